What follows belongs to an exercise in optimizing a design on an open flow for small area; a production flow would make more cautious choices. Only simulation tests tie the RTL to the original design; equivalence was not proved. Order is by start time. A run may have started before the one above it ended, and the first run may already hold edits. Not every run is shown, and edits may drop behaviour that the tests do not exercise. The clock input has no modelled driver; a real chip could not lean on it and would need a root buffer or a full tree.

File: design.v
module tc_debounce #(
    parameter N_HIST = 8
) (
    input  wire clk,
    input  wire rst,
    input  wire sample,
    input  wire raw_in,
    output wire db_n         
);
    reg [N_HIST-1:0] hist;
    reg              db;
    wire [N_HIST-1:0] hist_n;
    generate
        if (N_HIST == 1) begin : g_one
            assign hist_n = raw_in;
        end else begin : g_many
            assign hist_n = {hist[N_HIST-2:0], raw_in};
        end
    endgenerate
    assign db_n = (hist_n == {N_HIST{1'b1}}) ? 1'b1 :
                  (hist_n == {N_HIST{1'b0}}) ? 1'b0 : db;
    always @(posedge clk) begin
        if (rst) begin
            hist <= {N_HIST{1'b0}};
            db   <= 1'b0;
        end else if (sample) begin
            hist <= hist_n;
            db   <= db_n;
        end
    end
endmodule
module tc_edge_detector (
    input  wire clk,
    input  wire rst,
    input  wire sample,
    input  wire db_n,
    output wire rise
);
    reg prev;
    assign rise = ~prev & db_n;
    always @(posedge clk) begin
        if (rst)
            prev <= 1'b0;
        else if (sample)
            prev <= db_n;
    end
endmodule
module tc_dual_counter_timer #(
    parameter CNT_W = 8,
    parameter TMR_W = 16
) (
    input  wire             clk,
    input  wire             rst,
    input  wire             sample,
    input  wire             rise,
    input  wire             expire,
    output wire [CNT_W-1:0] cnt_e,    
    output wire [TMR_W-1:0] tmr_a     
);
    reg [CNT_W-1:0] cnt;
    reg [TMR_W-1:0] tmr;
    wire             cnt_max = (cnt == {CNT_W{1'b1}});
    wire [TMR_W-1:0] tmr_r   = rise ? {TMR_W{1'b0}} : tmr;
    assign cnt_e = (rise && !cnt_max) ? cnt + 1'b1 : cnt;
    assign tmr_a = (cnt_e != {CNT_W{1'b0}}) ? tmr_r + 1'b1 : tmr_r;
    always @(posedge clk) begin
        if (rst) begin
            cnt <= {CNT_W{1'b0}};
            tmr <= {TMR_W{1'b0}};
        end else if (sample) begin
            if (expire) begin
                cnt <= {CNT_W{1'b0}};
                tmr <= {TMR_W{1'b0}};
            end else begin
                cnt <= cnt_e;
                tmr <= tmr_a;
            end
        end
    end
endmodule
module tc_window_expiry_comparator #(
    parameter TMR_W         = 16,
    parameter WINDOW_CYCLES = 500
) (
    input  wire [TMR_W-1:0] tmr_a,
    output wire             expire
);
    assign expire = (tmr_a >= WINDOW_CYCLES);
endmodule
module tc_tap_to_output_mux #(
    parameter CNT_W = 8
) (
    input  wire             expire,
    input  wire [CNT_W-1:0] cnt_e,
    output reg  [1:0]       act
);
    localparam [1:0] ACT_NONE       = 2'd0;
    localparam [1:0] ACT_OUT1_LONG  = 2'd1;
    localparam [1:0] ACT_OUT2_LONG  = 2'd2;
    localparam [1:0] ACT_OUT3_SHORT = 2'd3;
    always @(*) begin
        if (!expire)
            act = ACT_NONE;
        else if (cnt_e == 2)
            act = ACT_OUT1_LONG;
        else if (cnt_e == 3)
            act = ACT_OUT2_LONG;
        else if (cnt_e == 4)
            act = ACT_OUT3_SHORT;
        else
            act = ACT_NONE;
    end
endmodule
module tc_pulse_generator #(
    parameter PREM_W  = 16,
    parameter P_LONG  = 500,
    parameter P_SHORT = 250
) (
    input  wire       clk,
    input  wire       rst,
    input  wire       sample,
    input  wire       busy_tick,
    input  wire [1:0] act,
    output wire       busy,
    output wire [2:0] out
);
    localparam [PREM_W-1:0] PREM_LONG  = P_LONG;
    localparam [PREM_W-1:0] PREM_SHORT = P_SHORT;
    reg [PREM_W-1:0] prem;
    reg [2:0]        out_r;
    assign busy = (prem != {PREM_W{1'b0}});
    assign out  = out_r;
    always @(posedge clk) begin
        if (rst) begin
            prem  <= {PREM_W{1'b0}};
            out_r <= 3'b000;
        end else if (busy_tick) begin
            if (prem == 1) begin
                prem  <= {PREM_W{1'b0}};
                out_r <= 3'b000;
            end else begin
                prem  <= prem - 1'b1;
            end
        end else if (sample) begin
            case (act)
                2'd1: begin out_r <= 3'b001; prem <= PREM_LONG;  end
                2'd2: begin out_r <= 3'b010; prem <= PREM_LONG;  end
                2'd3: begin out_r <= 3'b100; prem <= PREM_SHORT; end
                default: begin out_r <= 3'b000; prem <= {PREM_W{1'b0}}; end
            endcase
        end
    end
endmodule
module tap_controller #(
    parameter N_HIST        = 8,
    parameter CNT_W         = 8,
    parameter TMR_W         = 16,
    parameter WINDOW_CYCLES = 500,
    parameter P_LONG        = 500,
    parameter P_SHORT       = 250,
    parameter PREM_W        = 16
) (
    input  wire clk,
    input  wire rst,
    input  wire tick,
    input  wire raw_in,
    output wire out1,
    output wire out2,
    output wire out3
);
    wire busy;
    wire sample_tick = tick & ~busy;
    wire busy_tick   = tick &  busy;
    wire db_n;
    tc_debounce #(.N_HIST(N_HIST)) u_debounce (
        .clk      (clk),
        .rst      (rst),
        .sample   (sample_tick),
        .raw_in   (raw_in),
        .db_n     (db_n)
    );
    wire rise;
    tc_edge_detector u_edge (
        .clk      (clk),
        .rst      (rst),
        .sample   (sample_tick),
        .db_n     (db_n),
        .rise     (rise)
    );
    wire [CNT_W-1:0] cnt_e;
    wire [TMR_W-1:0] tmr_a;
    wire             expire;
    tc_dual_counter_timer #(.CNT_W(CNT_W), .TMR_W(TMR_W)) u_cnt_tmr (
        .clk      (clk),
        .rst      (rst),
        .sample   (sample_tick),
        .rise     (rise),
        .expire   (expire),
        .cnt_e    (cnt_e),
        .tmr_a    (tmr_a)
    );
    tc_window_expiry_comparator #(.TMR_W(TMR_W), .WINDOW_CYCLES(WINDOW_CYCLES)) u_expiry (
        .tmr_a    (tmr_a),
        .expire   (expire)
    );
    wire [1:0] act;
    tc_tap_to_output_mux #(.CNT_W(CNT_W)) u_mux (
        .expire   (expire),
        .cnt_e    (cnt_e),
        .act      (act)
    );
    wire [2:0] out;
    tc_pulse_generator #(.PREM_W(PREM_W), .P_LONG(P_LONG), .P_SHORT(P_SHORT)) u_pulse (
        .clk       (clk),
        .rst       (rst),
        .sample    (sample_tick),
        .busy_tick (busy_tick),
        .act       (act),
        .busy      (busy),
        .out       (out)
    );
    assign out1 = out[0];
    assign out2 = out[1];
    assign out3 = out[2];
endmodule
File: run.sh
#!/bin/bash
# synth_recipe.tcl (not shown) runs the flow's synth.tcl, then flattens the netlist and writes it again
# the make line also repeats each setting of config.mk as NAME=value (left out here)
make -C /OpenROAD-flow-scripts/flow DESIGN_CONFIG=/design/flow/config.mk WORK_HOME=/design/flow/orfs CLKGATE_MAP_FILE= SYNTH_SCRIPT=/design/flow/synth_recipe.tcl finish
File: config.mk
export PLATFORM = sky130hd
export DESIGN_NAME = tap_controller
export DESIGN_NICKNAME = tap_controller
export VERILOG_FILES = /design/flow/design.v
export SDC_FILE = /design/flow/constraint.sdc
export NUM_CORES = 4
export LEC_CHECK = 0
export CAP_MARGIN = 20
export CORE_MARGIN = 2
export CORE_UTILIZATION = 40
export SLEW_MARGIN = 20
File: constraint.sdc
create_clock -name core_clock -period 10.0 [get_ports {clk}]
set_input_delay 2.0000 -clock core_clock [delete_from_list [all_inputs] [get_ports {clk}]]
set_output_delay 2.0000 -clock core_clock [all_outputs]
set_load 0.01 [all_outputs]
==> report_table.html, run 1 <==
<table>
<tr><th>Metric</th><th>Value</th></tr>
<tr><th colspan="2">Yosys</th></tr>
<tr><td>Post-synthesis cell count</td><td>401</td></tr>
<tr><td>Synth top area cells</td><td>dfxtp_1 (33%), nand2_1 (5.5%), nor2_1 (5.0%)</td></tr>
<tr><td>Async set-reset flop share out of synthesis</td><td>0</td></tr>
<tr><td>Number of distinct standard cells referenced by the synthesized netlist</td><td>64</td></tr>
<tr><td>Combinational family with the most area after synthesis</td><td>simple AND/OR/NAND/NOR gates</td></tr>
<tr><td>Average footprint of a synthesized cell</td><td>7.79 um2</td></tr>
<tr><td>Simple-gate area share of the yosys netlist</td><td>0.310</td></tr>
<tr><td>Yosys warning total</td><td>5</td></tr>
<tr><td>Register bit count reported by yosys</td><td>51</td></tr>
<tr><td>Largest area contributor in the netlist</td><td>dfxtp_1</td></tr>
<tr><td>Post-synthesis cell area</td><td>0.00312 mm2</td></tr>
<tr><td>EDFF count, synth</td><td>0</td></tr>
<tr><td>Sequential share of the synthesized area</td><td>0.327</td></tr>
<tr><td>Nets in the synthesized netlist</td><td>410</td></tr>
<tr><td>Post-synthesis xor/xnor area fraction</td><td>0.0589</td></tr>
<tr><td>Yosys top cell area share</td><td>0.327</td></tr>
<tr><td>Area fraction in compound gates after synthesis</td><td>0.226</td></tr>
<tr><td>Adder-Cell Fraction of Synth Area</td><td>0.0200</td></tr>
<tr><td>Main synth FF type</td><td>dfxtp_1</td></tr>
<tr><td>Mux contribution to synthesized area</td><td>0.0128</td></tr>
<tr><th colspan="2">STA</th></tr>
<tr><td>Setup repair after global routing missed its margin</td><td>no</td></tr>
<tr><td>Post-route fraction of the period consumed by the critical path</td><td>0.654</td></tr>
<tr><td>Sum Neg Setup Slack</td><td>0 ps</td></tr>
<tr><td>Final hold viol count</td><td>0</td></tr>
<tr><td>Count of final max-slew check failures</td><td>0</td></tr>
<tr><td>Worst-margin pin slew</td><td>923 ps</td></tr>
<tr><td>Post-Route Hold Slack</td><td>473 ps</td></tr>
<tr><td>F_max</td><td>153 MHz</td></tr>
<tr><td>Final number of setup-violating endpoints</td><td>0</td></tr>
<tr><td>Minimum clock period after layout</td><td>6540 ps</td></tr>
<tr><td>Worst setup skew after layout</td><td>11.5 ps</td></tr>
<tr><td>Headroom to the max-slew limit</td><td>0.383</td></tr>
<tr><th colspan="2">Run status</th></tr>
<tr><td>Outcome</td><td>timing/DRC/antenna clean</td></tr>
<tr><th colspan="2">Routing</th></tr>
<tr><td>Via count of the routed design</td><td>2852</td></tr>
<tr><td>Antenna-violating nets left</td><td>0</td></tr>
<tr><td>DR WL/cell</td><td>14.5 um</td></tr>
<tr><td>Routed WL</td><td>7180 um</td></tr>
<tr><td>Initial DRT Pass Iterations</td><td>5</td></tr>
<tr><td>Average vias per placed instance</td><td>5.75</td></tr>
<tr><td>Number of DRC violations after detailed-routing iteration 0</td><td>239</td></tr>
<tr><td>Number of remaining DRC errors</td><td>0</td></tr>
<tr><th colspan="2">Clock network</th></tr>
<tr><td>Number of buffers inserted for hold repair after clock tree synthesis</td><td>0</td></tr>
<tr><td>Clock transition at the registers of the reported paths</td><td>100 ps</td></tr>
<tr><td>Maximum buffer depth of the clock tree</td><td>2</td></tr>
<tr><td>TritonCTS clock tree</td><td>done</td></tr>
<tr><td>Sink Count</td><td>51</td></tr>
<tr><td>Buffer type at the clock tree root</td><td>clkbuf_8</td></tr>
<tr><td>Insertion delay to the later sink of the worst-skew pair</td><td>310 ps</td></tr>
<tr><td>Post-cts repair resize count</td><td>0</td></tr>
<tr><td>Number of buffers created by CTS</td><td>5</td></tr>
<tr><td>Depth of the CTS H-tree</td><td>2</td></tr>
<tr><td>Post-CTS Setup Bufs</td><td>0</td></tr>
<tr><th colspan="2">Placed design</th></tr>
<tr><td>Port Buf Inserts</td><td>6</td></tr>
<tr><td>Placer Congestion</td><td>0.861</td></tr>
<tr><td>Final HPWL from detailed placement</td><td>4930 um</td></tr>
<tr><th colspan="2">Worst setup path</th></tr>
<tr><td>Setup crit end kind</td><td>flip-flop</td></tr>
<tr><td>Crit path max fanout</td><td>18</td></tr>
<tr><td>Crit path kind</td><td>in2reg</td></tr>
<tr><td>Worst Setup Start Kind</td><td>input pin</td></tr>
<tr><td>Data arrival time of the critical path</td><td>6730 ps</td></tr>
<tr><td>Critical path required time</td><td>10190 ps</td></tr>
<tr><th colspan="2">Floorplanning</th></tr>
<tr><td>Die W</td><td>92.4 um</td></tr>
<tr><td>Number of placement rows</td><td>32</td></tr>
<tr><td>Die ar.</td><td>0.00853 mm2</td></tr>
<tr><td>Initial Utilization</td><td>0.409</td></tr>
<tr><td>Count of pins on the block boundary</td><td>7</td></tr>
<tr><td>Core area</td><td>0.00765 mm2</td></tr>
<tr><td>Chip Height</td><td>92.4 um</td></tr>
<tr><th colspan="2">GRT</th></tr>
<tr><td>All-layer global routing usage</td><td>0.174</td></tr>
<tr><td>Maximum number of pins on one net before global-route repair</td><td>33</td></tr>
<tr><td>Global route overflow</td><td>0</td></tr>
<tr><td>Vias in the first global route</td><td>2551</td></tr>
<tr><td>Antenna violations before repair</td><td>0</td></tr>
<tr><td>Global-route wire length before repair</td><td>12200 um</td></tr>
<tr><th colspan="2">Finish</th></tr>
<tr><td>Commonest cells after routing, fill and taps aside</td><td>dfxtp_1 (51), nand2_1 (46), nor2_1 (42)</td></tr>
<tr><td>Nets</td><td>402</td></tr>
<tr><td>Synthesis-to-finish area growth</td><td>7.61%</td></tr>
<tr><td>Diode insertion count for antenna repair</td><td>0</td></tr>
<tr><td>Most common cell after layout, fill and taps aside</td><td>dfxtp_1</td></tr>
<tr><td>Fraction of final layout cells sized beyond drive strength 1</td><td>0.0685</td></tr>
<tr><th colspan="2">Run</th></tr>
<tr><td>Total of max-cap violations</td><td>0</td></tr>
<tr><th colspan="2">Min path</th></tr>
<tr><td>Hold/Removal Path Class</td><td>reg2reg</td></tr>
</table>
## logic make-up (layout without fill, tap and decap cells)
logic type	after synthesis	in the layout
and+or+nand+nor	189	189
AOI/OAI and AO/OA	97	97
DFF	51	51
buffers and inverters	34	27
xor gates and xnor gates	21	21
adders and majority gates	5	5
muxes	4	4
## flip-flops by register name, indices dropped and copies added, names as in the netlist
signal	cells
u_cnt_tmr.cnt	8
u_cnt_tmr.tmr	16
u_debounce.hist	7
u_edge.prev	1
u_pulse.out_r	3
u_pulse.prem	16
## cell usage after synthesis (all sizes together) (2+ instances only)
cell type,n
a211oi,5
a21o,3
a21oi,27
a22o,3
a22oi,4
a31o,3
a31oi,9
a41oi,3
and2,11
and3,5
buf,8
clkbuf,15
dfxtp,51
ha,5
inv,11
mux2i,4
nand2,46
nand2b,10
nand3,17
nand3b,3
nand4,5
nand4b,2
nor2,43
nor3,21
nor4,10
nor4b,3
o211ai,2
o21ai,19
o22ai,3
o31ai,2
or3,7
or4,3
xnor2,13
xor2,8
## path summary, 6_finish.rpt
kind         cells after the start                       endpoint  slack (ps)                            start
max                             18   u_pulse.prem[8]$_SDFFE_PP0P_        3460                           raw_in
min                              2  u_pulse.out_r[2]$_SDFFE_PP0P_         470    u_pulse.out_r[2]$_SDFFE_PP0P_
max reg2reg                     17   u_pulse.prem[8]$_SDFFE_PP0P_        5260  u_debounce.hist[5]$_SDFFE_PP0P_
min reg2reg                      2  u_pulse.out_r[2]$_SDFFE_PP0P_         470    u_pulse.out_r[2]$_SDFFE_PP0P_
## critical path: stages
cell,delay [ps]
clkdlybuf4s50_1,450
nand4_2,160
or3_1,500
and2_1,240
ha_1,220
nand3_1,170
or4b_2,730
a22oi_1,220
o221ai_1,150
mux2i_1,180
o211ai_1,210
a21oi_2,670
nand2b_1,200
ha_1,220
nand2_1,70
nand2_1,80
o21ai_0,170
a211oi_1,90
## routing by layer
layer  global-route usage  up-vias  wire length (um)  part of all wire
met2                0.285       82              3220              0.45
met3               0.0285        7               320             0.045
met1                0.241     1321              3570              0.50
met4               0.0410        0                66            0.0092
li1                     -     1442                 -                 -
met5                    0        -                 0                 0
## per-stage QoR
step	utilization	area (um2)	worst slack (ps)	cells
2_1_floorplan	-	3120	4110	401
3_3_place_gp	0.422	3230	3280	488
3_5_place_dp	0.422	3230	3150	488
4_1_cts	0.440	3360	3490	496
5_1_grt	0.440	3360	3070	496
6_report	0.440	3360	3460	496
## cell type report
cell class,instances,area [um2]
clock buffers,5,68.8
clock inverters,3,67.6
fillers,764,4290
inverters,11,41.3
multi-input cells,316,1960
flip-flops and latches,51,1020
well taps,102,128
repair buffers,8,75.1
Power of run 1 is not shown: the default activity estimate is doubtful for this run.
==> inputs of run 2 (changes only) <==
==> design.v (replaced) <==
module tap_controller (
    input  wire clk,
    input  wire rst,
    input  wire tick,
    input  wire raw_in,
    output wire out1,
    output wire out2,
    output wire out3
);
    reg       db;
    reg [2:0] dbc;
    reg [2:0] cnt;      
    reg [8:0] tmr_r;
    localparam [8:0] T_POL = 9'b010101010;
    wire [8:0] tmr = tmr_r ^ T_POL;
    reg [2:0] out_r;
    wire busy   = |out_r;
    wire sample = tick & ~busy;
    wire diff   = raw_in ^ db;
    wire full   = diff & (&dbc);           
    wire rise   = full & raw_in;
    localparam [8:0] T_LOAD = 9'b111010011;
    wire t_end  = &{~tmr[8], ~tmr[7], ~tmr[6], tmr[5], tmr[4], ~tmr[3], tmr[2], ~tmr[0]};
    wire t_end3 = &{tmr[8], tmr[7], ~tmr[6], tmr[5], ~tmr[3], ~tmr[0]};
    wire [8:0] tmr_adv = {tmr[7], ~tmr[8], tmr[5:0], tmr[6] ^ (tmr[1] | ~tmr[0])};
    wire cnt_nz = cnt[1] | cnt[0];
    wire cnt_2  = cnt[1] & ~cnt[0];
    wire cnt_3  = cnt[2] & ~cnt[1];
    wire cnt_4  = ~cnt[2] & cnt[1] & cnt[0];
    wire expire = cnt_nz & ~rise & t_end;
    wire done   = out_r[2] ? t_end3 : t_end;
    always @(posedge clk) begin
        if (tick)
            tmr_r <= ((sample & rise) ? T_LOAD : tmr_adv) ^ T_POL;
    end
    always @(posedge clk) begin
        if (rst) begin
            db    <= 1'b0;
            dbc   <= 3'd0;
            cnt   <= 3'd0;
            out_r <= 3'b000;
        end else if (sample) begin
            db  <= db ^ full;
            dbc <= diff ? dbc + 3'd1 : 3'd0;
            if (rise)
                cnt <= {cnt[1:0], cnt[2] | cnt[1] | ~cnt[0]};
            else if (expire)
                cnt <= 3'd0;
            if (expire)
                out_r <= {cnt_4, cnt_3, cnt_2};
        end else if (tick & done) begin
            out_r <= 3'b000;
        end
    end
    assign out1 = out_r[0];
    assign out2 = out_r[1];
    assign out3 = out_r[2];
endmodule
--- a/config.mk
+++ b/config.mk
@@ -8,4 +8,4 @@
 export CAP_MARGIN = 20
-export CORE_MARGIN = 2
-export CORE_UTILIZATION = 40
+export CORE_AREA = 2 2 62 62
+export DIE_AREA = 0 0 64 64
 export SLEW_MARGIN = 20
==> run 2 against run 1 <==
Effect of this change: die area shrank 52%; global-route usage shrank 8.5 points; maximum frequency grew 66%; count of clock-buffer cells in the layout shrank 2; sequential share of layout area grew 17 points; via count shrank 78%; highest routed layer unchanged; synthesized cell count shrank 79%; still clean on timing, DRC and antenna; critical path depth shrank 14; first-iteration DRC count shrank 69%; largest cell class is now flip-flops and latches.
==> report_table.html, run 2 <==
<table>
<tr><th>Metric</th><th>Value</th></tr>
<tr><th colspan="2">GRT</th></tr>
<tr><td>Global route overflow</td><td>0 (unchanged)</td></tr>
<tr><td>Global-route wire length before repair</td><td>2820 um (was 12200 um)</td></tr>
<tr><td>Vias in the first global route</td><td>613 (was 2551)</td></tr>
<tr><td>Antenna violations before repair</td><td>0 (unchanged)</td></tr>
<tr><td>All-layer global routing usage</td><td>0.0890 (was 0.174)</td></tr>
<tr><td>Maximum number of pins on one net before global-route repair</td><td>13 (was 33)</td></tr>
<tr><th colspan="2">Finish</th></tr>
<tr><td>Filler cell count</td><td>354 (was 764)</td></tr>
<tr><td>Footprint of the multi-input gates</td><td>383 um2 (was 0.00196 mm2)</td></tr>
<tr><td>Synthesis-to-finish area growth</td><td>14.4% (was 7.61%)</td></tr>
<tr><td>Sequential Area</td><td>470 um2 (was 0.00102 mm2)</td></tr>
<tr><td>Diode insertion count for antenna repair</td><td>0 (unchanged)</td></tr>
<tr><td>Max FFs per register</td><td>9</td></tr>
<tr><td>Fraction of final layout cells sized beyond drive strength 1</td><td>0.122 (was 0.0685)</td></tr>
<tr><td>Register with the most flip-flops</td><td>tmr_r</td></tr>
<tr><td>Core occupancy in the finished layout</td><td>0.296 (was 0.440)</td></tr>
<tr><td>Commonest cells after routing, fill and taps aside</td><td>nand2_1 (16), dfxtp_1 (10), edfxtp_1 (9) (was dfxtp_1 (51), nand2_1 (46), nor2_1 (42))</td></tr>
<tr><td>Nets</td><td>97 (was 402)</td></tr>
<tr><td>Most common cell after layout, fill and taps aside</td><td>nand2_1 (was dfxtp_1)</td></tr>
<tr><th colspan="2">Routing</th></tr>
<tr><td>Number of DRC violations after detailed-routing iteration 0</td><td>73 (was 239)</td></tr>
<tr><td>Routed WL</td><td>1610 um (was 7180 um)</td></tr>
<tr><td>Via count of the routed design</td><td>626 (was 2852)</td></tr>
<tr><td>Initial DRT Pass Iterations</td><td>4 (was 5)</td></tr>
<tr><td>Average vias per placed instance</td><td>4.60 (was 5.75)</td></tr>
<tr><td>Antenna-violating nets left</td><td>0 (unchanged)</td></tr>
<tr><td>DR WL/cell</td><td>11.8 um (was 14.5 um)</td></tr>
<tr><td>Number of remaining DRC errors</td><td>0 (unchanged)</td></tr>
<tr><th colspan="2">Clock network</th></tr>
<tr><td>TritonCTS clock tree</td><td>done (unchanged)</td></tr>
<tr><td>Clock transition at the registers of the reported paths</td><td>110 ps (was 100 ps)</td></tr>
<tr><td>Post-cts repair resize count</td><td>0 (unchanged)</td></tr>
<tr><td>Maximum buffer depth of the clock tree</td><td>2 (unchanged)</td></tr>
<tr><td>Depth of the CTS H-tree</td><td>1 (was 2)</td></tr>
<tr><td>Number of buffers inserted for hold repair after clock tree synthesis</td><td>0 (unchanged)</td></tr>
<tr><td>Sink Count</td><td>19 (was 51)</td></tr>
<tr><td>Post-CTS Setup Bufs</td><td>0 (unchanged)</td></tr>
<tr><td>Insertion delay to the later sink of the worst-skew pair</td><td>290 ps (was 310 ps)</td></tr>
<tr><td>Buffer type at the clock tree root</td><td>clkbuf_4 (was clkbuf_8)</td></tr>
<tr><td>Number of buffers created by CTS</td><td>3 (was 5)</td></tr>
<tr><th colspan="2">STA</th></tr>
<tr><td>Headroom to the max-slew limit</td><td>0.500 (was 0.383)</td></tr>
<tr><td>Post-route fraction of the period consumed by the critical path</td><td>0.394 (was 0.654)</td></tr>
<tr><td>Final hold viol count</td><td>0 (unchanged)</td></tr>
<tr><td>Setup repair after global routing missed its margin</td><td>no (unchanged)</td></tr>
<tr><td>F_max</td><td>254 MHz (was 153 MHz)</td></tr>
<tr><td>Minimum clock period after layout</td><td>3940 ps (was 6540 ps)</td></tr>
<tr><td>Worst setup skew after layout</td><td>3.26 ps (was 11.5 ps)</td></tr>
<tr><td>Worst-margin pin slew</td><td>747 ps (was 923 ps)</td></tr>
<tr><td>Count of final max-slew check failures</td><td>0 (unchanged)</td></tr>
<tr><td>Final number of setup-violating endpoints</td><td>0 (unchanged)</td></tr>
<tr><td>Sum Neg Setup Slack</td><td>0 ps (unchanged)</td></tr>
<tr><th colspan="2">Worst setup path</th></tr>
<tr><td>Worst Path Buf+Inv</td><td>1 (unchanged)</td></tr>
<tr><td>Critical path cell sequence</td><td>clkdlybuf4s50_1, nor4b_2, nand2_1, and2_1 (was clkdlybuf4s50_1, nand4_2, or3_1, and2_1, ha_1, nand3_1, or4b_2, a22oi_1, o221ai_1, mux2i_1, o211ai_1, a21oi_2, nand2b_1, ha_1, nand2_1, nand2_1, o21ai_0, a211oi_1)</td></tr>
<tr><td>Crit path max fanout</td><td>12 (was 18)</td></tr>
<tr><td>Crit path kind</td><td>in2reg (unchanged)</td></tr>
<tr><td>Critical path required time</td><td>10060 ps (was 10190 ps)</td></tr>
<tr><td>Kind of cell adding the most delay to the critical path</td><td>simple AND/OR/NAND/NOR gates (unchanged)</td></tr>
<tr><td>Worst Setup Start Kind</td><td>input pin (unchanged)</td></tr>
<tr><td>Setup crit end kind</td><td>flip-flop (unchanged)</td></tr>
<tr><td>Critical Path Max Stage Delay</td><td>750 ps (was 730 ps)</td></tr>
<tr><td>Data arrival time of the critical path</td><td>4000 ps (was 6730 ps)</td></tr>
<tr><td>Crit path max-delay cell type</td><td>clkdlybuf4s50_1 (was or4b_2)</td></tr>
<tr><th colspan="2">Yosys</th></tr>
<tr><td>Yosys top cell area share</td><td>0.309 (was 0.327)</td></tr>
<tr><td>Largest area contributor in the netlist</td><td>edfxtp_1 (was dfxtp_1)</td></tr>
<tr><td>Sequential share of the synthesized area</td><td>0.537 (was 0.327)</td></tr>
<tr><td>Count leader, synth</td><td>nand2_1 (was dfxtp_1)</td></tr>
<tr><td>Main synth FF type</td><td>dfxtp_1 (unchanged)</td></tr>
<tr><td>Post-synthesis cell area</td><td>876 um2 (was 0.00312 mm2)</td></tr>
<tr><td>Register bit count reported by yosys</td><td>19 (was 51)</td></tr>
<tr><td>Yosys warning total</td><td>1 (was 5)</td></tr>
<tr><td>Average footprint of a synthesized cell</td><td>10.6 um2 (was 7.79 um2)</td></tr>
<tr><td>Synth top area cells</td><td>edfxtp_1 (31%), dfxtp_1 (23%), nand2_1 (6.9%) (was dfxtp_1 (33%), nand2_1 (5.5%), nor2_1 (5.0%))</td></tr>
<tr><td>Post-synthesis cell count</td><td>83 (was 401)</td></tr>
<tr><td>Async set-reset flop share out of synthesis</td><td>0 (unchanged)</td></tr>
<tr><td>Number of distinct standard cells referenced by the synthesized netlist</td><td>31 (was 64)</td></tr>
<tr><td>Most frequent cells after synthesis</td><td>nand2_1 (16), dfxtp_1 (10), edfxtp_1 (9) (was dfxtp_1 (51), nand2_1 (46), nor2_1 (42))</td></tr>
<tr><td>Nets in the synthesized netlist</td><td>89 (was 410)</td></tr>
<tr><td>EDFF count, synth</td><td>9 (was 0)</td></tr>
<tr><th colspan="2">Run</th></tr>
<tr><td>Total of max-cap violations</td><td>0 (unchanged)</td></tr>
<tr><th colspan="2">Placed design</th></tr>
<tr><td>Port Buf Inserts</td><td>6 (unchanged)</td></tr>
<tr><td>Final HPWL from detailed placement</td><td>1200 um (was 4930 um)</td></tr>
<tr><td>Placer Congestion</td><td>0.795 (was 0.861)</td></tr>
<tr><th colspan="2">Floorplanning</th></tr>
<tr><td>Chip Height</td><td>64 um (was 92.4 um)</td></tr>
<tr><td>Initial Utilization</td><td>0.258 (was 0.409)</td></tr>
<tr><td>Number of placement rows</td><td>21 (was 32)</td></tr>
<tr><td>Core area</td><td>0.00339 mm2 (was 0.00765 mm2)</td></tr>
<tr><td>Die W</td><td>64 um (was 92.4 um)</td></tr>
<tr><td>Die ar.</td><td>0.00410 mm2 (was 0.00853 mm2)</td></tr>
<tr><td>Count of pins on the block boundary</td><td>7 (unchanged)</td></tr>
<tr><th colspan="2">Min path</th></tr>
<tr><td>Hold/Removal Path Class</td><td>reg2reg (unchanged)</td></tr>
<tr><th colspan="2">Run status</th></tr>
<tr><td>Outcome</td><td>timing/DRC/antenna clean (unchanged)</td></tr>
</table>
run 2: cell types whose count changed after synthesis, moves of 10 or more:
| cell | previous run | this run |
|---|---|---|
| nor2_1 | 42 | 5 |
| and2_1 | 11 | 1 |
| nor3_1 | 20 | 1 |
| o21ai_0 | 17 | 4 |
| a21oi_1 | 24 | 4 |
| inv_1 | 11 | 0 |
| nor4_1 | 10 | 0 |
| xnor2_1 | 13 | 2 |
| clkbuf_1 | 15 | 2 |
| nand3_1 | 17 | 3 |
| dfxtp_1 | 51 | 10 |
| nand2_1 | 46 | 16 |
run 2: layer usage:
layer / up-vias / GRT usage / wire (um)
li1: 322 / - / -
met1: 298 / 0.113 / 802
met2: 4 / 0.137 / 751
met3: 2 / 0.0123 / 26
met4: 0 / 0.0652 / 29
met5: - / 0 / 0
run 2: worst min-delay path: stages (launching register included):
cell     delay, ps
dfxtp_1        340
nand2_1         60
a21oi_1         50
run 2: per-stage QoR:
stage / instance area [um2] / hold WS [ps] / setup WS [ps] / std cells
CTS: 1000 / 488 / 6040 / 136
global placement: 975 / 471 / 5810 / 132
floorplan: 876 / 439 / 6790 / 83
global route: 1000 / 507 / 5860 / 136
detailed placement: 975 / 473 / 5710 / 132
finish: 1000 / 488 / 6060 / 136
run 2: worst paths after layout:
| kind | endpoint | depth (start not counted) | from | slack, ps |
|---|---|---|---|---|
| worst min register to register | flip-flop | 2 | flip-flop | 490 |
| worst max register to register | tmr_r[7]$_DFFE_PP_ | 3 | out_r[2]$_SDFFE_PP0P_ | 8120 |
| worst max-delay path | tmr_r[7]$_DFFE_PP_ | 4 | tick | 6060 |
| worst min-delay path | flip-flop | 2 | flip-flop | 490 |
run 2: final cells by class:
type / count / share of cell area
flip-flops and latches: 19 / 0.469
multi-input cells: 60 / 0.382
repair buffers: 6 / 0.0599
well taps: 46 / 0.0574
clock buffers: 3 / 0.0225
clock inverters: 1 / 0.00499
inverters: 1 / 0.00375
run 2: kinds of logic after synthesis:
group / share of synthesized area
AOI/OAI and AO/OA: 0.123
xor gates and xnor gates: 0.0200
adders and majority gates: 0.0286
buffers and inverters: 0.0257
DFF: 0.537
and+or+nand+nor: 0.266
Power of run 2 is not shown: the default activity estimate is doubtful for this run.
==> inputs of run 3 (changes only) <==
--- a/config.mk
+++ b/config.mk
@@ -9,2 +9,4 @@
 export CORE_AREA = 2 2 62 62
+export CTS_CLUSTER_DIAMETER = 100
+export CTS_CLUSTER_SIZE = 30
 export DIE_AREA = 0 0 64 64
==> run 3 against run 2 <==
Effect of this change: worst setup slack unchanged; synthesized cell count is the same; global-route usage is the same; count of clock-buffer cells in the layout did not move; synthesized area did not move; final cell count stayed put; die area stayed put.
==> report_table.html, run 3 <==
<table>
<tr><th>Metric</th><th>Value</th></tr>
<tr><th colspan="2">Run status</th></tr>
<tr><td>Outcome</td><td>timing/DRC/antenna clean (unchanged)</td></tr>
<tr><th colspan="2">Worst setup path</th></tr>
<tr><td>Register-to-Register Path Depth</td><td>3 (unchanged)</td></tr>
<tr><td>Crit path max fanout</td><td>12 (unchanged)</td></tr>
<tr><td>Worst Setup Start Kind</td><td>input pin (unchanged)</td></tr>
<tr><td>Worst-case register-to-register setup slack</td><td>8120 ps (about the same)</td></tr>
<tr><td>Data arrival time of the critical path</td><td>4000 ps (about the same)</td></tr>
<tr><td>Critical path required time</td><td>10060 ps (about the same)</td></tr>
<tr><td>Origin of the worst setup path</td><td>tick (unchanged)</td></tr>
<tr><td>Setup crit end kind</td><td>flip-flop (unchanged)</td></tr>
<tr><td>Launch point of the worst reg-to-reg path</td><td>out_r[2]$_SDFFE_PP0P_ (unchanged)</td></tr>
<tr><td>Endpoint of the most critical register-to-register path</td><td>tmr_r[7]$_DFFE_PP_ (unchanged)</td></tr>
<tr><td>Crit path kind</td><td>in2reg (unchanged)</td></tr>
<tr><td>Timing endpoint of the critical path</td><td>tmr_r[7]$_DFFE_PP_ (unchanged)</td></tr>
<tr><th colspan="2">Min path</th></tr>
<tr><td>Hold/Removal Path Class</td><td>reg2reg (unchanged)</td></tr>
<tr><th colspan="2">Placed design</th></tr>
<tr><td>Placed standard-cell area</td><td>975 um2 (unchanged)</td></tr>
<tr><td>Placer Congestion</td><td>0.795 (unchanged)</td></tr>
<tr><td>Final HPWL from detailed placement</td><td>1200 um (unchanged)</td></tr>
<tr><td>Pre-CTS setup slack</td><td>5710 ps (unchanged)</td></tr>
<tr><td>Port Buf Inserts</td><td>6 (unchanged)</td></tr>
<tr><th colspan="2">STA</th></tr>
<tr><td>Minimum clock period after layout</td><td>3940 ps (unchanged)</td></tr>
<tr><td>Worst setup skew after layout</td><td>3.26 ps (unchanged)</td></tr>
<tr><td>Count of final max-slew check failures</td><td>0 (unchanged)</td></tr>
<tr><td>Final number of setup-violating endpoints</td><td>0 (unchanged)</td></tr>
<tr><td>Post-route fraction of the period consumed by the critical path</td><td>0.394 (unchanged)</td></tr>
<tr><td>Final hold viol count</td><td>0 (unchanged)</td></tr>
<tr><td>F_max</td><td>254 MHz (unchanged)</td></tr>
<tr><td>Setup repair after global routing missed its margin</td><td>no (unchanged)</td></tr>
<tr><td>Final worst setup slack</td><td>6060 ps (unchanged)</td></tr>
<tr><td>Worst-margin pin slew</td><td>747 ps (unchanged)</td></tr>
<tr><td>Sum Neg Setup Slack</td><td>0 ps (unchanged)</td></tr>
<tr><td>Headroom to the max-slew limit</td><td>0.500 (unchanged)</td></tr>
<tr><th colspan="2">Finish</th></tr>
<tr><td>Most common cell after layout, fill and taps aside</td><td>nand2_1 (unchanged)</td></tr>
<tr><td>Filler cell count</td><td>354 (unchanged)</td></tr>
<tr><td>Fraction of final layout cells sized beyond drive strength 1</td><td>0.122 (unchanged)</td></tr>
<tr><td>Nets</td><td>97 (unchanged)</td></tr>
<tr><td>Post-route cell area</td><td>0.00100 mm2 (unchanged)</td></tr>
<tr><td>Register with the most flip-flops</td><td>tmr_r (unchanged)</td></tr>
<tr><td>Max FFs per register</td><td>9 (unchanged)</td></tr>
<tr><td>Diode insertion count for antenna repair</td><td>0 (unchanged)</td></tr>
<tr><td>Synthesis-to-finish area growth</td><td>14.4% (unchanged)</td></tr>
<tr><td>Commonest cells after routing, fill and taps aside</td><td>nand2_1 (16), dfxtp_1 (10), edfxtp_1 (9) (unchanged)</td></tr>
<tr><th colspan="2">Routing</th></tr>
<tr><td>Number of DRC violations after detailed-routing iteration 0</td><td>73 (unchanged)</td></tr>
<tr><td>Antenna-violating nets left</td><td>0 (unchanged)</td></tr>
<tr><td>Number of remaining DRC errors</td><td>0 (unchanged)</td></tr>
<tr><td>Routed WL</td><td>1610 um (unchanged)</td></tr>
<tr><td>Via count of the routed design</td><td>626 (unchanged)</td></tr>
<tr><td>DR WL/cell</td><td>11.8 um (unchanged)</td></tr>
<tr><td>Initial DRT Pass Iterations</td><td>4 (unchanged)</td></tr>
<tr><td>Average vias per placed instance</td><td>4.60 (unchanged)</td></tr>
<tr><th colspan="2">Yosys</th></tr>
<tr><td>Number of distinct standard cells referenced by the synthesized netlist</td><td>31 (unchanged)</td></tr>
<tr><td>Post-synthesis cell count</td><td>83 (unchanged)</td></tr>
<tr><td>EDFF count, synth</td><td>9 (unchanged)</td></tr>
<tr><td>Yosys warning total</td><td>1 (unchanged)</td></tr>
<tr><td>Synth top area cells</td><td>edfxtp_1 (31%), dfxtp_1 (23%), nand2_1 (6.9%) (unchanged)</td></tr>
<tr><td>Largest area contributor in the netlist</td><td>edfxtp_1 (unchanged)</td></tr>
<tr><td>Yosys top cell area share</td><td>0.309 (unchanged)</td></tr>
<tr><td>Count leader, synth</td><td>nand2_1 (unchanged)</td></tr>
<tr><td>Nets in the synthesized netlist</td><td>89 (unchanged)</td></tr>
<tr><td>Async set-reset flop share out of synthesis</td><td>0 (unchanged)</td></tr>
<tr><td>Most frequent cells after synthesis</td><td>nand2_1 (16), dfxtp_1 (10), edfxtp_1 (9) (unchanged)</td></tr>
<tr><td>Sequential share of the synthesized area</td><td>0.537 (unchanged)</td></tr>
<tr><td>Post-synthesis cell area</td><td>876 um2 (unchanged)</td></tr>
<tr><td>Average footprint of a synthesized cell</td><td>10.6 um2 (unchanged)</td></tr>
<tr><td>Main synth FF type</td><td>dfxtp_1 (unchanged)</td></tr>
<tr><td>Register bit count reported by yosys</td><td>19 (unchanged)</td></tr>
<tr><th colspan="2">GRT</th></tr>
<tr><td>Maximum number of pins on one net before global-route repair</td><td>13 (unchanged)</td></tr>
<tr><td>Global-route wire length before repair</td><td>2820 um (unchanged)</td></tr>
<tr><td>Vias in the first global route</td><td>613 (unchanged)</td></tr>
<tr><td>Antenna violations before repair</td><td>0 (unchanged)</td></tr>
<tr><td>All-layer global routing usage</td><td>0.0890 (unchanged)</td></tr>
<tr><td>Global route overflow</td><td>0 (unchanged)</td></tr>
<tr><th colspan="2">Floorplanning</th></tr>
<tr><td>Chip Height</td><td>64 um (unchanged)</td></tr>
<tr><td>Initial Utilization</td><td>0.258 (unchanged)</td></tr>
<tr><td>Core area</td><td>0.00339 mm2 (unchanged)</td></tr>
<tr><td>Die ar.</td><td>0.00410 mm2 (unchanged)</td></tr>
<tr><td>Die W</td><td>64 um (unchanged)</td></tr>
<tr><td>Number of placement rows</td><td>21 (unchanged)</td></tr>
<tr><td>Count of pins on the block boundary</td><td>7 (unchanged)</td></tr>
<tr><th colspan="2">Clock network</th></tr>
<tr><td>Maximum buffer depth of the clock tree</td><td>2 (unchanged)</td></tr>
<tr><td>Clock transition at the registers of the reported paths</td><td>110 ps (about the same)</td></tr>
<tr><td>Post-CTS Setup Bufs</td><td>0 (unchanged)</td></tr>
<tr><td>Depth of the CTS H-tree</td><td>1 (unchanged)</td></tr>
<tr><td>Buffer type at the clock tree root</td><td>clkbuf_4 (unchanged)</td></tr>
<tr><td>Number of buffers created by CTS</td><td>3 (unchanged)</td></tr>
<tr><td>Insertion delay to the later sink of the worst-skew pair</td><td>290 ps (about the same)</td></tr>
<tr><td>Sink Count</td><td>19 (unchanged)</td></tr>
<tr><td>Number of buffers inserted for hold repair after clock tree synthesis</td><td>0 (unchanged)</td></tr>
<tr><td>Post-cts repair resize count</td><td>0 (unchanged)</td></tr>
<tr><td>TritonCTS clock tree</td><td>done (unchanged)</td></tr>
<tr><th colspan="2">Run</th></tr>
<tr><td>Total of max-cap violations</td><td>0 (unchanged)</td></tr>
</table>
## run 3: worst min-delay path by stage
stage | cells after the start | startpoint | to
after global placement | 2 | cnt[2]$_SDFFE_PP0P_ | cnt[2]$_SDFFE_PP0P_
after global routing | 2 | flip-flop | flip-flop
after floorplan | 2 | cnt[2]$_SDFFE_PP0P_ | cnt[2]$_SDFFE_PP0P_
final | 2 | flip-flop | flip-flop
after detailed placement | 2 | flip-flop | flip-flop
after CTS | 2 | flip-flop | flip-flop
## run 3: layout make-up
type,instances,area [um2],area share
tap,46,57.6,0.0574
timing repair buffer,6,60.1,0.0599
sequential,19,470,0.469
inverter,1,3.75,0.00375
clock inverter,1,5.00,0.00499
multi-input combinational,60,383,0.382
clock buffer,3,22.5,0.0225
## run 3: stage by stage
| stage | std cells | hold slack (ps) | util |
|---|---|---|---|
| 6_report | 136 | 488 | 0.296 |
| 5_1_grt | 136 | 507 | 0.296 |
| 4_1_cts | 136 | 488 | 0.296 |
| 3_5_place_dp | 132 | 473 | 0.288 |
| 3_3_place_gp | 132 | 471 | 0.288 |
| 2_1_floorplan | 83 | 439 | - |
## run 3: kinds of logic (layout without fill, tap and decap cells)
logic type      count (synthesis)  count (layout)  synth area share
xor+xnor                        2               2            0.0200
flops                          19              19             0.537
fa+ha+maj                       2               2            0.0286
compound gates                 16              16             0.123
buf+inv                         4              11            0.0257
simple gates                   40              40             0.266
## run 3: critical path, stage by stage
cell             delay [ps]
clkdlybuf4s50_1         750
nor4b_2                 700
nand2_1                 300
and2_1                  250
## run 3: metal layers
metal	up-vias	GRT usage	wire length (um)
met4	0	0.0652	29
met2	4	0.137	751
li1	322	-	-
met3	2	0.0123	26
met5	-	0	0
met1	298	0.113	802
Power of run 3 is not shown: the default activity estimate is doubtful for this run.
==> inputs of run 4 (changes only) <==
==> flow/run.sh (new file) <==
#!/bin/bash
# Own layout flow.
#  1. the standard synthesis (standard.sh synth), unchanged.
#  2. The combinational logic of that netlist is mapped again for area
#     with ABC (remap.ys, abc_area.script). The registers are left as
#     they are: same cells, same instance names.
#  3. the standard layout of the re-mapped netlist (standard.sh), with
#     the input and output ports buffered by the smallest buffer.
# Each tool writes its full output to a log file of its own here.
set -euo pipefail
W=$(pwd)
F=$W/flow
R=$W/orfs/results/$FLOW_PLATFORM/tap_controller/base
LIB=$FLOW_HOME/platforms/$FLOW_PLATFORM/lib/sky130_fd_sc_hd__tt_025C_1v80.lib

bash standard.sh synth > $W/flow_1_synth.log 2>&1
cp $R/1_2_yosys.v $W/netlist_standard.v

# Combinational cells of the library as Verilog modules, for techmap.
yosys -q -l $W/flow_2_cells.log -p "read_liberty -ignore_miss_func $LIB; write_verilog -noattr $W/cells_all.v" > /dev/null 2>&1
python3 $F/split_cells.py $W/cells_all.v $W/cells_comb.v \
    $FLOW_HOME/platforms/$FLOW_PLATFORM/config.mk $W/dont_use.txt > $W/flow_3_split.log 2>&1

sed -e "s|@LIB@|$LIB|g" -e "s|@W@|$W|g" -e "s|@F@|$F|g" \
    -e "s|@DONT_USE@|$(cat $W/dont_use.txt)|g" $F/remap.ys > $W/remap.ys
yosys -l $W/flow_4_remap.log -s $W/remap.ys > /dev/null 2>&1

# Hand the re-mapped netlist to the rest of the standard flow.
cp $W/netlist_remapped.v $R/1_2_yosys.v
rm -f $R/1_synth.odb $R/1_synth.sdc
BUFFER_PORTS_ARGS="-buffer_cell sky130_fd_sc_hd__buf_1" \
    bash standard.sh > $W/flow_5_layout.log 2>&1
==> flow/abc_area.script (new file) <==
strash; dc2; dch -f; amap; topo
==> flow/remap.ys (new file) <==
read_liberty -lib @LIB@
read_verilog @W@/netlist_standard.v
hierarchy -top tap_controller
techmap -map @W@/cells_comb.v
techmap
opt -purge
abc -liberty @LIB@ @DONT_USE@ -script @F@/abc_area.script
opt_clean -purge
setundef -zero
hilomap -singleton -hicell sky130_fd_sc_hd__conb_1 HI -locell sky130_fd_sc_hd__conb_1 LO
splitnets
opt_clean -purge
check -assert -mapped
stat -liberty @LIB@
write_verilog -noattr -noexpr -nohex -nodec @W@/netlist_remapped.v
==> flow/split_cells.py (new file) <==
# Keeps the combinational cell modules of a Verilog dump of the liberty
# (argv[1] -> argv[2]) and writes the platform's DONT_USE_CELLS (from
# config.mk, argv[3]) as yosys abc -dont_use options to argv[4].
import re, sys
text = open(sys.argv[1]).read()
mods = re.findall(r'(module\s+(\w+)\(.*?endmodule\n)', text, re.S)
comb = [m for m, n in mods if 'always' not in m and ' reg ' not in m and 'assign' in m]
open(sys.argv[2], 'w').write(''.join(comb))
cfg = open(sys.argv[3]).read()
m = re.search(r'DONT_USE_CELLS\s*\+?=\s*((?:[^\n]*\\\n)*[^\n]*)', cfg)
names = m.group(1).replace('\\\n', ' ').split()
open(sys.argv[4], 'w').write(' '.join('-dont_use ' + n for n in names))
print(len(comb), 'combinational cells;', len(names), 'dont_use cells')
==> standard.sh (new file) <==
#!/bin/bash
# synth_recipe.tcl (not shown) runs the flow's synth.tcl, then flattens the netlist and writes it again
# the make line also repeats each setting of config.mk as NAME=value (left out here)
make -C /OpenROAD-flow-scripts/flow DESIGN_CONFIG=/design/flow/config.mk WORK_HOME=/design/flow/orfs CLKGATE_MAP_FILE= SYNTH_SCRIPT=/design/flow/synth_recipe.tcl "${@:-finish}"
--- a/config.mk
+++ b/config.mk
@@ -9,4 +9,2 @@
 export CORE_AREA = 2 2 62 62
-export CTS_CLUSTER_DIAMETER = 100
-export CTS_CLUSTER_SIZE = 30
 export DIE_AREA = 0 0 64 64
removed: run.sh
==> run 4 against run 3 <==
Effect of this change: first-iteration DRC count fell by 44%; core utilization decreased by 3.9 points; synthesized cell count down 6.0%; final cell count down 1.5%.
==> report_table.html, run 4 <==
<table>
<tr><th>Metric</th><th>Value</th></tr>
<tr><th colspan="2">Yosys</th></tr>
<tr><td>Yosys warning total</td><td>1 (unchanged)</td></tr>
<tr><td>Post-synthesis cell area</td><td>763 um2 (was 876 um2)</td></tr>
<tr><td>Average footprint of a synthesized cell</td><td>9.79 um2 (was 10.6 um2)</td></tr>
<tr><td>Post-synthesis cell count</td><td>78 (was 83)</td></tr>
<tr><td>Nets in the synthesized netlist</td><td>82 (was 89)</td></tr>
<tr><th colspan="2">Finish</th></tr>
<tr><td>Footprint of the multi-input gates</td><td>267 um2 (was 383 um2)</td></tr>
<tr><td>Synthesis-to-finish area growth</td><td>14.1% (was 14.4%)</td></tr>
<tr><td>Fraction of final layout cells sized beyond drive strength 1</td><td>0.0455 (was 0.122)</td></tr>
<tr><td>Diode insertion count for antenna repair</td><td>0 (unchanged)</td></tr>
<tr><td>Filler cell count</td><td>376 (was 354)</td></tr>
<tr><td>Nets</td><td>93 (was 97)</td></tr>
<tr><td>Register with the most flip-flops</td><td>tmr_r (unchanged)</td></tr>
<tr><td>Commonest cells after routing, fill and taps aside</td><td>nor2_1 (12), nand2_1 (12), dfxtp_1 (10) (was nand2_1 (16), dfxtp_1 (10), edfxtp_1 (9))</td></tr>
<tr><td>Max FFs per register</td><td>9 (unchanged)</td></tr>
<tr><td>Sequential Area</td><td>470 um2 (unchanged)</td></tr>
<tr><th colspan="2">Worst setup path</th></tr>
<tr><td>Setup crit end kind</td><td>flip-flop (unchanged)</td></tr>
<tr><td>Worst Setup Start Kind</td><td>input pin (unchanged)</td></tr>
<tr><td>Critical path required time</td><td>10160 ps (was 10060 ps)</td></tr>
<tr><td>Crit path max fanout</td><td>11 (was 12)</td></tr>
<tr><td>Crit path kind</td><td>in2reg (unchanged)</td></tr>
<tr><td>Data arrival time of the critical path</td><td>4050 ps (was 4000 ps)</td></tr>
<tr><th colspan="2">Run status</th></tr>
<tr><td>Outcome</td><td>timing/DRC/antenna clean (unchanged)</td></tr>
<tr><th colspan="2">GRT</th></tr>
<tr><td>Global route overflow</td><td>0 (unchanged)</td></tr>
<tr><td>Maximum number of pins on one net before global-route repair</td><td>12 (was 13)</td></tr>
<tr><td>Vias in the first global route</td><td>596 (was 613)</td></tr>
<tr><td>Global-route wire length before repair</td><td>2530 um (was 2820 um)</td></tr>
<tr><td>Antenna violations before repair</td><td>0 (unchanged)</td></tr>
<tr><td>All-layer global routing usage</td><td>0.0767 (was 0.0890)</td></tr>
<tr><th colspan="2">Clock network</th></tr>
<tr><td>Clock transition at the registers of the reported paths</td><td>100 ps (was 110 ps)</td></tr>
<tr><td>Insertion delay to the later sink of the worst-skew pair</td><td>290 ps (about the same)</td></tr>
<tr><td>Post-CTS Setup Bufs</td><td>0 (unchanged)</td></tr>
<tr><td>Depth of the CTS H-tree</td><td>1 (unchanged)</td></tr>
<tr><td>Number of buffers created by CTS</td><td>3 (unchanged)</td></tr>
<tr><td>Sink Count</td><td>19 (unchanged)</td></tr>
<tr><td>Post-cts repair resize count</td><td>0 (unchanged)</td></tr>
<tr><td>Maximum buffer depth of the clock tree</td><td>2 (unchanged)</td></tr>
<tr><td>TritonCTS clock tree</td><td>done (unchanged)</td></tr>
<tr><td>Buffer type at the clock tree root</td><td>clkbuf_4 (unchanged)</td></tr>
<tr><td>Number of buffers inserted for hold repair after clock tree synthesis</td><td>0 (unchanged)</td></tr>
<tr><th colspan="2">Routing</th></tr>
<tr><td>Antenna-violating nets left</td><td>0 (unchanged)</td></tr>
<tr><td>Number of remaining DRC errors</td><td>0 (unchanged)</td></tr>
<tr><td>Average vias per placed instance</td><td>4.41 (was 4.60)</td></tr>
<tr><td>Via count of the routed design</td><td>591 (was 626)</td></tr>
<tr><td>Initial DRT Pass Iterations</td><td>4 (unchanged)</td></tr>
<tr><td>Routed WL</td><td>1420 um (was 1610 um)</td></tr>
<tr><td>DR WL/cell</td><td>10.6 um (was 11.8 um)</td></tr>
<tr><td>Number of DRC violations after detailed-routing iteration 0</td><td>41 (was 73)</td></tr>
<tr><th colspan="2">STA</th></tr>
<tr><td>Post-route fraction of the period consumed by the critical path</td><td>0.389 (was 0.394)</td></tr>
<tr><td>Headroom to the max-slew limit</td><td>0.625 (was 0.500)</td></tr>
<tr><td>Worst-margin pin slew</td><td>562 ps (was 747 ps)</td></tr>
<tr><td>Final number of setup-violating endpoints</td><td>0 (unchanged)</td></tr>
<tr><td>Minimum clock period after layout</td><td>3890 ps (was 3940 ps)</td></tr>
<tr><td>Final hold viol count</td><td>0 (unchanged)</td></tr>
<tr><td>Setup repair after global routing missed its margin</td><td>no (unchanged)</td></tr>
<tr><td>Worst setup skew after layout</td><td>8.12 ps (was 3.26 ps)</td></tr>
<tr><td>Sum Neg Setup Slack</td><td>0 ps (unchanged)</td></tr>
<tr><td>Count of final max-slew check failures</td><td>0 (unchanged)</td></tr>
<tr><td>F_max</td><td>257 MHz (was 254 MHz)</td></tr>
<tr><td>Post-Route Hold Slack</td><td>470 ps (was 488 ps)</td></tr>
<tr><th colspan="2">Placed design</th></tr>
<tr><td>Port Buf Inserts</td><td>6 (unchanged)</td></tr>
<tr><td>Placer Congestion</td><td>0.876 (was 0.795)</td></tr>
<tr><td>Final HPWL from detailed placement</td><td>1130 um (was 1200 um)</td></tr>
<tr><th colspan="2">Run</th></tr>
<tr><td>Total of max-cap violations</td><td>0 (unchanged)</td></tr>
<tr><th colspan="2">Floorplanning</th></tr>
<tr><td>Die ar.</td><td>0.00410 mm2 (unchanged)</td></tr>
<tr><td>Chip Height</td><td>64 um (unchanged)</td></tr>
<tr><td>Number of placement rows</td><td>21 (unchanged)</td></tr>
<tr><td>Count of pins on the block boundary</td><td>7 (unchanged)</td></tr>
<tr><td>Die W</td><td>64 um (unchanged)</td></tr>
<tr><td>Core area</td><td>0.00339 mm2 (unchanged)</td></tr>
<tr><td>Initial Utilization</td><td>0.225 (was 0.258)</td></tr>
<tr><th colspan="2">Min path</th></tr>
<tr><td>Hold/Removal Path Class</td><td>reg2reg (unchanged)</td></tr>
</table>
## run 4: critical path: stages
cell	delay (ps)
buf_1	420
nand3_1	330
nor2_1	220
clkinv_1	120
nor2_1	280
clkinv_1	300
o41ai_1	190
o22ai_1	180
## run 4: final timing paths
path | to | slack (ps) | start | cells past startpoint
min reg2reg | flip-flop | 470 | flip-flop | 2
max reg2reg | cnt[2]$_SDFFE_PP0P_ | 7920 | out_r[0]$_SDFFE_PP0P_ | 8
max | cnt[2]$_SDFFE_PP0P_ | 6110 | tick | 8
min | flip-flop | 470 | flip-flop | 2
## run 4: metrics by stage
| stage | setup slack (ps) | cell area, um2 | utilization | std cells |
|---|---|---|---|---|
| CTS | 6090 | 871 | 0.257 | 134 |
| detailed placement | 5760 | 843 | 0.249 | 130 |
| floorplan | 6710 | 763 | - | 78 |
| finish | 6110 | 871 | 0.257 | 134 |
| global route | 5790 | 871 | 0.257 | 134 |
| global placement | 5900 | 843 | 0.249 | 130 |
## run 4: layout make-up
type                       count  share of cell area
clock buffer                   3              0.0259
clock inverter                 1             0.00575
inverter                       7              0.0302
multi-input combinational     52               0.306
sequential                    19               0.540
tap                           46              0.0661
timing repair buffer           6              0.0259
## run 4: routing by layer
metal  track usage  share of wire
met3        0.0176          0.035
met5             0              0
met1        0.0977           0.48
met2         0.115           0.47
met4        0.0516          0.012
Power of run 4 is not shown: the default activity estimate is doubtful for this run.
==> inputs of run 5 (changes only) <==
==> flow/run.sh (replaced) <==
#!/bin/bash
# Own layout flow.
#  1. the standard synthesis (standard.sh synth), unchanged.
#  2. The combinational logic of that netlist is mapped again for area by
#     ABC, once with each script in abc_scripts.txt; the smallest result is
#     kept if Yosys proves it equivalent to the standard netlist (else the
#     standard netlist is kept). The registers are left as they are: same
#     cells, same instance names.
#  3. the standard layout of that netlist (standard.sh), with the input
#     and output ports buffered by the smallest buffer.
# Each tool writes its full output to a log file of its own here.
set -euo pipefail
W=$(pwd)
F=$W/flow
R=$W/orfs/results/$FLOW_PLATFORM/tap_controller/base
LIB=$FLOW_HOME/platforms/$FLOW_PLATFORM/lib/sky130_fd_sc_hd__tt_025C_1v80.lib

bash standard.sh synth > $W/flow_1_synth.log 2>&1
cp $R/1_2_yosys.v $W/netlist_standard.v

# The library's cells as Verilog modules: all of them (for the proof) and
# the combinational ones (for techmap).
yosys -q -l $W/flow_2_cells.log -p "read_liberty -ignore_miss_func $LIB; write_verilog -noattr $W/cells_all.v" > /dev/null 2>&1
python3 $F/split_cells.py $W/cells_all.v $W/cells_comb.v \
    $FLOW_HOME/platforms/$FLOW_PLATFORM/config.mk $W/dont_use.txt > $W/flow_3_split.log 2>&1

mkdir -p $W/remap
i=0
while IFS= read -r S; do
  i=$((i + 1))
  echo "$S" > $W/remap/abc_$i.script
  sed -e "s|@LIB@|$LIB|g" -e "s|@IN@|$W/netlist_standard.v|" \
      -e "s|@COMB@|$W/cells_comb.v|" -e "s|@SCRIPT@|$W/remap/abc_$i.script|" \
      -e "s|@DONT_USE@|$(cat $W/dont_use.txt)|" -e "s|@OUT@|$W/remap/netlist_$i.v|" \
      $F/remap.ys > $W/remap/remap_$i.ys
done < $F/abc_scripts.txt
seq 1 $i | xargs -P ${NUM_CORES:-4} -I{} sh -c \
  "timeout 300 yosys -l $W/remap/flow_4_remap_{}.log -s $W/remap/remap_{}.ys > /dev/null 2>&1 || true"

python3 $F/pick.py $W/remap $i > $W/flow_5_pick.log 2>&1
BEST=$(tail -1 $W/flow_5_pick.log)
CHOSEN=$W/netlist_standard.v
if [[ -n "$BEST" ]]; then
  sed -e "s|@CELLS@|$W/cells_all.v|" -e "s|@GOLD@|$W/netlist_standard.v|" \
      -e "s|@GATE@|$W/remap/netlist_$BEST.v|" $F/equiv.ys > $W/equiv.ys
  if yosys -l $W/flow_6_equiv.log -s $W/equiv.ys > /dev/null 2>&1; then
    CHOSEN=$W/remap/netlist_$BEST.v
  fi
fi
echo "chosen: $CHOSEN" >> $W/flow_5_pick.log

# Hand the chosen netlist to the rest of the standard flow.
cp $CHOSEN $W/netlist_chosen.v
cp $CHOSEN $R/1_2_yosys.v
rm -f $R/1_synth.odb $R/1_synth.sdc
BUFFER_PORTS_ARGS="-buffer_cell sky130_fd_sc_hd__buf_1" \
    bash standard.sh > $W/flow_7_layout.log 2>&1
==> flow/abc_scripts.txt (new file) <==
strash; dc2; dch -f; amap; topo
strash; dch; map -a; topo
strash; dc2; dch -f; map -a; topo
strash; &get -n; &dch; &nf -a; &put; topo
strash; dc2; &get -n; &dch -f; &nf -a; &put; topo
strash; balance; rewrite; refactor; balance; rewrite; rewrite -z; balance; refactor -z; rewrite -z; balance; dch -f; amap; topo
strash; dc2; dch -f; amap; topo; strash; dch -f; amap; topo
strash; &get -n; &syn2; &dch -f; &nf -a; &put; topo
strash; &get -n; &deepsyn -J 100 -T 30 -S 1; &put; dch -f; amap; topo
strash; &get -n; &deepsyn -J 100 -T 30 -S 2; &put; dch -f; amap; topo
strash; &get -n; &deepsyn -J 100 -T 30 -S 3; &put; dch -f; amap; topo
strash; &get -n; &deepsyn -J 100 -T 30 -S 4; &put; dch -f; amap; topo
strash; &get -n; &deepsyn -J 100 -T 30 -S 5; &put; dch -f; amap; topo
strash; &get -n; &deepsyn -J 100 -T 30 -S 6; &put; dch -f; amap; topo
strash; &get -n; &deepsyn -J 300 -T 30 -S 1; &put; dch -f; map -a; topo
strash; &get -n; &deepsyn -J 300 -T 30 -S 2; &put; dch -f; map -a; topo
==> flow/equiv.ys (new file) <==
# Proves the re-mapped netlist equivalent to the standard one. Both use the
# same register instances, so the proof is combinational.
read_verilog @CELLS@
read_verilog @GOLD@
rename tap_controller gold
read_verilog @GATE@
rename tap_controller gate
proc
flatten
rename -hide w:_*
opt_clean
equiv_make gold gate equiv
hierarchy -top equiv
equiv_simple
equiv_induct
equiv_status -assert
==> flow/pick.py (new file) <==
# Prints the areas of the re-mapped netlists in argv[1] (1..argv[2]) and,
# last, the number of the smallest.
import os, re, sys
d, n = sys.argv[1], int(sys.argv[2])
best = None
for i in range(1, n + 1):
    p = os.path.join(d, 'netlist_%d.v.stat' % i)
    if not os.path.exists(p) or not os.path.exists(os.path.join(d, 'netlist_%d.v' % i)):
        print(i, 'no result'); continue
    m = re.findall(r'Chip area for module .*?:\s*([\d.]+)', open(p).read())
    if not m:
        print(i, 'no area'); continue
    a = float(m[-1]); print(i, a)
    if best is None or a < best[0]:
        best = (a, i)
print(best[1] if best else '')
==> flow/remap.ys (replaced) <==
read_liberty -lib @LIB@
read_verilog @IN@
hierarchy -top tap_controller
techmap -map @COMB@
techmap
opt -purge
abc -liberty @LIB@ @DONT_USE@ -script @SCRIPT@
opt_clean -purge
setundef -zero
hilomap -singleton -hicell sky130_fd_sc_hd__conb_1 HI -locell sky130_fd_sc_hd__conb_1 LO
splitnets
opt_clean -purge
check -assert -mapped
tee -o @OUT@.stat stat -liberty @LIB@
write_verilog -noattr -noexpr -nohex -nodec @OUT@
removed: flow/abc_area.script
==> run 5 against run 4 <==
Effect of this change: sequential share of layout area up 0.79 points; clock skew decreased by 6.1 ps; synthesized area fell by 1.5%; flip-flop and latch count did not move; worst setup slack worse by 470 ps; register-to-register slack worse by 450 ps; core utilization is 0.37 points lower; via count is 4.1% lower; count of clock-buffer cells in the layout increased by 1; cell area fell by 1.4%; final cell count shrank 2.2%; worst hold slack gained 22 ps; critical endpoint is now cnt[0]$_SDFFE_PP0P_; highest routed layer is now met3.
==> report_table.html, run 5 <==
<table>
<tr><th>Metric</th><th>Value</th></tr>
<tr><th colspan="2">Worst setup path</th></tr>
<tr><td>Worst-case register-to-register setup slack</td><td>7470 ps (was 7920 ps)</td></tr>
<tr><td>Launch point of the worst reg-to-reg path</td><td>out_r[2]$_SDFFE_PP0P_ (was out_r[0]$_SDFFE_PP0P_)</td></tr>
<tr><td>Register-to-Register Path Depth</td><td>9 (was 8)</td></tr>
<tr><td>Setup crit end kind</td><td>flip-flop (unchanged)</td></tr>
<tr><td>Critical path required time</td><td>10170 ps (was 10160 ps)</td></tr>
<tr><td>Crit path max fanout</td><td>11 (unchanged)</td></tr>
<tr><td>Origin of the worst setup path</td><td>tick (unchanged)</td></tr>
<tr><td>Data arrival time of the critical path</td><td>4530 ps (was 4050 ps)</td></tr>
<tr><td>Worst Setup Start Kind</td><td>input pin (unchanged)</td></tr>
<tr><td>Crit path kind</td><td>in2reg (unchanged)</td></tr>
<tr><td>Endpoint of the most critical register-to-register path</td><td>cnt[0]$_SDFFE_PP0P_ (was cnt[2]$_SDFFE_PP0P_)</td></tr>
<tr><th colspan="2">STA</th></tr>
<tr><td>F_max</td><td>229 MHz (was 257 MHz)</td></tr>
<tr><td>Headroom to the max-slew limit</td><td>0.459 (was 0.625)</td></tr>
<tr><td>Count of final max-slew check failures</td><td>0 (unchanged)</td></tr>
<tr><td>Worst setup skew after layout</td><td>2.07 ps (was 8.12 ps)</td></tr>
<tr><td>Setup repair after global routing missed its margin</td><td>no (unchanged)</td></tr>
<tr><td>Minimum clock period after layout</td><td>4360 ps (was 3890 ps)</td></tr>
<tr><td>Post-route fraction of the period consumed by the critical path</td><td>0.436 (was 0.389)</td></tr>
<tr><td>Worst-margin pin slew</td><td>805 ps (was 562 ps)</td></tr>
<tr><td>Final number of setup-violating endpoints</td><td>0 (unchanged)</td></tr>
<tr><td>Final hold viol count</td><td>0 (unchanged)</td></tr>
<tr><td>Sum Neg Setup Slack</td><td>0 ps (unchanged)</td></tr>
<tr><td>Final worst setup slack</td><td>5640 ps (was 6110 ps)</td></tr>
<tr><th colspan="2">Routing</th></tr>
<tr><td>Average vias per placed instance</td><td>4.33 (was 4.41)</td></tr>
<tr><td>Via count of the routed design</td><td>567 (was 591)</td></tr>
<tr><td>Routed WL</td><td>1380 um (was 1420 um)</td></tr>
<tr><td>DR WL/cell</td><td>10.5 um (was 10.6 um)</td></tr>
<tr><td>Initial DRT Pass Iterations</td><td>4 (unchanged)</td></tr>
<tr><td>Number of remaining DRC errors</td><td>0 (unchanged)</td></tr>
<tr><td>Number of DRC violations after detailed-routing iteration 0</td><td>16 (was 41)</td></tr>
<tr><td>Antenna-violating nets left</td><td>0 (unchanged)</td></tr>
<tr><th colspan="2">Yosys</th></tr>
<tr><td>Nets in the synthesized netlist</td><td>79 (was 82)</td></tr>
<tr><td>Yosys warning total</td><td>1 (unchanged)</td></tr>
<tr><td>Post-synthesis cell count</td><td>75 (was 78)</td></tr>
<tr><td>Average footprint of a synthesized cell</td><td>10.0 um2 (was 9.79 um2)</td></tr>
<tr><td>Post-synthesis cell area</td><td>752 um2 (was 763 um2)</td></tr>
<tr><th colspan="2">Floorplanning</th></tr>
<tr><td>Die ar.</td><td>0.00410 mm2 (unchanged)</td></tr>
<tr><td>Core area</td><td>0.00339 mm2 (unchanged)</td></tr>
<tr><td>Initial Utilization</td><td>0.222 (was 0.225)</td></tr>
<tr><td>Count of pins on the block boundary</td><td>7 (unchanged)</td></tr>
<tr><td>Die W</td><td>64 um (unchanged)</td></tr>
<tr><td>Number of placement rows</td><td>21 (unchanged)</td></tr>
<tr><td>Chip Height</td><td>64 um (unchanged)</td></tr>
<tr><th colspan="2">Clock network</th></tr>
<tr><td>Post-CTS Setup Bufs</td><td>0 (unchanged)</td></tr>
<tr><td>Maximum buffer depth of the clock tree</td><td>2 (unchanged)</td></tr>
<tr><td>Number of buffers inserted for hold repair after clock tree synthesis</td><td>0 (unchanged)</td></tr>
<tr><td>Sink Count</td><td>19 (unchanged)</td></tr>
<tr><td>Clock transition at the registers of the reported paths</td><td>100 ps (about the same)</td></tr>
<tr><td>Depth of the CTS H-tree</td><td>1 (unchanged)</td></tr>
<tr><td>Buffer type at the clock tree root</td><td>clkbuf_4 (unchanged)</td></tr>
<tr><td>Post-cts repair resize count</td><td>0 (unchanged)</td></tr>
<tr><td>TritonCTS clock tree</td><td>done (unchanged)</td></tr>
<tr><td>Number of buffers created by CTS</td><td>3 (unchanged)</td></tr>
<tr><td>Insertion delay to the later sink of the worst-skew pair</td><td>280 ps (was 290 ps)</td></tr>
<tr><th colspan="2">Min path</th></tr>
<tr><td>Critical hold path startpoint</td><td>out_r[0]$_SDFFE_PP0P_</td></tr>
<tr><td>Number of stages on the worst hold path</td><td>2 (unchanged)</td></tr>
<tr><td>Hold/Removal Path Class</td><td>reg2reg (unchanged)</td></tr>
<tr><td>Destination of the worst hold path</td><td>out_r[0]$_SDFFE_PP0P_</td></tr>
<tr><th colspan="2">GRT</th></tr>
<tr><td>Maximum number of pins on one net before global-route repair</td><td>12 (unchanged)</td></tr>
<tr><td>Antenna violations before repair</td><td>0 (unchanged)</td></tr>
<tr><td>Vias in the first global route</td><td>489 (was 596)</td></tr>
<tr><td>Global-route track usage on met1</td><td>0.0953 (was 0.0977)</td></tr>
<tr><td>Met2 routing resource usage after global routing</td><td>0.105 (was 0.115)</td></tr>
<tr><td>All-layer global routing usage</td><td>0.0707 (was 0.0767)</td></tr>
<tr><td>Global-route wire length before repair</td><td>2210 um (was 2530 um)</td></tr>
<tr><td>Most used routing layer in global routing</td><td>met2 (unchanged)</td></tr>
<tr><td>Global route overflow</td><td>0 (unchanged)</td></tr>
<tr><td>Fraction of met3 tracks used by global routing</td><td>0.0176 (unchanged)</td></tr>
<tr><th colspan="2">Finish</th></tr>
<tr><td>Diode insertion count for antenna repair</td><td>0 (unchanged)</td></tr>
<tr><td>Fraction of final layout cells sized beyond drive strength 1</td><td>0.0353 (was 0.0455)</td></tr>
<tr><td>Core occupancy in the finished layout</td><td>0.253 (was 0.257)</td></tr>
<tr><td>Register with the most flip-flops</td><td>tmr_r (unchanged)</td></tr>
<tr><td>Synthesis-to-finish area growth</td><td>14.1% (about the same)</td></tr>
<tr><td>Max FFs per register</td><td>9 (unchanged)</td></tr>
<tr><td>Nets</td><td>90 (was 93)</td></tr>
<tr><td>Most common cell after layout, fill and taps aside</td><td>clkinv_1</td></tr>
<tr><td>Commonest cells after routing, fill and taps aside</td><td>clkinv_1 (12), dfxtp_1 (10), nor2_1 (9), edfxtp_1 (9), nand2_1 (8) (was nor2_1 (12), nand2_1 (12), dfxtp_1 (10))</td></tr>
<tr><th colspan="2">Run</th></tr>
<tr><td>Total of max-cap violations</td><td>0 (unchanged)</td></tr>
<tr><th colspan="2">Placed design</th></tr>
<tr><td>Port Buf Inserts</td><td>6 (unchanged)</td></tr>
<tr><td>Placer Congestion</td><td>0.744 (was 0.876)</td></tr>
<tr><td>Pre-CTS setup slack</td><td>5320 ps (was 5760 ps)</td></tr>
<tr><td>Final HPWL from detailed placement</td><td>1080 um (was 1130 um)</td></tr>
<tr><th colspan="2">Run status</th></tr>
<tr><td>Outcome</td><td>timing/DRC/antenna clean (unchanged)</td></tr>
</table>
[run 5: final cells by class]
type                    instances  area, um2
fillers                       360       2530
flip-flops and latches         19        470
multi-input cells              44        236
well taps                      46       57.6
inverters                      12       45.0
clock buffers                   4       26.3
repair buffers                  6       22.5
[run 5: critical path, cell delays in order]
cell and delay [ps]:
buf_1 450, nand4_1 240, clkinv_1 120, and3_1 190, nand2_1 100, nor3_1 630
clkinv_1 460, nor2_1 220, a311oi_1 110
[run 5: worst max-delay path by stage]
stage | to | slack (ps)
6_report | cnt[0]$_SDFFE_PP0P_ | 5640
5_1_grt | cnt[0]$_SDFFE_PP0P_ | 5370
4_1_cts | cnt[0]$_SDFFE_PP0P_ | 5640
3_5_place_dp | cnt[0]$_SDFFE_PP0P_ | 5320
3_3_place_gp | cnt[0]$_SDFFE_PP0P_ | 5490
2_1_floorplan | cnt[0]$_SDFFE_PP0P_ | 6340
[run 5: per-stage QoR]
step	instance area (um2)	hold WS, ps	cells
6_report	858	491	131
5_1_grt	858	523	131
4_1_cts	858	500	131
3_5_place_dp	832	477	127
3_3_place_gp	832	465	127
2_1_floorplan	752	457	75
[run 5: layer usage]
layer,part of all wire,vias to the layer above
li1,-,291
met5,0,-
met2,0.45,14
met4,0,0
met3,0.052,0
met1,0.50,262
Power of run 5 is not shown: the default activity estimate is doubtful for this run.
==> inputs of run 6 (changes only) <==
--- a/flow/run.sh
+++ b/flow/run.sh
@@ -9,3 +9,4 @@
 #  3. the standard layout of that netlist (standard.sh), with the input
-#     and output ports buffered by the smallest buffer.
+#     and output ports buffered by the smallest buffer, and after CTS the
+#     root clock buffer removed (post_cts.tcl).
 # Each tool writes its full output to a log file of its own here.
@@ -55,3 +56,3 @@
 rm -f $R/1_synth.odb $R/1_synth.sdc
-BUFFER_PORTS_ARGS="-buffer_cell sky130_fd_sc_hd__buf_1" \
+BUFFER_PORTS_ARGS="-buffer_cell sky130_fd_sc_hd__buf_1" POST_CTS_TCL=$F/post_cts.tcl \
     bash standard.sh > $W/flow_7_layout.log 2>&1
==> flow/post_cts.tcl (new file) <==
set block [ord::get_db_block]
set clk_net [[$block findBTerm clk] getNet]

proc is_clock_cell {inst} {
  set m [[$inst getMaster] getName]
  return [expr {[string match "sky130_fd_sc_hd__clkbuf_*" $m] || [string match "sky130_fd_sc_hd__clkinv_*" $m]}]
}
proc out_net {inst} {
  foreach it [$inst getITerms] {
    if {[$it isOutputSignal]} { return [$it getNet] }
  }
  return "NULL"
}
proc is_dummy {inst} {
  set n [out_net $inst]
  return [expr {[is_clock_cell $inst] && ($n eq "NULL" || [llength [$n getITerms]] <= 1)}]
}

set loads [$clk_net getITerms]
if {[llength $loads] != 1} {
  puts "post_cts: clock port drives [llength $loads] pins; left as it is"
  return
}
set root [[lindex $loads 0] getInst]
set root_net [out_net $root]
set leaves {}
set dummies {}
set ok [is_clock_cell $root]
foreach it [$root_net getITerms] {
  set inst [$it getInst]
  if {$inst == $root} { continue }
  if {[is_dummy $inst]} {
    lappend dummies $inst
  } elseif {[is_clock_cell $inst] && [$it isInputSignal]} {
    lappend leaves $it
  } else {
    set ok 0
  }
}
if {!$ok || [llength $leaves] < 1 || [llength $leaves] > 4} {
  puts "post_cts: tree not as expected; left as it is"
  return
}
foreach inst $dummies { odb::dbInst_destroy $inst }
foreach it $leaves {
  $it disconnect
  $it connect $clk_net
}
# dummy loads on the leaf nets
foreach it $leaves {
  set n [out_net [$it getInst]]
  foreach sit [$n getITerms] {
    set sinst [$sit getInst]
    if {$sinst != [$it getInst] && [is_dummy $sinst]} { odb::dbInst_destroy $sinst }
  }
}
[$root findITerm A] disconnect
odb::dbInst_destroy $root
odb::dbNet_destroy $root_net
puts "post_cts: removed root buffer [llength $dummies] dummy loads; clock port drives [llength $leaves] leaf buffers"
==> run 6 against run 5 <==
Effect of this change: core utilization shrank 0.33 points; sequential share of layout area grew 0.73 points; synthesized area is the same; maximum frequency shrank 3.4%.
==> report_table.html, run 6 <==
<table>
<tr><th>Metric</th><th>Value</th></tr>
<tr><th colspan="2">Run status</th></tr>
<tr><td>Outcome</td><td>timing/DRC/antenna clean (unchanged)</td></tr>
<tr><th colspan="2">Finish</th></tr>
<tr><td>Register with the most flip-flops</td><td>tmr_r (unchanged)</td></tr>
<tr><td>Synthesis-to-finish area growth</td><td>12.6% (was 14.1%)</td></tr>
<tr><td>Diode insertion count for antenna repair</td><td>0 (unchanged)</td></tr>
<tr><td>Commonest cells after routing, fill and taps aside</td><td>clkinv_1 (12), dfxtp_1 (10), nor2_1 (9), edfxtp_1 (9), nand2_1 (8) (unchanged)</td></tr>
<tr><td>Max FFs per register</td><td>9 (unchanged)</td></tr>
<tr><td>Most common cell after layout, fill and taps aside</td><td>clkinv_1 (unchanged)</td></tr>
<tr><td>Fraction of final layout cells sized beyond drive strength 1</td><td>0.0241 (was 0.0353)</td></tr>
<tr><td>Nets</td><td>89 (was 90)</td></tr>
<tr><th colspan="2">Worst setup path</th></tr>
<tr><td>Setup crit end kind</td><td>flip-flop (unchanged)</td></tr>
<tr><td>Worst Setup Start Kind</td><td>input pin (unchanged)</td></tr>
<tr><td>Most frequent cell on the critical path</td><td>clkinv_1 (unchanged)</td></tr>
<tr><td>Timing endpoint of the critical path</td><td>cnt[0]$_SDFFE_PP0P_ (unchanged)</td></tr>
<tr><td>Critical Path Max Stage Delay</td><td>640 ps (was 630 ps)</td></tr>
<tr><td>Crit path max-delay cell type</td><td>nor3_1 (unchanged)</td></tr>
<tr><td>Endpoint of the most critical register-to-register path</td><td>cnt[0]$_SDFFE_PP0P_ (unchanged)</td></tr>
<tr><td>Crit path max fanout</td><td>11 (unchanged)</td></tr>
<tr><td>Worst-case register-to-register setup slack</td><td>7450 ps (was 7470 ps)</td></tr>
<tr><td>Crit path kind</td><td>in2reg (unchanged)</td></tr>
<tr><td>Critical path cell sequence</td><td>buf_1, nand4_1, clkinv_1, and3_1, nand2_1, nor3_1, clkinv_1, nor2_1, a311oi_1 (unchanged)</td></tr>
<tr><td>Critical path required time</td><td>10040 ps (was 10170 ps)</td></tr>
<tr><td>Data arrival time of the critical path</td><td>4550 ps (was 4530 ps)</td></tr>
<tr><td>Origin of the worst setup path</td><td>tick (unchanged)</td></tr>
<tr><td>Register-to-Register Path Depth</td><td>9 (unchanged)</td></tr>
<tr><td>Launch point of the worst reg-to-reg path</td><td>out_r[2]$_SDFFE_PP0P_ (unchanged)</td></tr>
<tr><th colspan="2">STA</th></tr>
<tr><td>Worst setup skew after layout</td><td>2.55 ps (was 2.07 ps)</td></tr>
<tr><td>F_max</td><td>221 MHz (was 229 MHz)</td></tr>
<tr><td>Count of final max-slew check failures</td><td>0 (unchanged)</td></tr>
<tr><td>Sum Neg Setup Slack</td><td>0 ps (unchanged)</td></tr>
<tr><td>Final worst setup slack</td><td>5480 ps (was 5640 ps)</td></tr>
<tr><td>Worst-margin pin slew</td><td>817 ps (was 805 ps)</td></tr>
<tr><td>Final hold viol count</td><td>0 (unchanged)</td></tr>
<tr><td>Minimum clock period after layout</td><td>4520 ps (was 4360 ps)</td></tr>
<tr><td>Headroom to the max-slew limit</td><td>0.451 (was 0.459)</td></tr>
<tr><td>Setup repair after global routing missed its margin</td><td>no (unchanged)</td></tr>
<tr><td>Post-route fraction of the period consumed by the critical path</td><td>0.452 (was 0.436)</td></tr>
<tr><td>Final number of setup-violating endpoints</td><td>0 (unchanged)</td></tr>
<tr><th colspan="2">Clock network</th></tr>
<tr><td>Insertion delay to the later sink of the worst-skew pair</td><td>160 ps (was 280 ps)</td></tr>
<tr><td>Sink Count</td><td>19 (unchanged)</td></tr>
<tr><td>Clock transition at the registers of the reported paths</td><td>90 ps (was 100 ps)</td></tr>
<tr><th colspan="2">Yosys</th></tr>
<tr><td>Yosys warning total</td><td>1 (unchanged)</td></tr>
<tr><td>Post-synthesis cell area</td><td>752 um2 (unchanged)</td></tr>
<tr><td>Nets in the synthesized netlist</td><td>79 (unchanged)</td></tr>
<tr><td>Average footprint of a synthesized cell</td><td>10.0 um2 (unchanged)</td></tr>
<tr><td>Post-synthesis cell count</td><td>75 (unchanged)</td></tr>
<tr><th colspan="2">Placed design</th></tr>
<tr><td>Port Buf Inserts</td><td>6 (unchanged)</td></tr>
<tr><td>Final HPWL from detailed placement</td><td>1080 um (unchanged)</td></tr>
<tr><td>Placer Congestion</td><td>0.744 (unchanged)</td></tr>
<tr><td>Pre-CTS setup slack</td><td>5320 ps (unchanged)</td></tr>
<tr><th colspan="2">Routing</th></tr>
<tr><td>Via count of the routed design</td><td>554 (was 567)</td></tr>
<tr><td>Number of DRC violations after detailed-routing iteration 0</td><td>16 (unchanged)</td></tr>
<tr><td>DR WL/cell</td><td>10.7 um (was 10.5 um)</td></tr>
<tr><td>Average vias per placed instance</td><td>4.29 (was 4.33)</td></tr>
<tr><td>Antenna-violating nets left</td><td>0 (unchanged)</td></tr>
<tr><td>Initial DRT Pass Iterations</td><td>4 (unchanged)</td></tr>
<tr><td>Number of remaining DRC errors</td><td>0 (unchanged)</td></tr>
<tr><td>Routed WL</td><td>1370 um (was 1380 um)</td></tr>
<tr><th colspan="2">Floorplanning</th></tr>
<tr><td>Initial Utilization</td><td>0.222 (unchanged)</td></tr>
<tr><td>Core area</td><td>0.00339 mm2 (unchanged)</td></tr>
<tr><td>Die W</td><td>64 um (unchanged)</td></tr>
<tr><td>Number of placement rows</td><td>21 (unchanged)</td></tr>
<tr><td>Chip Height</td><td>64 um (unchanged)</td></tr>
<tr><td>Die ar.</td><td>0.00410 mm2 (unchanged)</td></tr>
<tr><td>Count of pins on the block boundary</td><td>7 (unchanged)</td></tr>
<tr><th colspan="2">GRT</th></tr>
<tr><td>Vias in the first global route</td><td>472 (was 489)</td></tr>
<tr><td>Global-route wire length before repair</td><td>2190 um (was 2210 um)</td></tr>
<tr><td>Global route overflow</td><td>0 (unchanged)</td></tr>
<tr><td>Antenna violations before repair</td><td>0 (unchanged)</td></tr>
<tr><td>All-layer global routing usage</td><td>0.0695 (was 0.0707)</td></tr>
<tr><td>Maximum number of pins on one net before global-route repair</td><td>12 (unchanged)</td></tr>
<tr><th colspan="2">Min path</th></tr>
<tr><td>Hold/Removal Path Class</td><td>reg2reg (unchanged)</td></tr>
<tr><td>Critical hold path startpoint</td><td>out_r[0]$_SDFFE_PP0P_ (unchanged)</td></tr>
<tr><th colspan="2">Run</th></tr>
<tr><td>Total of max-cap violations</td><td>0 (unchanged)</td></tr>
</table>
run 6: how the worst min path moves through the flow:
stage / endpoint / cells after the start / slack (ps)
2_1_floorplan: cnt[2]$_SDFFE_PP0P_ / 2 / 460
3_3_place_gp: out_r[0]$_SDFFE_PP0P_ / 2 / 460
3_5_place_dp: out_r[1]$_SDFFE_PP0P_ / 2 / 480
5_1_grt: dbc[0]$_SDFFE_PP0P_ / 2 / 520
6_report: out_r[0]$_SDFFE_PP0P_ / 2 / 490
run 6: through the flow:
step	hold slack, ps	util	cell area [um2]	instances
floorplan	457	-	752	75
global placement	465	0.245	832	127
detailed placement	477	0.245	832	127
global route	521	0.250	847	129
finish	491	0.250	847	129
run 6: layer usage:
| layer | track usage | up-vias | part of all wire |
|---|---|---|---|
| met5 | 0 | - | 0 |
| met4 | 0.0245 | 0 | 0.015 |
| met3 | 0.0176 | 2 | 0.036 |
| met2 | 0.105 | 9 | 0.43 |
| met1 | 0.0953 | 260 | 0.51 |
| li1 | - | 283 | - |
run 6: layout make-up:
class                      count  area (um2)
timing repair buffer           6        22.5
sequential                    19         470
inverter                      12        45.0
fill                         363        2540
tap                           46        57.6
multi-input combinational     44         236
clock buffer                   2        15.0
run 6: critical path: cells and delay by family:
| family | cells | cell delay, ps |
|---|---|---|
| buffers and inverters | 3 | 1040 |
| and+or+nand+nor | 5 | 1400 |
| AOI/OAI and AO/OA | 1 | 110 |
Power of run 6 is not shown: the default activity estimate is doubtful for this run.
==> inputs of run 7 (changes only) <==
--- a/design.v
+++ b/design.v
@@ -9,9 +9,14 @@
 );
+    localparam [8:0] T_POL  = 9'b101010101;
+    localparam [2:0] D_POL  = 3'b000;
+    localparam [2:0] C_POL  = 3'b000;
+    localparam [8:0] T_LOAD = 9'b111010011;
     reg       db;
-    reg [2:0] dbc;
-    reg [2:0] cnt;      
+    reg [2:0] dbc_r;
+    reg [2:0] cnt_r;
     reg [8:0] tmr_r;
-    localparam [8:0] T_POL = 9'b010101010;
+    reg [2:0] out_r;
+    wire [2:0] dbc = dbc_r ^ D_POL;
+    wire [2:0] cnt = cnt_r ^ C_POL;
     wire [8:0] tmr = tmr_r ^ T_POL;
-    reg [2:0] out_r;
     wire busy   = |out_r;
@@ -19,5 +24,4 @@
     wire diff   = raw_in ^ db;
-    wire full   = diff & (&dbc);           
+    wire full   = diff & (&dbc);    
     wire rise   = full & raw_in;
-    localparam [8:0] T_LOAD = 9'b111010011;
     wire t_end  = &{~tmr[8], ~tmr[7], ~tmr[6], tmr[5], tmr[4], ~tmr[3], tmr[2], ~tmr[0]};
@@ -32,4 +36,6 @@
     always @(posedge clk) begin
-        if (tick)
-            tmr_r <= ((sample & rise) ? T_LOAD : tmr_adv) ^ T_POL;
+        if (rst | (sample & rise))
+            tmr_r <= T_LOAD ^ T_POL;
+        else if (tick)
+            tmr_r <= tmr_adv ^ T_POL;
     end
@@ -38,12 +44,12 @@
             db    <= 1'b0;
-            dbc   <= 3'd0;
-            cnt   <= 3'd0;
+            dbc_r <= D_POL;
+            cnt_r <= C_POL;
             out_r <= 3'b000;
         end else if (sample) begin
-            db  <= db ^ full;
-            dbc <= diff ? dbc + 3'd1 : 3'd0;
+            db    <= db ^ full;
+            dbc_r <= (diff ? dbc + 3'd1 : 3'd0) ^ D_POL;
             if (rise)
-                cnt <= {cnt[1:0], cnt[2] | cnt[1] | ~cnt[0]};
+                cnt_r <= {cnt[1:0], cnt[2] | cnt[1] | ~cnt[0]} ^ C_POL;
             else if (expire)
-                cnt <= 3'd0;
+                cnt_r <= C_POL;
             if (expire)
==> run 7 against run 6 <==
Effect of this change: still clean on timing, DRC and antenna; cell area is 4.4% lower; register-to-register slack better by 370 ps; worst setup slack better by 600 ps; highest routed layer unchanged; synthesized area is 5.0% lower; clock skew is 5.6 ps higher; count of clock-buffer cells in the layout stayed put; first-iteration DRC count is 75% lower.
==> report_table.html, run 7 <==
<table>
<tr><th>Metric</th><th>Value</th></tr>
<tr><th colspan="2">Run status</th></tr>
<tr><td>Outcome</td><td>timing/DRC/antenna clean (unchanged)</td></tr>
<tr><th colspan="2">Worst setup path</th></tr>
<tr><td>Worst Setup Start Kind</td><td>input pin (unchanged)</td></tr>
<tr><td>Data arrival time of the critical path</td><td>4000 ps (was 4550 ps)</td></tr>
<tr><td>Origin of the worst setup path</td><td>tick (unchanged)</td></tr>
<tr><td>Critical path required time</td><td>10080 ps (was 10040 ps)</td></tr>
<tr><td>Critical Path Max Stage Delay</td><td>440 ps (was 640 ps)</td></tr>
<tr><td>Worst Path Buf+Inv</td><td>2 (was 3)</td></tr>
<tr><td>Crit path kind</td><td>in2reg (unchanged)</td></tr>
<tr><td>Setup crit end kind</td><td>flip-flop (unchanged)</td></tr>
<tr><td>Kind of cell adding the most delay to the critical path</td><td>simple AND/OR/NAND/NOR gates (unchanged)</td></tr>
<tr><td>Launch point of the worst reg-to-reg path</td><td>out_r[2]$_SDFFE_PP0P_ (unchanged)</td></tr>
<tr><td>Crit path max-delay cell type</td><td>nor4_1 (was nor3_1)</td></tr>
<tr><td>Crit path max fanout</td><td>4 (was 11)</td></tr>
<tr><td>Worst-case register-to-register setup slack</td><td>7820 ps (was 7450 ps)</td></tr>
<tr><td>Critical path cell sequence</td><td>buf_1, clkinv_1, nor4_1, and3_1, nand2_1, o221ai_1, nor2_1, or3_1, o31ai_1 (was buf_1, nand4_1, clkinv_1, and3_1, nand2_1, nor3_1, clkinv_1, nor2_1, a311oi_1)</td></tr>
<tr><th colspan="2">Floorplanning</th></tr>
<tr><td>Core area</td><td>0.00339 mm2 (unchanged)</td></tr>
<tr><td>Count of pins on the block boundary</td><td>7 (unchanged)</td></tr>
<tr><td>Number of placement rows</td><td>21 (unchanged)</td></tr>
<tr><td>Chip Height</td><td>64 um (unchanged)</td></tr>
<tr><td>Die W</td><td>64 um (unchanged)</td></tr>
<tr><td>Die ar.</td><td>0.00410 mm2 (unchanged)</td></tr>
<tr><td>Initial Utilization</td><td>0.211 (was 0.222)</td></tr>
<tr><th colspan="2">Routing</th></tr>
<tr><td>Wire length on met2</td><td>609 um (was 597 um)</td></tr>
<tr><td>Routed WL</td><td>1310 um (was 1370 um)</td></tr>
<tr><td>Highest metal layer with signal wires</td><td>met4 (unchanged)</td></tr>
<tr><td>Via count of the routed design</td><td>588 (was 554)</td></tr>
<tr><td>Number of remaining DRC errors</td><td>0 (unchanged)</td></tr>
<tr><td>Average vias per placed instance</td><td>4.26 (was 4.29)</td></tr>
<tr><td>Initial DRT Pass Iterations</td><td>4 (unchanged)</td></tr>
<tr><td>DR WL/cell</td><td>9.51 um (was 10.7 um)</td></tr>
<tr><td>Sum of met3 wire segment lengths after detailed routing</td><td>34 um (was 50 um)</td></tr>
<tr><td>Number of DRC violations after detailed-routing iteration 0</td><td>4 (was 16)</td></tr>
<tr><td>Antenna-violating nets left</td><td>0 (unchanged)</td></tr>
<tr><td>Detailed-route wire length on metal 1</td><td>620 um (was 705 um)</td></tr>
<tr><th colspan="2">STA</th></tr>
<tr><td>Final hold viol count</td><td>0 (unchanged)</td></tr>
<tr><td>Headroom to the max-slew limit</td><td>0.681 (was 0.451)</td></tr>
<tr><td>Sum Neg Setup Slack</td><td>0 ps (unchanged)</td></tr>
<tr><td>Count of final max-slew check failures</td><td>0 (unchanged)</td></tr>
<tr><td>Post-route fraction of the period consumed by the critical path</td><td>0.392 (was 0.452)</td></tr>
<tr><td>Worst-margin pin slew</td><td>474 ps (was 817 ps)</td></tr>
<tr><td>Minimum clock period after layout</td><td>3920 ps (was 4520 ps)</td></tr>
<tr><td>F_max</td><td>255 MHz (was 221 MHz)</td></tr>
<tr><td>Worst setup skew after layout</td><td>8.14 ps (was 2.55 ps)</td></tr>
<tr><td>Setup repair after global routing missed its margin</td><td>no (unchanged)</td></tr>
<tr><td>Final number of setup-violating endpoints</td><td>0 (unchanged)</td></tr>
<tr><th colspan="2">GRT</th></tr>
<tr><td>Antenna violations before repair</td><td>0 (unchanged)</td></tr>
<tr><td>Vias in the first global route</td><td>584 (was 472)</td></tr>
<tr><td>Maximum number of pins on one net before global-route repair</td><td>11 (was 12)</td></tr>
<tr><td>Global-route wire length before repair</td><td>2280 um (was 2190 um)</td></tr>
<tr><td>All-layer global routing usage</td><td>0.0682 (was 0.0695)</td></tr>
<tr><td>Global route overflow</td><td>0 (unchanged)</td></tr>
<tr><th colspan="2">Finish</th></tr>
<tr><td>Commonest cells after routing, fill and taps aside</td><td>dfxtp_1 (19), clkinv_1 (17), nor2_1 (8), o22ai_1 (8), buf_1 (6) (was clkinv_1 (12), dfxtp_1 (10), nor2_1 (9), edfxtp_1 (9), nand2_1 (8))</td></tr>
<tr><td>Post-route cell area</td><td>810 um2 (was 847 um2)</td></tr>
<tr><td>Diode insertion count for antenna repair</td><td>0 (unchanged)</td></tr>
<tr><td>Nets</td><td>98 (was 89)</td></tr>
<tr><td>Fraction of final layout cells sized beyond drive strength 1</td><td>0.0217 (was 0.0241)</td></tr>
<tr><td>Most common cell after layout, fill and taps aside</td><td>dfxtp_1 (was clkinv_1)</td></tr>
<tr><td>Filler cell count</td><td>370 (was 363)</td></tr>
<tr><td>Max FFs per register</td><td>9 (unchanged)</td></tr>
<tr><td>Synthesis-to-finish area growth</td><td>13.3% (was 12.6%)</td></tr>
<tr><td>Register with the most flip-flops</td><td>tmr_r (unchanged)</td></tr>
<tr><th colspan="2">Clock network</th></tr>
<tr><td>Clock transition at the registers of the reported paths</td><td>110 ps (was 90 ps)</td></tr>
<tr><td>Sink Count</td><td>19 (unchanged)</td></tr>
<tr><td>Insertion delay to the later sink of the worst-skew pair</td><td>160 ps (about the same)</td></tr>
<tr><th colspan="2">Placed design</th></tr>
<tr><td>Placer Congestion</td><td>0.741 (was 0.744)</td></tr>
<tr><td>Placed standard-cell area</td><td>795 um2 (was 832 um2)</td></tr>
<tr><td>Port Buf Inserts</td><td>6 (unchanged)</td></tr>
<tr><td>Final HPWL from detailed placement</td><td>1070 um (was 1080 um)</td></tr>
<tr><th colspan="2">Yosys</th></tr>
<tr><td>Nets in the synthesized netlist</td><td>88 (was 79)</td></tr>
<tr><td>Post-synthesis cell count</td><td>84 (was 75)</td></tr>
<tr><td>Post-synthesis cell area</td><td>714 um2 (was 752 um2)</td></tr>
<tr><td>Average footprint of a synthesized cell</td><td>8.51 um2 (was 10.0 um2)</td></tr>
<tr><td>Yosys warning total</td><td>1 (unchanged)</td></tr>
<tr><th colspan="2">Min path</th></tr>
<tr><td>Hold/Removal Path Class</td><td>reg2reg (unchanged)</td></tr>
<tr><td>Critical hold path startpoint</td><td>tmr_r[6]$_SDFFE_PP0P_ (was out_r[0]$_SDFFE_PP0P_)</td></tr>
<tr><th colspan="2">Run</th></tr>
<tr><td>Total of max-cap violations</td><td>0 (unchanged)</td></tr>
</table>
run 7: cell types whose count changed in the layout (fill, tap and decap cells not counted), sizes merged, moves of 2 or more:
cell,previous run,this run
nor4,0,2
o22ai,3,8
o211ai,2,0
nand2,8,5
nand3,1,3
a211oi,2,0
o21ai,2,5
clkinv,12,17
dfxtp,10,19
edfxtp,9,0
o22a,0,3
run 7: path summary, 6_finish.rpt:
| check | endpoint | cells past startpoint |
|---|---|---|
| worst max register to register | out_r[1]$_SDFFE_PP0P_ | 7 |
| worst min-delay path | tmr_r[6]$_SDFFE_PP0P_ | 2 |
| worst max-delay path | out_r[1]$_SDFFE_PP0P_ | 9 |
| worst min register to register | tmr_r[6]$_SDFFE_PP0P_ | 2 |
run 7: area by class of cell:
| cell class | count | area (um2) | share of cell area |
|---|---|---|---|
| Inverter | 17 | 63.8 | 0.0788 |
| Timing Repair Buffer | 6 | 22.5 | 0.0278 |
| Sequential cell | 19 | 380 | 0.470 |
| Clock buffer | 2 | 15.0 | 0.0185 |
| Tap cell | 46 | 57.6 | 0.0711 |
| Multi-Input combinational cell | 48 | 270 | 0.334 |
run 7: tightest hold or removal path, cell delays in order, from the launching register on:
cell and delay, ps:
dfxtp_1 310, clkinv_1 50, o22ai_1 70
run 7: layer usage:
metal | GRT usage | vias to the layer above
li1 | - | 311
met1 | 0.0791 | 263
met2 | 0.115 | 8
met3 | 0.0158 | 6
met4 | 0.0380 | 0
met5 | 0 | -
run 7: per-stage QoR:
step                      std cells  utilization  hold slack, ps  setup WS [ps]
final                           138        0.239             481           6080
after global routing            138        0.239             513           5830
after detailed placement        136        0.234             467           5890
after global placement          136        0.234             444           5970
after floorplan                  84            -             434           6330
Power of run 7 is not shown: the default activity estimate is doubtful for this run.
==> inputs of run 8 (changes only) <==
--- a/flow/abc_scripts.txt
+++ b/flow/abc_scripts.txt
@@ -16 +16,43 @@
 strash; &get -n; &deepsyn -J 300 -T 30 -S 2; &put; dch -f; map -a; topo
+strash; &get -n; &deepsyn -J 100 -T 30 -S 1; &put; &get -n; &dch -f; &nf -a -R 1000; &put; topo
+strash; &get -n; &deepsyn -J 100 -T 30 -S 2; &put; &get -n; &dch -f; &nf -a -R 1000; &put; topo
+strash; &get -n; &deepsyn -J 100 -T 30 -S 3; &put; &get -n; &dch -f; &nf -a -R 1000; &put; topo
+strash; &get -n; &deepsyn -J 100 -T 30 -S 4; &put; &get -n; &dch -f; &nf -a -R 1000; &put; topo
+strash; &get -n; &deepsyn -J 100 -T 30 -S 5; &put; &get -n; &dch -f; &nf -a -R 1000; &put; topo
+strash; &get -n; &deepsyn -J 100 -T 30 -S 6; &put; &get -n; &dch -f; &nf -a -R 1000; &put; topo
+strash; &get -n; &deepsyn -J 100 -T 30 -S 7; &put; &get -n; &dch -f; &nf -a -R 1000; &put; topo
+strash; &get -n; &deepsyn -J 100 -T 30 -S 8; &put; &get -n; &dch -f; &nf -a -R 1000; &put; topo
+strash; &get -n; &deepsyn -J 100 -T 30 -S 9; &put; &get -n; &dch -f; &nf -a -R 1000; &put; topo
+strash; &get -n; &deepsyn -J 100 -T 30 -S 10; &put; &get -n; &dch -f; &nf -a -R 1000; &put; topo
+strash; &get -n; &deepsyn -J 100 -T 30 -S 11; &put; &get -n; &dch -f; &nf -a -R 1000; &put; topo
+strash; &get -n; &deepsyn -J 100 -T 30 -S 12; &put; &get -n; &dch -f; &nf -a -R 1000; &put; topo
+strash; &get -n; &deepsyn -J 100 -T 30 -S 13; &put; &get -n; &dch -f; &nf -a -R 1000; &put; topo
+strash; &get -n; &deepsyn -J 100 -T 30 -S 14; &put; &get -n; &dch -f; &nf -a -R 1000; &put; topo
+strash; &get -n; &deepsyn -J 100 -T 30 -S 15; &put; &get -n; &dch -f; &nf -a -R 1000; &put; topo
+strash; &get -n; &deepsyn -J 100 -T 30 -S 16; &put; &get -n; &dch -f; &nf -a -R 1000; &put; topo
+strash; &get -n; &deepsyn -J 100 -T 30 -S 17; &put; &get -n; &dch -f; &nf -a -R 1000; &put; topo
+strash; &get -n; &deepsyn -J 100 -T 30 -S 18; &put; &get -n; &dch -f; &nf -a -R 1000; &put; topo
+strash; &get -n; &deepsyn -J 100 -T 30 -S 19; &put; &get -n; &dch -f; &nf -a -R 1000; &put; topo
+strash; &get -n; &deepsyn -J 100 -T 30 -S 20; &put; &get -n; &dch -f; &nf -a -R 1000; &put; topo
+strash; &get -n; &deepsyn -J 100 -T 30 -S 21; &put; &get -n; &dch -f; &nf -a -R 1000; &put; topo
+strash; &get -n; &deepsyn -J 100 -T 30 -S 22; &put; &get -n; &dch -f; &nf -a -R 1000; &put; topo
+strash; &get -n; &deepsyn -J 100 -T 30 -S 23; &put; &get -n; &dch -f; &nf -a -R 1000; &put; topo
+strash; &get -n; &deepsyn -J 100 -T 30 -S 24; &put; &get -n; &dch -f; &nf -a -R 1000; &put; topo
+strash; &get -n; &deepsyn -J 100 -T 30 -S 7; &put; dch -f; amap; topo
+strash; &get -n; &deepsyn -J 100 -T 30 -S 8; &put; dch -f; amap; topo
+strash; &get -n; &deepsyn -J 100 -T 30 -S 9; &put; dch -f; amap; topo
+strash; &get -n; &deepsyn -J 100 -T 30 -S 10; &put; dch -f; amap; topo
+strash; &get -n; &deepsyn -J 100 -T 30 -S 11; &put; dch -f; amap; topo
+strash; &get -n; &deepsyn -J 100 -T 30 -S 12; &put; dch -f; amap; topo
+strash; &get -n; &deepsyn -J 100 -T 30 -S 13; &put; dch -f; amap; topo
+strash; &get -n; &deepsyn -J 100 -T 30 -S 14; &put; dch -f; amap; topo
+strash; &get -n; &deepsyn -J 100 -T 30 -S 15; &put; dch -f; amap; topo
+strash; &get -n; &deepsyn -J 100 -T 30 -S 16; &put; dch -f; amap; topo
+strash; &get -n; &deepsyn -J 100 -T 30 -S 17; &put; dch -f; amap; topo
+strash; &get -n; &deepsyn -J 100 -T 30 -S 18; &put; dch -f; amap; topo
+strash; &get -n; &deepsyn -J 100 -T 30 -S 19; &put; dch -f; amap; topo
+strash; &get -n; &deepsyn -J 100 -T 30 -S 20; &put; dch -f; amap; topo
+strash; &get -n; &deepsyn -J 100 -T 30 -S 21; &put; dch -f; amap; topo
+strash; &get -n; &deepsyn -J 100 -T 30 -S 22; &put; dch -f; amap; topo
+strash; &get -n; &deepsyn -J 100 -T 30 -S 23; &put; dch -f; amap; topo
+strash; &get -n; &deepsyn -J 100 -T 30 -S 24; &put; dch -f; amap; topo
==> run 8 against run 7 <==
Effect of this change: synthesized area fell by 1.1%; synthesized cell count fell by 6.0%; routed wire length fell by 2.5%; via count fell by 1.4%; flip-flop and latch count did not move; worst setup slack got worse by 310 ps; core utilization did not move; worst hold slack improved by 5.4 ps; cell area did not move; final cell count fell by 2.9%; clock skew rose by 0.71 ps; critical endpoint is now tmr_r[7]$_SDFFE_PP1P_; highest routed layer is now met3.
==> report_table.html, run 8 <==
<table>
<tr><th>Metric</th><th>Value</th></tr>
<tr><th colspan="2">Run status</th></tr>
<tr><td>Outcome</td><td>timing/DRC/antenna clean (unchanged)</td></tr>
<tr><th colspan="2">Routing</th></tr>
<tr><td>Via count of the routed design</td><td>580 (was 588)</td></tr>
<tr><td>Number of remaining DRC errors</td><td>0 (unchanged)</td></tr>
<tr><td>Initial DRT Pass Iterations</td><td>4 (unchanged)</td></tr>
<tr><td>Routed WL</td><td>1280 um (was 1310 um)</td></tr>
<tr><td>Number of DRC violations after detailed-routing iteration 0</td><td>26 (was 4)</td></tr>
<tr><td>Antenna-violating nets left</td><td>0 (unchanged)</td></tr>
<tr><td>Average vias per placed instance</td><td>4.33 (was 4.26)</td></tr>
<tr><td>DR WL/cell</td><td>9.54 um (was 9.51 um)</td></tr>
<tr><th colspan="2">Worst setup path</th></tr>
<tr><td>Crit path kind</td><td>in2reg (unchanged)</td></tr>
<tr><td>Worst Setup Start Kind</td><td>input pin (unchanged)</td></tr>
<tr><td>Data arrival time of the critical path</td><td>4350 ps (was 4000 ps)</td></tr>
<tr><td>Critical path required time</td><td>10120 ps (was 10080 ps)</td></tr>
<tr><td>Crit path max fanout</td><td>10 (was 4)</td></tr>
<tr><td>Setup crit end kind</td><td>flip-flop (unchanged)</td></tr>
<tr><th colspan="2">Run</th></tr>
<tr><td>Total of max-cap violations</td><td>0 (unchanged)</td></tr>
<tr><th colspan="2">Floorplanning</th></tr>
<tr><td>Die W</td><td>64 um (unchanged)</td></tr>
<tr><td>Initial Utilization</td><td>0.209 (was 0.211)</td></tr>
<tr><td>Number of placement rows</td><td>21 (unchanged)</td></tr>
<tr><td>Count of pins on the block boundary</td><td>7 (unchanged)</td></tr>
<tr><td>Chip Height</td><td>64 um (unchanged)</td></tr>
<tr><td>Die ar.</td><td>0.00410 mm2 (unchanged)</td></tr>
<tr><td>Core area</td><td>0.00339 mm2 (unchanged)</td></tr>
<tr><th colspan="2">STA</th></tr>
<tr><td>Setup repair after global routing missed its margin</td><td>no (unchanged)</td></tr>
<tr><td>Minimum clock period after layout</td><td>4230 ps (was 3920 ps)</td></tr>
<tr><td>Sum Neg Setup Slack</td><td>0 ps (unchanged)</td></tr>
<tr><td>Final number of setup-violating endpoints</td><td>0 (unchanged)</td></tr>
<tr><td>Count of final max-slew check failures</td><td>0 (unchanged)</td></tr>
<tr><td>Final hold viol count</td><td>0 (unchanged)</td></tr>
<tr><td>Worst-margin pin slew</td><td>858 ps (was 474 ps)</td></tr>
<tr><td>Post-route fraction of the period consumed by the critical path</td><td>0.423 (was 0.392)</td></tr>
<tr><td>Worst setup skew after layout</td><td>8.85 ps (was 8.14 ps)</td></tr>
<tr><td>F_max</td><td>236 MHz (was 255 MHz)</td></tr>
<tr><td>Headroom to the max-slew limit</td><td>0.420 (was 0.681)</td></tr>
<tr><th colspan="2">Finish</th></tr>
<tr><td>Diode insertion count for antenna repair</td><td>0 (unchanged)</td></tr>
<tr><td>Post-route cell area</td><td>810 um2 (unchanged)</td></tr>
<tr><td>Commonest cells after routing, fill and taps aside</td><td>dfxtp_1 (19), nand2_1 (15), o21ai_0 (8) (was dfxtp_1 (19), clkinv_1 (17), nor2_1 (8), o22ai_1 (8), buf_1 (6))</td></tr>
<tr><td>Most common cell after layout, fill and taps aside</td><td>dfxtp_1 (unchanged)</td></tr>
<tr><td>Register with the most flip-flops</td><td>tmr_r (unchanged)</td></tr>
<tr><td>Max FFs per register</td><td>9 (unchanged)</td></tr>
<tr><td>Synthesis-to-finish area growth</td><td>14.5% (was 13.3%)</td></tr>
<tr><td>Nets</td><td>93 (was 98)</td></tr>
<tr><td>Fraction of final layout cells sized beyond drive strength 1</td><td>0.0341 (was 0.0217)</td></tr>
<tr><th colspan="2">Placed design</th></tr>
<tr><td>Port Buf Inserts</td><td>6 (unchanged)</td></tr>
<tr><td>Placer Congestion</td><td>0.771 (was 0.741)</td></tr>
<tr><td>Placed standard-cell area</td><td>787 um2 (was 795 um2)</td></tr>
<tr><td>Final HPWL from detailed placement</td><td>975 um (was 1070 um)</td></tr>
<tr><th colspan="2">Clock network</th></tr>
<tr><td>Sink Count</td><td>19 (unchanged)</td></tr>
<tr><td>Insertion delay to the later sink of the worst-skew pair</td><td>170 ps (was 160 ps)</td></tr>
<tr><td>Clock transition at the registers of the reported paths</td><td>110 ps (about the same)</td></tr>
<tr><td>TritonCTS clock tree</td><td>done</td></tr>
<tr><th colspan="2">Yosys</th></tr>
<tr><td>Average footprint of a synthesized cell</td><td>8.95 um2 (was 8.51 um2)</td></tr>
<tr><td>Yosys warning total</td><td>1 (unchanged)</td></tr>
<tr><td>Post-synthesis cell count</td><td>79 (was 84)</td></tr>
<tr><td>Nets in the synthesized netlist</td><td>83 (was 88)</td></tr>
<tr><td>Post-synthesis cell area</td><td>707 um2 (was 714 um2)</td></tr>
<tr><th colspan="2">GRT</th></tr>
<tr><td>Global route overflow</td><td>0 (unchanged)</td></tr>
<tr><td>All-layer global routing usage</td><td>0.0674 (was 0.0682)</td></tr>
<tr><td>Antenna violations before repair</td><td>0 (unchanged)</td></tr>
<tr><td>Vias in the first global route</td><td>549 (was 584)</td></tr>
<tr><td>Global-route wire length before repair</td><td>2230 um (was 2280 um)</td></tr>
<tr><td>Maximum number of pins on one net before global-route repair</td><td>13 (was 11)</td></tr>
<tr><th colspan="2">Min path</th></tr>
<tr><td>Hold/Removal Path Class</td><td>reg2reg (unchanged)</td></tr>
</table>
-- run 8: metrics by stage --
stage               setup slack, ps  instances  hold WS (ps)  utilization
floorplan                      6350         79           425            -
global placement               5720        131           446        0.232
detailed placement             5590        131           469        0.232
global route                   5410        134           520        0.239
finish                         5770        134           486        0.239
-- run 8: worst max-delay path: stages --
cell and delay [ps]:
buf_1 290, nor4b_1 750, and3_1 320, nand3_1 110, nor2_1 340, nor2_1 150
nand2_1 200, o32a_1 180
-- run 8: final cells by class --
cell class / count / area, um2
clock buffers: 2 / 15.0
clock inverters: 1 / 7.51
fillers: 364 / 2580
inverters: 1 / 3.75
multi-input cells: 59 / 323
flip-flops and latches: 19 / 380
well taps: 46 / 57.6
repair buffers: 6 / 22.5
-- run 8: path summary, 6_finish.rpt --
path / from / end / slack, ps / depth (start not counted)
worst max register to register: out_r[2]$_SDFFE_PP0P_ / tmr_r[7]$_SDFFE_PP1P_ / 7500 / 7
worst max-delay path: tick / tmr_r[7]$_SDFFE_PP1P_ / 5770 / 8
worst min-delay path: tmr_r[6]$_SDFFE_PP0P_ / tmr_r[6]$_SDFFE_PP0P_ / 490 / 2
worst min register to register: tmr_r[6]$_SDFFE_PP0P_ / tmr_r[6]$_SDFFE_PP0P_ / 490 / 2
-- run 8: layer usage --
layer	vias to the layer above	GRT usage	part of all wire
met5	-	0	0
met4	0	0.0136	0
met3	0	0.0282	0.039
met2	6	0.112	0.46
met1	273	0.0811	0.50
li1	301	-	-
Power of run 8 is not shown: the default activity estimate is doubtful for this run.
==> inputs of run 9 (changes only) <==
--- a/flow/post_cts.tcl
+++ b/flow/post_cts.tcl
@@ -5,3 +5,3 @@
   set m [[$inst getMaster] getName]
-  return [expr {[string match "sky130_fd_sc_hd__clkbuf_*" $m] || [string match "sky130_fd_sc_hd__clkinv_*" $m]}]
+  return [expr {[string match "sky130_fd_sc_hd__clkbuf_*" $m] || [string match "sky130_fd_sc_hd__clkinv*" $m]}]
 }
@@ -49,2 +49,3 @@
 # dummy loads on the leaf nets
+set leaf_dummies 0
 foreach it $leaves {
@@ -53,3 +54,6 @@
     set sinst [$sit getInst]
-    if {$sinst != [$it getInst] && [is_dummy $sinst]} { odb::dbInst_destroy $sinst }
+    if {$sinst != [$it getInst] && [is_dummy $sinst]} {
+      odb::dbInst_destroy $sinst
+      incr leaf_dummies
+    }
   }
@@ -59,2 +63,2 @@
 odb::dbNet_destroy $root_net
-puts "post_cts: removed root buffer [llength $dummies] dummy loads; clock port drives [llength $leaves] leaf buffers"
+puts "post_cts: removed root buffer and [expr {[llength $dummies] + $leaf_dummies}] dummy loads; clock port drives [llength $leaves] leaf buffers"
==> run 9 against run 8 <==
Effect of this change: core utilization is 0.22 points lower; synthesized area stayed put; count of clock-buffer cells in the layout stayed put; still clean on timing, DRC and antenna; maximum frequency is 0.58% lower; synthesized cell count stayed put.
==> report_table.html, run 9 <==
<table>
<tr><th>Metric</th><th>Value</th></tr>
<tr><th colspan="2">Yosys</th></tr>
<tr><td>Yosys warning total</td><td>1 (unchanged)</td></tr>
<tr><td>Post-synthesis cell area</td><td>707 um2 (unchanged)</td></tr>
<tr><td>Average footprint of a synthesized cell</td><td>8.95 um2 (unchanged)</td></tr>
<tr><td>Nets in the synthesized netlist</td><td>83 (unchanged)</td></tr>
<tr><td>Post-synthesis cell count</td><td>79 (unchanged)</td></tr>
<tr><th colspan="2">STA</th></tr>
<tr><td>Final number of setup-violating endpoints</td><td>0 (unchanged)</td></tr>
<tr><td>F_max</td><td>235 MHz (was 236 MHz)</td></tr>
<tr><td>Worst-margin pin slew</td><td>858 ps (about the same)</td></tr>
<tr><td>Count of final max-slew check failures</td><td>0 (unchanged)</td></tr>
<tr><td>Setup repair after global routing missed its margin</td><td>no (unchanged)</td></tr>
<tr><td>Sum Neg Setup Slack</td><td>0 ps (unchanged)</td></tr>
<tr><td>Final hold viol count</td><td>0 (unchanged)</td></tr>
<tr><td>Minimum clock period after layout</td><td>4250 ps (was 4230 ps)</td></tr>
<tr><td>Post-route fraction of the period consumed by the critical path</td><td>0.425 (was 0.423)</td></tr>
<tr><td>Final worst setup slack</td><td>5750 ps (was 5770 ps)</td></tr>
<tr><td>Worst setup skew after layout</td><td>30.2 ps (was 8.85 ps)</td></tr>
<tr><td>Post-Route Hold Slack</td><td>480 ps (was 486 ps)</td></tr>
<tr><td>Headroom to the max-slew limit</td><td>0.420 (about the same)</td></tr>
<tr><th colspan="2">Routing</th></tr>
<tr><td>Antenna-violating nets left</td><td>0 (unchanged)</td></tr>
<tr><td>Via count of the routed design</td><td>579 (was 580)</td></tr>
<tr><td>Routed WL</td><td>1280 um (about the same)</td></tr>
<tr><td>DR WL/cell</td><td>9.61 um (was 9.54 um)</td></tr>
<tr><td>Number of DRC violations after detailed-routing iteration 0</td><td>27 (was 26)</td></tr>
<tr><td>Initial DRT Pass Iterations</td><td>4 (unchanged)</td></tr>
<tr><td>Average vias per placed instance</td><td>4.35 (was 4.33)</td></tr>
<tr><td>Number of remaining DRC errors</td><td>0 (unchanged)</td></tr>
<tr><th colspan="2">GRT</th></tr>
<tr><td>Global-route wire length before repair</td><td>2240 um (was 2230 um)</td></tr>
<tr><td>Maximum number of pins on one net before global-route repair</td><td>13 (unchanged)</td></tr>
<tr><td>Vias in the first global route</td><td>549 (unchanged)</td></tr>
<tr><td>Antenna violations before repair</td><td>0 (unchanged)</td></tr>
<tr><td>Global route overflow</td><td>0 (unchanged)</td></tr>
<tr><td>All-layer global routing usage</td><td>0.0681 (was 0.0674)</td></tr>
<tr><th colspan="2">Worst setup path</th></tr>
<tr><td>Setup crit end kind</td><td>flip-flop (unchanged)</td></tr>
<tr><td>Critical path cell sequence</td><td>buf_1, nor4b_1, and3_1, nand3_1, nor2_1, nor2_1, nand2_1, o32a_1 (unchanged)</td></tr>
<tr><td>Most frequent cell on the critical path</td><td>nor2_1 (unchanged)</td></tr>
<tr><td>Crit path kind</td><td>in2reg (unchanged)</td></tr>
<tr><td>Data arrival time of the critical path</td><td>4350 ps (about the same)</td></tr>
<tr><td>Crit path max fanout</td><td>10 (unchanged)</td></tr>
<tr><td>Worst Setup Start Kind</td><td>input pin (unchanged)</td></tr>
<tr><td>Critical Path Max Stage Delay</td><td>750 ps (about the same)</td></tr>
<tr><td>Crit path max-delay cell type</td><td>nor4b_1 (unchanged)</td></tr>
<tr><td>Critical path required time</td><td>10090 ps (was 10120 ps)</td></tr>
<tr><th colspan="2">Finish</th></tr>
<tr><td>Commonest cells after routing, fill and taps aside</td><td>dfxtp_1 (19), nand2_1 (15), o21ai_0 (8) (unchanged)</td></tr>
<tr><td>Most common cell after layout, fill and taps aside</td><td>dfxtp_1 (unchanged)</td></tr>
<tr><td>Max FFs per register</td><td>9 (unchanged)</td></tr>
<tr><td>Nets</td><td>93 (unchanged)</td></tr>
<tr><td>Sequential Area</td><td>380 um2 (unchanged)</td></tr>
<tr><td>Fraction of final layout cells sized beyond drive strength 1</td><td>0.0230 (was 0.0341)</td></tr>
<tr><td>Filler cell count</td><td>364 (unchanged)</td></tr>
<tr><td>Register with the most flip-flops</td><td>tmr_r (unchanged)</td></tr>
<tr><td>Final Non-Filler Cells</td><td>133 (was 134)</td></tr>
<tr><td>Diode insertion count for antenna repair</td><td>0 (unchanged)</td></tr>
<tr><td>Footprint of the multi-input gates</td><td>323 um2 (unchanged)</td></tr>
<tr><td>Synthesis-to-finish area growth</td><td>13.5% (was 14.5%)</td></tr>
<tr><th colspan="2">Floorplanning</th></tr>
<tr><td>Die W</td><td>64 um (unchanged)</td></tr>
<tr><td>Count of pins on the block boundary</td><td>7 (unchanged)</td></tr>
<tr><td>Chip Height</td><td>64 um (unchanged)</td></tr>
<tr><td>Core area</td><td>0.00339 mm2 (unchanged)</td></tr>
<tr><td>Die ar.</td><td>0.00410 mm2 (unchanged)</td></tr>
<tr><td>Initial Utilization</td><td>0.209 (unchanged)</td></tr>
<tr><td>Number of placement rows</td><td>21 (unchanged)</td></tr>
<tr><th colspan="2">Clock network</th></tr>
<tr><td>Clock transition at the registers of the reported paths</td><td>80 ps (was 110 ps)</td></tr>
<tr><td>Insertion delay to the later sink of the worst-skew pair</td><td>170 ps (about the same)</td></tr>
<tr><td>Sink Count</td><td>19 (unchanged)</td></tr>
<tr><th colspan="2">Run status</th></tr>
<tr><td>Outcome</td><td>timing/DRC/antenna clean (unchanged)</td></tr>
<tr><th colspan="2">Placed design</th></tr>
<tr><td>Placer Congestion</td><td>0.771 (unchanged)</td></tr>
<tr><td>Port Buf Inserts</td><td>6 (unchanged)</td></tr>
<tr><td>Pre-CTS setup slack</td><td>5590 ps (unchanged)</td></tr>
<tr><td>Cell count after placement</td><td>131 (unchanged)</td></tr>
<tr><td>Final HPWL from detailed placement</td><td>975 um (unchanged)</td></tr>
<tr><th colspan="2">Min path</th></tr>
<tr><td>Hold/Removal Path Class</td><td>reg2reg (unchanged)</td></tr>
<tr><th colspan="2">Run</th></tr>
<tr><td>Total of max-cap violations</td><td>0 (unchanged)</td></tr>
</table>
==> run 9: layer usage <==
layer | track usage | vias to the layer above | wire [um]
met5 | 0 | - | 0
met2 | 0.116 | 6 | 597
met4 | 0.0136 | 0 | 0
li1 | - | 300 | -
met3 | 0.0282 | 0 | 50
met1 | 0.0800 | 273 | 630
==> run 9: metrics by stage <==
step | util | cell area, um2
6_report | 0.237 | 802
5_1_grt | 0.237 | 802
3_5_place_dp | 0.232 | 787
3_3_place_gp | 0.232 | 787
2_1_floorplan | - | 707
==> run 9: final cells by class <==
| cell class | count | area share |
|---|---|---|
| clock buffers | 2 | 0.0187 |
| flip-flops and latches | 19 | 0.474 |
| well taps | 46 | 0.0718 |
| multi-input cells | 59 | 0.402 |
| inverters | 1 | 0.00468 |
| repair buffers | 6 | 0.0281 |
==> run 9: final timing paths <==
path / cells past startpoint / endpoint / slack [ps] / from
min: 2 / tmr_r[6]$_SDFFE_PP0P_ / 480 / tmr_r[6]$_SDFFE_PP0P_
max: 8 / tmr_r[7]$_SDFFE_PP1P_ / 5750 / tick
max reg2reg: 7 / tmr_r[7]$_SDFFE_PP1P_ / 7470 / out_r[2]$_SDFFE_PP0P_
min reg2reg: 2 / tmr_r[6]$_SDFFE_PP0P_ / 480 / tmr_r[6]$_SDFFE_PP0P_
==> run 9: worst max-delay path: cells and delay by family <==
kind | cells | cell delay (ps)
AOI/OAI and AO/OA | 1 | 180
buffers and inverters | 1 | 290
and+or+nand+nor | 6 | 1870
Power of run 9 is not shown: the default activity estimate is doubtful for this run.

-- separate check: timing with driven ports --
No port has a modelled driver above. Below, the same layouts with a new extraction and two added sets of constraints. Step 1, drivers: a clkbuf_16 drives clk and a buf_2 each remaining input, both assumed. Step 2 times the ports against the registers' clock, not the clock port: input delays grow and output delays shrink by t, the midpoint of the rising clock arrivals with the driver on. Slacks: ideal / step 1 / step 2; pairs: ideal / step 1.
run | shift t [ns] | setup WS [ns] | worst slew at a driven data input, ns
run 1 | 0.334 | 3.456 / 3.467 / 3.133 | 0.03
run 2 | 0.317 | 6.059 / 6.056 / 5.739 | 0.03
run 3 | 0.317 | 6.059 / 6.056 / 5.739 | 0.03
run 4 | 0.306 | 6.109 / 6.104 / 5.798 | 0.03
run 5 | 0.299 | 5.638 / 5.623 / 5.324 | 0.03
run 6 | 0.178 | 5.485 / 5.477 / 5.298 | 0.03
run 7 | 0.185 | 6.081 / 6.082 / 5.897 | 0.03
run 8 | 0.195 | 5.770 / 5.771 / 5.577 | 0.03
run 9 | 0.184 | 5.745 / 5.746 / 5.562 | 0.03
After both steps every run listed still meets setup and hold. For run 1, which loses most, drivers alone change the setup slack by +0.011 ns; drivers and shift together by -0.323 ns.
